What follows belongs to an exercise in optimizing a design on an open flow for a short achievable clock period and few clock cycles; a production flow would make more cautious choices. RTL that was checked went through simulation tests only; none was proved equivalent to the original. The runs stand in the order in which they began. Some may have run side by side, so a run need not build on the results above it, and the first need not be the original design. The series may have gaps, and a smaller design here may also do less where the tests do not look. No functional check of the RTL was part of run 6.

**flow/run.sh**
```bash
#!/bin/bash
# synth_recipe.tcl (not shown) runs the flow's synth.tcl, then flattens the netlist and writes it again
# the make line also repeats each setting of config.mk as NAME=value (left out here)
make -C /OpenROAD-flow-scripts/flow DESIGN_CONFIG=/design/flow/config.mk WORK_HOME=/design/flow/orfs CLKGATE_MAP_FILE= SYNTH_SCRIPT=/design/flow/synth_recipe.tcl finish
```
**flow/constraint.sdc**
```tcl
create_clock -name core_clock -period 10.0 [get_ports {clk}]
set_input_delay 2.0000 -clock core_clock [delete_from_list [all_inputs] [get_ports {clk}]]
set_output_delay 2.0000 -clock core_clock [all_outputs]
set_load 0.01 [all_outputs]
```
**flow/design.v**
```verilog
localparam [7:0] OP_PULSE       = 8'h01,
                 OP_STACK_INIT  = 8'h02,
                 OP_BIND_WRAP   = 8'h03,
                 OP_DEFER_ERR   = 8'h04,
                 OP_PURGE_EPOCH = 8'h05,
                 OP_SET_REG     = 8'h10,
                 OP_PUSH        = 8'h11,
                 OP_POP         = 8'h12,
                 OP_PRINT_STACK = 8'h13,
                 OP_TIME_PULSE  = 8'h20,
                 OP_CJUMP       = 8'h21,
                 OP_RETURN      = 8'hFF;
localparam [2:0] ST_RUNNING                = 3'd0,
                 ST_DONE_RETURN            = 3'd1,
                 ST_DONE_EXHAUSTED         = 3'd2,
                 ST_DONE_STOPPED           = 3'd3,
                 ST_FAIL_UNKNOWN_OPCODE    = 3'd4,
                 ST_FAIL_DECODE_TRUNCATION = 3'd5,
                 ST_FAIL_JUMP_OUT_OF_BOUNDS = 3'd6,
                 ST_FAIL_STACK_OVERFLOW    = 3'd7;
module avion_regfile (
    input  wire        clk,
    input  wire        rst,
    input  wire        we,
    input  wire [7:0]  widx,
    input  wire [15:0] wdata,
    input  wire [7:0]  ridx,
    output wire [15:0] rdata,
    input  wire [3:0]  dbg_idx,
    output wire [15:0] dbg_data
);
    reg [15:0] x [0:15];
    integer i;
    always @(posedge clk) begin
        if (rst) begin
            for (i = 0; i < 16; i = i + 1)
                x[i] <= 16'd0;
        end else if (we && widx < 8'd16) begin
            x[widx[3:0]] <= wdata;
        end
    end
    assign rdata    = (ridx < 8'd16) ? x[ridx[3:0]] : 16'd0;
    assign dbg_data = x[dbg_idx];
endmodule
module avion_stack (
    input  wire       clk,
    input  wire       rst,
    input  wire       push,
    input  wire       pop,
    input  wire       clear,
    input  wire [7:0] din,
    output reg  [5:0] sp,
    output wire [7:0] top,
    input  wire [4:0] dbg_idx,
    output wire [7:0] dbg_data
);
    reg [7:0] mem [0:31];
    always @(posedge clk) begin
        if (rst) begin
            sp <= 6'd0;
        end else if (clear) begin
            sp <= 6'd0;
        end else if (push) begin
            mem[sp[4:0]] <= din;
            sp <= sp + 6'd1;
        end else if (pop) begin
            sp <= sp - 6'd1;
        end
    end
    assign top      = mem[sp[4:0] - 5'd1];
    assign dbg_data = mem[dbg_idx];
endmodule
module avion_core (
    input  wire        clk,
    input  wire        rst,         
    input  wire [15:0] len,         
    output reg         mem_rd,
    output reg  [15:0] mem_addr,
    input  wire [7:0]  mem_data,
    input  wire        stop,        
    output wire        delay_req,   
    input  wire        delay_ack,
    output reg         ev_valid,
    output reg  [7:0]  ev_op,
    output reg  [7:0]  ev_a,
    output reg  [7:0]  ev_b,
    output reg  [7:0]  ev_c,
    output reg         ev_flag,
    output reg  [2:0]  status,
    output reg  [15:0] pc,
    output reg  [1:0]  epoch,
    output reg         ledger,
    output wire [5:0]  sp,
    input  wire [5:0]  dbg_sel,
    output wire [15:0] dbg_data
);
localparam [7:0] OP_PULSE       = 8'h01,
                 OP_STACK_INIT  = 8'h02,
                 OP_BIND_WRAP   = 8'h03,
                 OP_DEFER_ERR   = 8'h04,
                 OP_PURGE_EPOCH = 8'h05,
                 OP_SET_REG     = 8'h10,
                 OP_PUSH        = 8'h11,
                 OP_POP         = 8'h12,
                 OP_PRINT_STACK = 8'h13,
                 OP_TIME_PULSE  = 8'h20,
                 OP_CJUMP       = 8'h21,
                 OP_RETURN      = 8'hFF;
localparam [2:0] ST_RUNNING                = 3'd0,
                 ST_DONE_RETURN            = 3'd1,
                 ST_DONE_EXHAUSTED         = 3'd2,
                 ST_DONE_STOPPED           = 3'd3,
                 ST_FAIL_UNKNOWN_OPCODE    = 3'd4,
                 ST_FAIL_DECODE_TRUNCATION = 3'd5,
                 ST_FAIL_JUMP_OUT_OF_BOUNDS = 3'd6,
                 ST_FAIL_STACK_OVERFLOW    = 3'd7;
    localparam [2:0] S_CHECK   = 3'd0,
                     S_DECODE  = 3'd1,
                     S_OPERAND = 3'd2,
                     S_EXEC    = 3'd3,
                     S_DELAY   = 3'd4,
                     S_HALT    = 3'd5;
    reg  [2:0]  state;
    reg         run;
    reg  [7:0]  op;
    reg  [1:0]  nops;           
    reg  [1:0]  cnt;            
    reg  [7:0]  b1, b2, b3;
    reg        dec_known;
    reg [1:0]  dec_nops;
    always @(*) begin
        dec_known = 1'b1;
        dec_nops  = 2'd0;
        case (mem_data)
            OP_PULSE, OP_STACK_INIT, OP_BIND_WRAP, OP_DEFER_ERR,
            OP_PURGE_EPOCH, OP_POP, OP_PRINT_STACK, OP_TIME_PULSE,
            OP_RETURN:   dec_nops = 2'd0;
            OP_PUSH:     dec_nops = 2'd1;
            OP_SET_REG:  dec_nops = 2'd2;
            OP_CJUMP:    dec_nops = 2'd3;
            default:     dec_known = 1'b0;
        endcase
    end
    wire [16:0] last_byte = {1'b0, pc} + {15'd0, dec_nops};
    wire        truncated = last_byte >= {1'b0, len};
    wire [15:0] reg_rdata;
    wire [15:0] reg_dbg;
    reg         reg_we;
    avion_regfile u_regs (
        .clk    (clk),
        .rst    (rst),
        .we     (reg_we),
        .widx   (b1),
        .wdata  ({8'd0, b2}),
        .ridx   (b1),
        .rdata  (reg_rdata),
        .dbg_idx(dbg_sel[3:0]),
        .dbg_data(reg_dbg)
    );
    reg         stk_push, stk_pop, stk_clear;
    wire [7:0]  stk_top;
    wire [7:0]  stk_dbg;
    avion_stack u_stack (
        .clk    (clk),
        .rst    (rst),
        .push   (stk_push),
        .pop    (stk_pop),
        .clear  (stk_clear),
        .din    (b1),
        .sp     (sp),
        .top    (stk_top),
        .dbg_idx(dbg_sel[4:0]),
        .dbg_data(stk_dbg)
    );
    assign dbg_data = dbg_sel[5]      ? {8'd0, stk_dbg} :
                      !dbg_sel[4]     ? reg_dbg : 16'd0;
    wire [16:0] next_pc   = {1'b0, pc} + 17'd1 + {15'd0, nops};
    wire        cj_equal  = (reg_rdata == {8'd0, b2});
    wire signed [17:0] cj_target = $signed({1'b0, next_pc}) + $signed({{10{b3[7]}}, b3});
    wire        cj_oob    = cj_target < 0 || cj_target > $signed({2'b00, len});
    wire        push_full = (sp == 6'd32);
    wire [1:0]  epoch_base = (op == OP_PURGE_EPOCH) ? 2'd0 : epoch;
    assign delay_req = (state == S_DELAY);
    always @(*) begin
        mem_rd   = 1'b0;
        mem_addr = pc;
        case (state)
            S_CHECK: begin
                mem_rd   = run && (pc < len);
                mem_addr = pc;
            end
            S_DECODE: begin
                mem_rd   = dec_known && !truncated && dec_nops != 2'd0;
                mem_addr = pc + 16'd1;
            end
            S_OPERAND: begin
                mem_rd   = ({1'b0, cnt} + 3'd1) < {1'b0, nops};
                mem_addr = pc + {14'd0, cnt} + 16'd2;
            end
            default: ;
        endcase
    end
    always @(*) begin
        reg_we    = 1'b0;
        stk_push  = 1'b0;
        stk_pop   = 1'b0;
        stk_clear = 1'b0;
        if (state == S_EXEC) begin
            case (op)
                OP_SET_REG:    reg_we   = 1'b1;
                OP_PUSH:       stk_push = !push_full;
                OP_POP:        stk_pop  = (sp != 6'd0);
                OP_STACK_INIT: stk_clear = 1'b1;
                default: ;
            endcase
        end
    end
    always @(posedge clk) begin
        if (rst) begin
            state    <= S_CHECK;
            run      <= 1'b1;
            status   <= ST_RUNNING;
            pc       <= 16'd0;
            epoch    <= 2'd0;
            ledger   <= 1'b0;
            op       <= 8'd0;
            nops     <= 2'd0;
            cnt      <= 2'd0;
            b1       <= 8'd0;
            b2       <= 8'd0;
            b3       <= 8'd0;
            ev_valid <= 1'b0;
            ev_op    <= 8'd0;
            ev_a     <= 8'd0;
            ev_b     <= 8'd0;
            ev_c     <= 8'd0;
            ev_flag  <= 1'b0;
        end else begin
            ev_valid <= 1'b0;
            if (stop)
                run <= 1'b0;
            case (state)
                S_CHECK: begin
                    if (!run) begin
                        status <= ST_DONE_STOPPED;
                        state  <= S_HALT;
                    end else if (pc >= len) begin
                        status <= ST_DONE_EXHAUSTED;
                        state  <= S_HALT;
                    end else begin
                        state  <= S_DECODE;
                    end
                end
                S_DECODE: begin
                    op   <= mem_data;
                    nops <= dec_nops;
                    cnt  <= 2'd0;
                    b1   <= 8'd0;
                    b2   <= 8'd0;
                    b3   <= 8'd0;
                    if (!dec_known) begin
                        status <= ST_FAIL_UNKNOWN_OPCODE;
                        state  <= S_HALT;
                    end else if (truncated) begin
                        status <= ST_FAIL_DECODE_TRUNCATION;
                        state  <= S_HALT;
                    end else if (dec_nops == 2'd0) begin
                        state  <= S_EXEC;
                    end else begin
                        state  <= S_OPERAND;
                    end
                end
                S_OPERAND: begin
                    case (cnt)
                        2'd0: b1 <= mem_data;
                        2'd1: b2 <= mem_data;
                        default: b3 <= mem_data;
                    endcase
                    cnt <= cnt + 2'd1;
                    if (cnt + 2'd1 == nops)
                        state <= S_EXEC;
                end
                S_EXEC: begin
                    if (op == OP_CJUMP && cj_equal && cj_oob) begin
                        status <= ST_FAIL_JUMP_OUT_OF_BOUNDS;
                        state  <= S_HALT;
                    end else if (op == OP_PUSH && push_full) begin
                        status <= ST_FAIL_STACK_OVERFLOW;
                        state  <= S_HALT;
                    end else begin
                        ev_valid <= 1'b1;
                        ev_op    <= op;
                        ev_a     <= 8'd0;
                        ev_b     <= 8'd0;
                        ev_c     <= 8'd0;
                        ev_flag  <= 1'b0;
                        case (op)
                            OP_SET_REG: begin
                                ev_a <= b1;
                                ev_b <= b2;
                            end
                            OP_PUSH:
                                ev_a <= b1;
                            OP_POP: begin
                                ev_a    <= (sp != 6'd0) ? stk_top : 8'd0;
                                ev_flag <= (sp == 6'd0);
                            end
                            OP_PRINT_STACK: begin
                                ev_a <= {2'b00, sp};
                                ev_b <= (sp != 6'd0) ? stk_top : 8'd0;
                            end
                            OP_CJUMP: begin
                                ev_a    <= b1;
                                ev_b    <= b2;
                                ev_c    <= b3;
                                ev_flag <= cj_equal;
                            end
                            default: ;
                        endcase
                        if (op == OP_CJUMP && cj_equal)
                            pc <= cj_target[15:0];
                        else
                            pc <= next_pc[15:0];
                        if (epoch_base == 2'd3) begin
                            epoch  <= 2'd0;
                            ledger <= 1'b0;
                        end else begin
                            epoch  <= epoch_base + 2'd1;
                            if (op == OP_DEFER_ERR)
                                ledger <= 1'b1;
                        end
                        if (op == OP_RETURN) begin
                            status <= ST_DONE_RETURN;
                            state  <= S_HALT;
                        end else if (op == OP_TIME_PULSE) begin
                            state  <= S_DELAY;
                        end else begin
                            state  <= S_CHECK;
                        end
                    end
                end
                S_DELAY: begin
                    if (delay_ack)
                        state <= S_CHECK;
                end
                default: ;    
            endcase
        end
    end
endmodule
```
**flow/config.mk**
```make
export PLATFORM = sky130hd
export DESIGN_NAME = avion_core
export DESIGN_NICKNAME = avion_core
export VERILOG_FILES = /design/flow/design.v
export SDC_FILE = /design/flow/constraint.sdc
export NUM_CORES = 4
export LEC_CHECK = 0
export CAP_MARGIN = 20
export CORE_MARGIN = 2
export CORE_UTILIZATION = 40
export SLEW_MARGIN = 20
```
==> reports/qor.yml, run 1 <==
die_w_um: 264
first_iter_violations: 2047
ys_warn_count: 3
synth_top_area_share_pct: 42.8
final_cells: 3038
mostFrequentLayoutCell: "edfxtp_1"
grt-ovfl-total: 0
worstSetupPathType: "input port to output port"
worst_setup_path_end_kind: "output port"
clkLatencyLatePin_ps: 610
nFillCells: 5882
grtUsageMet1_pct: 30.6
initial_core_util_pct: 40.3
worstPathArrival_ps: 7090
max_freq_ghz: 0.110
cts_hold_buf: 0
grt_pass1_vias: 17939
crit_fanout: 6
first_pass_iters: 6
finalWorstSetupSlack_ps: 911
syn_area_um2: 27000
synth_simple_gate_area_share_pct: 10.8
synth_ff_type: "edfxtp_1"
clkSinkCount: 490
die-area_um2: 69500
syn_area_per_cell_um2: 13.2
mostFrequentLayoutCells: "edfxtp_1, mux4_2, nor2_1"
diodes: 0
cts_tree: "built"
hold_viol: 0
tns_ps: 0
setup_viol: 0
grt_max_degree: 81
cpMaxStageDelayCell: "clkdlybuf4s50_1"
seqCellArea_um2: 13700
core_um2: 66900
nets: 2254
ys_types: 69
startpoint_type: "input port"
period_minus_slack_ps: 9090
r2r_slack_ps: 2990
synth_comb_area_leader: "multiplexers"
dp_hpwl_um: 54000
ys_seq_area_share_pct: 50.6
postCtsSetupBuffers: 0
slew_violations: 0
relSlewSlack_pct: 21.4
post_drt_wl_per_cell_um: 25.7
dp_slack_ps: 986
grtUsageMet3_pct: 5.61
synth_edf_count: 384
syn_to_final_growth_pct: 13.8
multi_input_area_um2: 12500
synthMuxAreaShare_pct: 21.2
cap_violations: 0
viasPerCell: 6.02
finalCritPeriodShare_pct: 90.9
rsz0062_at_grt: "false"
cts_buffer_depth: 3
synthTopCellsByArea: "edfxtp_1, mux4_2, dfxtp_1"
synthCells: 2050
grt_usage_pct: 22.1
async_flop_share_pct: 0
die_h_um: 264
ctsResizeCount: 0
route.vias.total: 18277
critPathMaxStageDelay_ps: 560
synth_compound_area_share_pct: 7.34
yosysTopAreaCell: "edfxtp_1"
grt_util_met2_pct: 34.5
path_clk_slew_ps: 60
root_buffer: "clkbuf_16"
io_buffers: 121
drcViolationCount: 0
place_inst: 2941
grt.busiest_layer: "met2"
placementRows: 95
status: "timing/DRC/antenna clean"
antenna_found_initial: 1
gp_congestion: 0.883
tightest_slew_ps: 1170
grt_pass1_wl_um: 116000
wl_um: 78200
cts_made_buffers: 53
htree_levels: 2
io_pins: 130
worstPathCellList: "clkdlybuf4s50_1 > or3_1 > nor3_1 > and3_1 > ha_1 > fa_1 > nand2_1 > or2_2 > xnor2_1 > ha_1 > and3_1 > nand3_1 > a211oi_1 > o311a_1 > nor3_1 > a21oi_1 > o21a_1 > nor2_1 > clkdlybuf4s50_1"
drt.antenna.violating_nets: 0
hold_path_class: "register to register"
ys_ff_latch: 490
synthAdderAreaFrac_pct: 4.65
fin_worst_skew_ps: 38.8
drive_above_1_share_pct: 17.7
required_ps: 8000
synth_xor_area_share_pct: 2.18
-- synth_stat cells, types with 4 or more instances --
cell      instances
dfxtp_1         106
mux2i_1          74
a21o_1           14
o21ai_0          55
and3_1           12
nor2_1          169
and2_1          136
a21oi_1          95
nand3b_1          6
xor2_1           21
mux4_2          218
inv_1            55
o22ai_1           6
buf_1            19
ha_1             89
clkbuf_1        104
nand2_1         117
nor3_1           23
a22oi_1          29
mux2_2            6
fa_1              7
nand3_1          60
nand4_1          14
a211oi_1         31
and4_1            4
or4_1             4
nand2b_1         14
o21a_1            7
buf_4            12
buf_2             9
nor4_1            6
o21ai_1           5
nor2b_1           7
o211ai_1          9
buf_6             6
edfxtp_1        384
or2_2             6
a31oi_1           4
a222oi_1          6
xnor2_1          46
-- cells by family after synthesis --
logic type | Yosys count
buffers and inverters | 205
and+or+nand+nor | 589
other | 1
AOI/OAI and AO/OA | 304
muxes | 298
xor gates and xnor gates | 67
adders and majority gates | 96
DFF | 490
-- registers in the layout, indices dropped and copies added, names as in the netlist, named ones only --
register	cells
b1	8
cnt	2
op	8
state	3
u_regs.x	128
ledger	1
b2	8
pc	16
u_stack.sp	6
u_stack.mem	256
ev_valid	1
ev_flag	1
ev_op	8
ev_b	8
nops	2
ev_c	8
status	3
b3	8
epoch	2
run	1
ev_a	8
-- final cells by class --
cell class | count | share of cell area (%)
Clock buffer | 66 | 4.69
Clock inverter | 30 | 0.791
Inverter | 55 | 0.672
Multi-Input combinational cell | 1362 | 40.8
Sequential cell | 490 | 44.5
Tap cell | 873 | 3.56
Timing Repair Buffer | 162 | 4.98
-- metal layers --
metal / share of wire, % / wire length, um
met5: 0.010 / 8
met4: 2.8 / 2200
met3: 9.0 / 7010
met2: 46 / 36100
met1: 42 / 32900
-- critical path, delay by kind of cell --
kind,cells,cell delay [ps]
xor gates and xnor gates,1,140
and+or+nand+nor,9,2280
AOI/OAI and AO/OA,4,760
buffers and inverters,2,1080
adders and majority gates,3,820
-- through the flow --
| stage | hold WS [ps] | cell area (um^2) | utilization, % |
|---|---|---|---|
| finish | 472 | 30700 | 45.9 |
| global placement | 458 | 29000 | 43.3 |
| floorplan | 449 | 27000 | - |
| CTS | 475 | 30700 | 45.8 |
| detailed placement | 462 | 29000 | 43.3 |
| global route | 501 | 30700 | 45.9 |
-- worst paths after layout --
| check | start | end | cells after the start |
|---|---|---|---|
| max | mem_data[7] | mem_rd | 19 |
| min reg2reg | ev_c[6] | ev_c[6] | 2 |
| max reg2reg | pc[0] | ledger | 23 |
| min | ev_c[6] | ev_c[6] | 2 |
Testbench counts, summed over its fixed seeds: cycles 56,684.
Power of run 1 is not shown: the default activity estimate is doubtful for this run.
==> inputs of run 2 (changes only) <==
==> flow/design.v (replaced) <==
localparam [7:0] OP_PULSE       = 8'h01,
                 OP_STACK_INIT  = 8'h02,
                 OP_BIND_WRAP   = 8'h03,
                 OP_DEFER_ERR   = 8'h04,
                 OP_PURGE_EPOCH = 8'h05,
                 OP_SET_REG     = 8'h10,
                 OP_PUSH        = 8'h11,
                 OP_POP         = 8'h12,
                 OP_PRINT_STACK = 8'h13,
                 OP_TIME_PULSE  = 8'h20,
                 OP_CJUMP       = 8'h21,
                 OP_RETURN      = 8'hFF;
localparam [2:0] ST_RUNNING                = 3'd0,
                 ST_DONE_RETURN            = 3'd1,
                 ST_DONE_EXHAUSTED         = 3'd2,
                 ST_DONE_STOPPED           = 3'd3,
                 ST_FAIL_UNKNOWN_OPCODE    = 3'd4,
                 ST_FAIL_DECODE_TRUNCATION = 3'd5,
                 ST_FAIL_JUMP_OUT_OF_BOUNDS = 3'd6,
                 ST_FAIL_STACK_OVERFLOW    = 3'd7;
module avion_regfile (
    input  wire        clk,
    input  wire        rst,
    input  wire        we,
    input  wire [7:0]  widx,
    input  wire [7:0]  wdata,
    input  wire [7:0]  ridx,
    output wire [7:0]  rdata,
    input  wire [3:0]  dbg_idx,
    output wire [7:0]  dbg_data
);
    reg [7:0] x [0:15];
    integer i;
    always @(posedge clk) begin
        if (rst) begin
            for (i = 0; i < 16; i = i + 1)
                x[i] <= 8'd0;
        end else if (we && widx < 8'd16) begin
            x[widx[3:0]] <= wdata;
        end
    end
    assign rdata    = (ridx < 8'd16) ? x[ridx[3:0]] : 8'd0;
    assign dbg_data = x[dbg_idx];
endmodule
module avion_stack (
    input  wire       clk,
    input  wire       rst,
    input  wire       push,
    input  wire       pop,
    input  wire       clear,
    input  wire [7:0] din,
    output reg  [5:0] sp,
    output wire [7:0] top,
    input  wire [4:0] dbg_idx,
    output wire [7:0] dbg_data
);
    reg [7:0] mem [0:31];
    always @(posedge clk) begin
        if (rst) begin
            sp <= 6'd0;
        end else if (clear) begin
            sp <= 6'd0;
        end else if (push) begin
            mem[sp[4:0]] <= din;
            sp <= sp + 6'd1;
        end else if (pop) begin
            sp <= sp - 6'd1;
        end
    end
    assign top      = mem[sp[4:0] - 5'd1];
    assign dbg_data = mem[dbg_idx];
endmodule
module avion_core (
    input  wire        clk,
    input  wire        rst,         
    input  wire [15:0] len,         
    output reg         mem_rd,
    output reg  [15:0] mem_addr,
    input  wire [7:0]  mem_data,
    input  wire        stop,
    output reg         delay_req,
    input  wire        delay_ack,
    output reg         ev_valid,
    output reg  [7:0]  ev_op,
    output reg  [7:0]  ev_a,
    output reg  [7:0]  ev_b,
    output reg  [7:0]  ev_c,
    output reg         ev_flag,
    output reg  [2:0]  status,
    output reg  [15:0] pc,
    output reg  [1:0]  epoch,
    output reg         ledger,
    output wire [5:0]  sp,
    input  wire [5:0]  dbg_sel,
    output wire [15:0] dbg_data
);
localparam [7:0] OP_PULSE       = 8'h01,
                 OP_STACK_INIT  = 8'h02,
                 OP_BIND_WRAP   = 8'h03,
                 OP_DEFER_ERR   = 8'h04,
                 OP_PURGE_EPOCH = 8'h05,
                 OP_SET_REG     = 8'h10,
                 OP_PUSH        = 8'h11,
                 OP_POP         = 8'h12,
                 OP_PRINT_STACK = 8'h13,
                 OP_TIME_PULSE  = 8'h20,
                 OP_CJUMP       = 8'h21,
                 OP_RETURN      = 8'hFF;
localparam [2:0] ST_RUNNING                = 3'd0,
                 ST_DONE_RETURN            = 3'd1,
                 ST_DONE_EXHAUSTED         = 3'd2,
                 ST_DONE_STOPPED           = 3'd3,
                 ST_FAIL_UNKNOWN_OPCODE    = 3'd4,
                 ST_FAIL_DECODE_TRUNCATION = 3'd5,
                 ST_FAIL_JUMP_OUT_OF_BOUNDS = 3'd6,
                 ST_FAIL_STACK_OVERFLOW    = 3'd7;
    reg  [15:0] len_r;        
    reg  [15:0] lenm1_r;      
    reg         run;
    reg         f_eof;        
    reg         tv, te;       
    reg  [15:0] nx_r;         
    reg         wt;           
    reg  [1:0]  role;
    reg         is_push, is_set;    
    reg  [7:0]  op_r, b1_r, b2_r, rv_r;
    reg         eq_r;
    reg  [15:0] pc4_r;        
    reg  [7:0]  hi_cap;       
    reg         hi_in;        
    reg  [7:0]  lo_cap;       
    wire [7:0]  d = mem_data;
    reg        dk;            
    reg        dz;            
    always @(*) begin
        dk = 1'b1;
        dz = 1'b0;
        case (d)
            OP_PULSE, OP_STACK_INIT, OP_BIND_WRAP, OP_DEFER_ERR,
            OP_PURGE_EPOCH, OP_POP, OP_PRINT_STACK, OP_TIME_PULSE,
            OP_RETURN:   dz = 1'b1;
            OP_PUSH, OP_SET_REG, OP_CJUMP: ;
            default:     dk = 1'b0;
        endcase
    end
    reg         reg_we;
    wire [7:0]  reg_rdata;
    wire [7:0]  reg_dbg;
    avion_regfile u_regs (
        .clk     (clk),
        .rst     (rst),
        .we      (reg_we),
        .widx    (b1_r),
        .wdata   (d),
        .ridx    (d),
        .rdata   (reg_rdata),
        .dbg_idx (dbg_sel[3:0]),
        .dbg_data(reg_dbg)
    );
    reg         stk_push, stk_pop, stk_clear;
    wire [7:0]  stk_top;
    wire [7:0]  stk_dbg;
    avion_stack u_stack (
        .clk     (clk),
        .rst     (rst),
        .push    (stk_push),
        .pop     (stk_pop),
        .clear   (stk_clear),
        .din     (d),
        .sp      (sp),
        .top     (stk_top),
        .dbg_idx (dbg_sel[4:0]),
        .dbg_data(stk_dbg)
    );
    assign dbg_data = dbg_sel[5]  ? {8'd0, stk_dbg} :
                      !dbg_sel[4] ? {8'd0, reg_dbg} : 16'd0;
    wire hold   = delay_req && !delay_ack;
    wire active = (status == ST_RUNNING) && !hold && !wt && run;
    wire tok    = active && tv;
    wire sp_empty = (sp == 6'd0);
    wire sp_full  = (sp == 6'd32);
    wire [15:0] target = pc4_r + {{8{d[7]}}, d};
    wire        oob    = ($signed(d) > $signed(hi_cap)) || ($signed(d) < $signed(lo_cap));
    wire        at_end = hi_in && (d == hi_cap);
    always @(*) begin
        reg_we    = 1'b0;
        stk_push  = 1'b0;
        stk_pop   = 1'b0;
        stk_clear = 1'b0;
        if (tok) begin
            case (role)
                2'd0: begin
                    stk_clear = (d == OP_STACK_INIT);
                    stk_pop   = (d == OP_POP) && !sp_empty;
                end
                2'd1: stk_push = is_push && !sp_full;
                2'd2: reg_we   = is_set;
                default: ;
            endcase
        end
    end
    wire [16:0] len_m_pc4 = {1'b0, len_r} - {1'b0, pc4_r};
    always @(posedge clk) begin
        len_r   <= len;
        lenm1_r <= len - 16'd1;
        pc4_r   <= pc + 16'd4;
        hi_in   <= len_m_pc4 <= 17'd127;
        hi_cap  <= (len_m_pc4 <= 17'd127) ? len_m_pc4[7:0] : 8'd127;
        lo_cap  <= (pc4_r >= 16'd128) ? 8'h80 : (8'd0 - pc4_r[7:0]);
        if (rst) begin
            run       <= 1'b1;
            status    <= ST_RUNNING;
            pc        <= 16'd0;
            epoch     <= 2'd0;
            ledger    <= 1'b0;
            mem_addr  <= 16'd0;
            mem_rd    <= (len != 16'd0);
            f_eof     <= (len == 16'd0);
            tv        <= 1'b0;
            te        <= 1'b0;
            nx_r      <= 16'd1;
            wt        <= 1'b0;
            role      <= 2'd0;
            is_push   <= 1'b0;
            is_set    <= 1'b0;
            op_r      <= 8'd0;
            b1_r      <= 8'd0;
            b2_r      <= 8'd0;
            rv_r      <= 8'd0;
            eq_r      <= 1'b0;
            delay_req <= 1'b0;
            ev_valid  <= 1'b0;
            ev_op     <= 8'd0;
            ev_a      <= 8'd0;
            ev_b      <= 8'd0;
            ev_c      <= 8'd0;
            ev_flag   <= 1'b0;
        end else begin
            ev_valid <= 1'b0;
            if (stop)
                run <= 1'b0;
            tv   <= mem_rd;
            te   <= f_eof;
            nx_r <= mem_addr + 16'd1;
            if (mem_rd) begin
                mem_addr <= mem_addr + 16'd1;
                if (mem_addr == lenm1_r) begin
                    mem_rd <= 1'b0;
                    f_eof  <= 1'b1;
                end
            end
            if (status != ST_RUNNING) begin
                mem_rd    <= 1'b0;
                f_eof     <= 1'b0;
                tv        <= 1'b0;
                te        <= 1'b0;
                delay_req <= 1'b0;
            end else if (hold) begin
                mem_rd <= 1'b0;
                f_eof  <= 1'b0;
                tv     <= 1'b0;
                te     <= 1'b0;
                wt     <= 1'b1;
                role   <= 2'd0;
            end else if (wt) begin
                wt        <= 1'b0;
                delay_req <= 1'b0;
                if (!run) begin
                    status <= ST_DONE_STOPPED;
                    mem_rd <= 1'b0;
                    f_eof  <= 1'b0;
                end else begin
                    mem_addr <= pc;
                    mem_rd   <= (pc != len_r);
                    f_eof    <= (pc == len_r);
                end
            end else begin
                delay_req <= 1'b0;
                if (!run) begin
                    status <= ST_DONE_STOPPED;
                    mem_rd <= 1'b0;
                    f_eof  <= 1'b0;
                end else if (te) begin
                    status <= (role == 2'd0) ? ST_DONE_EXHAUSTED : ST_FAIL_DECODE_TRUNCATION;
                    mem_rd <= 1'b0;
                    f_eof  <= 1'b0;
                end else if (tv) begin
                    case (role)
                        2'd0: begin
                            op_r    <= d;
                            is_push <= (d == OP_PUSH);
                            is_set  <= (d == OP_SET_REG);
                            if (!dk) begin
                                status <= ST_FAIL_UNKNOWN_OPCODE;
                                mem_rd <= 1'b0;
                                f_eof  <= 1'b0;
                            end else if (dz) begin
                                ev_valid <= 1'b1;
                                ev_op    <= d;
                                ev_a     <= 8'd0;
                                ev_b     <= 8'd0;
                                ev_c     <= 8'd0;
                                ev_flag  <= 1'b0;
                                if (d == OP_POP) begin
                                    ev_a    <= sp_empty ? 8'd0 : stk_top;
                                    ev_flag <= sp_empty;
                                end
                                if (d == OP_PRINT_STACK) begin
                                    ev_a <= {2'b00, sp};
                                    ev_b <= sp_empty ? 8'd0 : stk_top;
                                end
                                pc <= nx_r;
                                if (d != OP_PURGE_EPOCH && epoch == 2'd3) begin
                                    epoch  <= 2'd0;
                                    ledger <= 1'b0;
                                end else begin
                                    epoch <= (d == OP_PURGE_EPOCH) ? 2'd1 : epoch + 2'd1;
                                    if (d == OP_DEFER_ERR)
                                        ledger <= 1'b1;
                                end
                                if (d == OP_TIME_PULSE)
                                    delay_req <= 1'b1;
                                if (d == OP_RETURN) begin
                                    status <= ST_DONE_RETURN;
                                    mem_rd <= 1'b0;
                                    f_eof  <= 1'b0;
                                end
                            end else begin
                                role <= 2'd1;
                            end
                        end
                        2'd1: begin
                            b1_r <= d;
                            rv_r <= reg_rdata;
                            if (is_push) begin
                                if (sp_full) begin
                                    status <= ST_FAIL_STACK_OVERFLOW;
                                    mem_rd <= 1'b0;
                                    f_eof  <= 1'b0;
                                end else begin
                                    ev_valid <= 1'b1;
                                    ev_op    <= op_r;
                                    ev_a     <= d;
                                    ev_b     <= 8'd0;
                                    ev_c     <= 8'd0;
                                    ev_flag  <= 1'b0;
                                    pc       <= nx_r;
                                    role     <= 2'd0;
                                    if (epoch == 2'd3) begin
                                        epoch  <= 2'd0;
                                        ledger <= 1'b0;
                                    end else
                                        epoch <= epoch + 2'd1;
                                end
                            end else begin
                                role <= 2'd2;
                            end
                        end
                        2'd2: begin
                            b2_r <= d;
                            eq_r <= (rv_r == d);
                            if (is_set) begin
                                ev_valid <= 1'b1;
                                ev_op    <= op_r;
                                ev_a     <= b1_r;
                                ev_b     <= d;
                                ev_c     <= 8'd0;
                                ev_flag  <= 1'b0;
                                pc       <= nx_r;
                                role     <= 2'd0;
                                if (epoch == 2'd3) begin
                                    epoch  <= 2'd0;
                                    ledger <= 1'b0;
                                end else
                                    epoch <= epoch + 2'd1;
                            end else begin
                                role <= 2'd3;
                            end
                        end
                        default: begin
                            if (eq_r && oob) begin
                                status <= ST_FAIL_JUMP_OUT_OF_BOUNDS;
                                mem_rd <= 1'b0;
                                f_eof  <= 1'b0;
                            end else begin
                                ev_valid <= 1'b1;
                                ev_op    <= op_r;
                                ev_a     <= b1_r;
                                ev_b     <= b2_r;
                                ev_c     <= d;
                                ev_flag  <= eq_r;
                                role     <= 2'd0;
                                if (epoch == 2'd3) begin
                                    epoch  <= 2'd0;
                                    ledger <= 1'b0;
                                end else
                                    epoch <= epoch + 2'd1;
                                if (eq_r) begin
                                    pc       <= target;
                                    mem_addr <= target;
                                    mem_rd   <= !at_end;
                                    f_eof    <= at_end;
                                    tv       <= 1'b0;
                                    te       <= 1'b0;
                                end else begin
                                    pc <= nx_r;
                                end
                            end
                        end
                    endcase
                end
            end
        end
    end
endmodule
==> reports/qor.yml, run 2 <==
grt_pass1_wl_um: 140000  # was 116000 um
startpoint_type: "input port"  # unchanged
largest_reg_flops: 256  # unchanged
drcViolationCount: 0  # unchanged
fin_worst_skew_ps: 39.0  # was 38.8 ps
rsz0062_at_grt: "false"  # unchanged
nets: 2653  # was 2254
r2r_slack_ps: 5770  # was 2990 ps
clkLatencyLatePin_ps: 620  # was 610 ps
synth_common_cells: "edfxtp_1, mux4_2, dfxtp_1"  # was edfxtp_1, mux4_2, nor2_1
initial_core_util_pct: 40.5  # was 40.3%
slew_violations: 0  # unchanged
mostFrequentLayoutCell: "edfxtp_1"  # unchanged
cts_made_buffers: 67  # was 53
cts_tree: "built"  # unchanged
reg2reg_to: "ev_b[3]"  # was ledger
hold_viol: 0  # unchanged
period_minus_slack_ps: 7250  # was 9090 ps
clkSinkCount: 587  # was 490
postCtsSetupBuffers: 0  # unchanged
io_pins: 130  # unchanged
ys_seq_area_share_pct: 50.6  # about the same
synth_top_area_share_pct: 37.4  # was 42.8%
finalCritPeriodShare_pct: 72.5  # was 90.9%
required_ps: 8000  # about the same
tightest_slew_ps: 1130  # was 1170 ps
antenna_found_initial: 0  # was 1
wl_um: 93300  # was 78200 um
die_w_um: 282  # was 264 um
path_clk_slew_ps: 50  # was 60 ps
mostFrequentLayoutCells: "edfxtp_1, mux4_2, dfxtp_1"  # was edfxtp_1, mux4_2, nor2_1
crit_fanout: 69  # was 6
ys_warn_count: 3  # unchanged
viasPerCell: 6.08  # was 6.02
syn_area_per_cell_um2: 12.3  # was 13.2 um^2
cts_hold_buf: 0  # unchanged
critPathLaunch: "dbg_sel[0]"  # was mem_data[7]
async_flop_share_pct: 0  # unchanged
core_um2: 76100  # was 66900 um^2
io_buffers: 121  # unchanged
die-area_um2: 79200  # was 69500 um^2
synth_ff_type: "edfxtp_1"  # unchanged
reg2regPathDepth: 10  # was 23
status: "timing/DRC/antenna clean"  # unchanged
grt-ovfl-total: 0  # unchanged
route.vias.total: 22074  # was 18277
synthCells: 2509  # was 2050
gp_congestion: 0.953  # was 0.883
syn_area_um2: 30800  # was 27000 um^2
first_iter_violations: 2572  # was 2047
placementRows: 101  # was 95
drive_above_1_share_pct: 16.5  # was 17.7%
whs_ps: 454  # was 472 ps
grt_pass1_vias: 21197  # was 17939
worstSetupPathType: "input port to output port"  # unchanged
yosysTopAreaCell: "edfxtp_1"  # unchanged
yosysMostFrequentCell: "edfxtp_1"  # unchanged
cts_buffer_depth: 3  # unchanged
ctsResizeCount: 0  # unchanged
dp_hpwl_um: 65700  # was 54000 um
max_freq_ghz: 0.138  # was 0.110 GHz
diodes: 0  # unchanged
relSlewSlack_pct: 24.7  # was 21.4%
synth_edf_count: 384  # unchanged
grt_max_degree: 70  # was 81
setup_viol: 0  # unchanged
r2r_start: "u_stack.sp[0]"  # was pc[0]
drt.antenna.violating_nets: 0  # unchanged
worst_setup_path_end_kind: "output port"  # unchanged
grt_usage_pct: 23.5  # was 22.1%
ys_types: 94  # was 69
ys_ff_latch: 587  # was 490
tns_ps: 0  # unchanged
post_drt_wl_per_cell_um: 25.7  # about the same
htree_levels: 3  # was 2
endpoint: "dbg_data[0]"  # was mem_rd
die_h_um: 282  # was 264 um
first_pass_iters: 5  # was 6
worstPathArrival_ps: 5250  # was 7090 ps
root_buffer: "clkbuf_16"  # unchanged
syn_to_final_growth_pct: 13.8  # about the same
hold_path_class: "register to register"  # unchanged
cap_violations: 0  # unchanged
synthTopCellsByArea: "edfxtp_1, mux4_2, dfxtp_1"  # unchanged
## run 2: layout make-up
| class | instances | area [um^2] |
|---|---|---|
| clock buffers | 86 | 1840 |
| clock inverters | 36 | 428 |
| fillers | 6834 | 41000 |
| inverters | 60 | 225 |
| multi-input cells | 1678 | 14200 |
| flip-flops and latches | 587 | 15600 |
| well taps | 1030 | 1290 |
| repair buffers | 156 | 1450 |
## run 2: worst min-delay path by stage
stage | from | to | slack [ps] | cells past startpoint
after floorplan | pc[0] | pc4_r[0] | 430 | 0
after global placement | b2_r[4] | b2_r[4] | 440 | 2
after detailed placement | b2_r[1] | b2_r[1] | 440 | 2
after CTS | b2_r[1] | b2_r[1] | 450 | 2
after global routing | b2_r[1] | b2_r[1] | 460 | 2
final | op_r[2] | op_r[2] | 450 | 2
## run 2: worst max-delay path, stage by stage
cell and delay (ps):
buf_6 680, buf_4 450, mux4_2 560, mux4_2 510, mux2i_1 200, o21ai_0 240
clkdlybuf4s50_1 560
## run 2: logic make-up (layout without fill, tap and decap cells)
kind of cell / Yosys count / count (layout) / synth area share (%)
adder cells (fa/ha/maj): 69 / 69 / 2.88
buffers and inverters: 252 / 338 / 3.41
AND/OR/NAND/NOR: 866 / 866 / 14.4
AO/OA/AOI/OAI: 357 / 357 / 7.85
multiplexers: 253 / 253 / 17.3
XOR/XNOR: 124 / 124 / 3.53
other: 1 / 9 / 0.0122
flip-flops: 587 / 587 / 50.6
## run 2: per-layer routing
metal / share of wire, % / global-route usage [%] / routed length (um)
met4: 3.0 / 7.79 / 2800
met2: 44 / 35.3 / 41400
met3: 9.5 / 4.80 / 8890
met1: 43 / 34.0 / 40200
met5: 0 / 0 / 0
## run 2: through the flow
stage	setup slack, ps	utilization (%)	instances	instance area [um^2]
after floorplan	4030	-	2517	30800
after global placement	2750	43.1	3510	32800
after detailed placement	2670	43.1	3511	32800
after CTS	2670	46.1	3633	35000
after global routing	2500	46.1	3633	35000
final	2750	46.1	3633	35000
Testbench counts for the RTL of run 2, summed over its fixed seeds: cycles 29,934.
Power of run 2 is not shown: the default activity estimate is doubtful for this run.
==> inputs of run 3 (changes only) <==
--- a/flow/config.mk
+++ b/flow/config.mk
@@ -5,7 +5,9 @@
 export SDC_FILE = /design/flow/constraint.sdc
 export NUM_CORES = 4
 export LEC_CHECK = 0
+export ABC_CLOCK_PERIOD_IN_PS = 4000
 export CAP_MARGIN = 20
 export CORE_MARGIN = 2
 export CORE_UTILIZATION = 40
+export SETUP_SLACK_MARGIN = 5
 export SLEW_MARGIN = 20
==> reports/qor.yml, run 3 <==
status: "timing/DRC/antenna clean"  # unchanged
finalCritPeriodShare_pct: 58.6  # was 72.5%
cts_made_buffers: 67  # unchanged
gp_congestion: 0.915  # was 0.953
tightest_slew_ps: 1170  # was 1130 ps
clkLatencyLatePin_ps: 620  # about the same
tns_ps: 0  # unchanged
drive_above_1_share_pct: 18.8  # was 16.5%
critPathLaunch: "dbg_sel[0]"  # unchanged
syn_to_final_growth_pct: 15.3  # was 13.8%
io_pins: 130  # unchanged
ys_warn_count: 3  # unchanged
dp_hpwl_um: 63000  # was 65700 um
syn_area_per_cell_um2: 12.3  # unchanged
async_flop_share_pct: 0  # unchanged
synth_common_cells: "edfxtp_1, mux4_2, dfxtp_1"  # unchanged
synth_edf_count: 384  # unchanged
largest_reg_flops: 256  # unchanged
synthTopCellsByArea: "edfxtp_1, mux4_2, dfxtp_1"  # unchanged
grt_max_degree: 74  # was 70
nFillCells: 6810  # was 6834
mostFrequentLayoutCells: "edfxtp_1, mux4_2, dfxtp_1"  # unchanged
cts_tree: "built"  # unchanged
period_minus_slack_ps: 5860  # was 7250 ps
cap_violations: 0  # unchanged
setup_viol: 0  # unchanged
path_clk_slew_ps: 60  # was 50 ps
synth_ff_type: "edfxtp_1"  # unchanged
die_h_um: 282  # unchanged
slew_violations: 0  # unchanged
mostFrequentLayoutCell: "edfxtp_1"  # unchanged
drcViolationCount: 0  # unchanged
drt.antenna.violating_nets: 0  # unchanged
synth_top_area_share_pct: 37.4  # unchanged
hold_path_class: "register to register"  # unchanged
synthCells: 2509  # unchanged
grt_pass1_wl_um: 141000  # was 140000 um
first_pass_iters: 5  # unchanged
seqCellArea_um2: 15600  # unchanged
yosysTopAreaCell: "edfxtp_1"  # unchanged
dp_slack_ps: 2710  # was 2670 ps
ys_seq_area_share_pct: 50.6  # unchanged
required_ps: 8000  # about the same
relSlewSlack_pct: 21.7  # was 24.7%
rsz0062_at_grt: "true"  # was false
first_iter_violations: 2457  # was 2572
initial_core_util_pct: 40.5  # unchanged
post_drt_wl_per_cell_um: 25.8  # was 25.7 um
die_w_um: 282  # unchanged
max_freq_ghz: 0.171  # was 0.138 GHz
finalWorstSetupSlack_ps: 4140  # was 2750 ps
ys_types: 94  # unchanged
hold_viol: 0  # unchanged
viasPerCell: 6.06  # was 6.08
worstPathArrival_ps: 3860  # was 5250 ps
die-area_um2: 79200  # unchanged
fin_worst_skew_ps: 30.9  # was 39.0 ps
wl_um: 93800  # was 93300 um
worst_setup_path_end_kind: "output port"  # unchanged
core_um2: 76100  # unchanged
r2r_start: "u_stack.sp[0]"  # unchanged
min_from: "b2_r[1]"  # was op_r[2]
clkSinkCount: 587  # unchanged
worstSetupPathType: "input port to output port"  # unchanged
route.vias.total: 22077  # was 22074
grt_usage_pct: 23.7  # was 23.5%
yosysMostFrequentCell: "edfxtp_1"  # unchanged
grt-ovfl-total: 0  # unchanged
io_buffers: 121  # unchanged
crit_fanout: 9  # was 69
htree_levels: 3  # unchanged
multi_input_area_um2: 14400  # was 14200 um^2
antenna_found_initial: 1  # was 0
grt_pass1_vias: 21706  # was 21197
root_buffer: "clkbuf_16"  # unchanged
startpoint_type: "input port"  # unchanged
syn_area_um2: 30800  # unchanged
nets: 2665  # was 2653
cts_buffer_depth: 3  # unchanged
ys_ff_latch: 587  # unchanged
placementRows: 101  # unchanged
==> run 3: cell families (layout without fill, tap and decap cells) <==
logic type | count (synthesis) | in the layout | synth area share [%]
simple gates | 866 | 866 | 14.4
flops | 587 | 587 | 50.6
compound gates | 357 | 357 | 7.85
mux | 253 | 253 | 17.3
buf+inv | 252 | 348 | 3.41
xor+xnor | 124 | 124 | 3.53
fa+ha+maj | 69 | 69 | 2.88
other cells | 1 | 10 | 0.0122
==> run 3: through the flow <==
stage / hold WS (ps) / utilization (%) / std cells / area, um^2
after floorplan: 428 / - / 2517 / 30900
after global placement: 440 / 43.0 / 3504 / 32700
after detailed placement: 447 / 43.0 / 3505 / 32700
after CTS: 457 / 46.4 / 3638 / 35300
after global routing: 470 / 46.7 / 3643 / 35500
final: 455 / 46.7 / 3644 / 35500
==> run 3: cell type report <==
class                           instances  area share (%)
Sequential cell                       587            43.9
Tap cell                             1030            3.63
Inverter                               60           0.634
Clock buffer                           86            5.18
Multi-Input combinational cell       1678            40.5
Timing Repair Buffer                  168            5.13
Clock inverter                         34           0.941
Antenna cell                            1         0.00705
==> run 3: routing by layer <==
metal,track usage [%],routed length [um],up-vias
li1,-,-,9612
met1,33.3,39800,11120
met2,36.2,42400,1189
met3,5.49,8990,156
met4,7.67,2750,0
met5,0,0,-
==> run 3: worst paths after layout <==
kind | to | cells past startpoint | slack (ps)
worst max register to register | ev_b[6] | 10 | 5350
worst min register to register | b2_r[1] | 2 | 460
worst min-delay path | b2_r[1] | 2 | 460
worst max-delay path | dbg_data[5] | 7 | 4140
==> run 3: critical path, stage by stage <==
cell       delay [ps]
clkbuf_16         170
buf_16            160
mux4_2            510
mux4_2            530
mux2i_1           160
o21ai_1           130
buf_2             200
==> run 3: what timing repair did <==
action / in CTS / in global routing
pin swaps: 3 / 2
hold buffers: 0 / 0
gates cloned: 6 / 3
resized for setup: 88 / 28
setup buffers: 7 / 0
setup endpoints to repair: 288 / 198
Power of run 3 is not shown: the default activity estimate is doubtful for this run.
==> inputs of run 4 (changes only) <==
--- a/flow/design.v
+++ b/flow/design.v
@@ -26,7 +26,7 @@
     input  wire [7:0]  wdata,
     input  wire [7:0]  ridx,
     output wire [7:0]  rdata,
-    input  wire [3:0]  dbg_idx,
+    input  wire [5:0]  dbg_sel,
     output wire [7:0]  dbg_data
 );
     reg [7:0] x [0:15];
@@ -40,7 +40,14 @@
         end
     end
     assign rdata    = (ridx < 8'd16) ? x[ridx[3:0]] : 8'd0;
-    assign dbg_data = x[dbg_idx];
+    reg  [7:0] dbg_o;
+    integer    k;
+    always @(*) begin
+        dbg_o = 8'd0;
+        for (k = 0; k < 16; k = k + 1)
+            dbg_o = dbg_o | ({8{dbg_sel == k}} & x[k]);
+    end
+    assign dbg_data = dbg_o;
 endmodule
 module avion_stack (
     input  wire       clk,
@@ -51,7 +58,7 @@
     input  wire [7:0] din,
     output reg  [5:0] sp,
     output wire [7:0] top,
-    input  wire [4:0] dbg_idx,
+    input  wire [5:0] dbg_sel,
     output wire [7:0] dbg_data
 );
     reg [7:0] mem [0:31];
@@ -68,7 +75,14 @@
         end
     end
     assign top      = mem[sp[4:0] - 5'd1];
-    assign dbg_data = mem[dbg_idx];
+    reg  [7:0] dbg_o;
+    integer    k;
+    always @(*) begin
+        dbg_o = 8'd0;
+        for (k = 0; k < 32; k = k + 1)
+            dbg_o = dbg_o | ({8{dbg_sel == 32 + k}} & mem[k]);
+    end
+    assign dbg_data = dbg_o;
 endmodule
 module avion_core (
     input  wire        clk,
@@ -154,7 +168,7 @@
         .wdata   (d),
         .ridx    (d),
         .rdata   (reg_rdata),
-        .dbg_idx (dbg_sel[3:0]),
+        .dbg_sel (dbg_sel),
         .dbg_data(reg_dbg)
     );
     reg         stk_push, stk_pop, stk_clear;
@@ -169,11 +183,10 @@
         .din     (d),
         .sp      (sp),
         .top     (stk_top),
-        .dbg_idx (dbg_sel[4:0]),
+        .dbg_sel (dbg_sel),
         .dbg_data(stk_dbg)
     );
-    assign dbg_data = dbg_sel[5]  ? {8'd0, stk_dbg} :
-                      !dbg_sel[4] ? {8'd0, reg_dbg} : 16'd0;
+    assign dbg_data = {8'd0, reg_dbg | stk_dbg};
     wire hold   = delay_req && !delay_ack;
     wire active = (status == ST_RUNNING) && !hold && !wt && run;
     wire tok    = active && tv;
==> reports/qor.yml, run 4 <==
synthMuxAreaShare_pct: 8.74  # was 17.3%
worstSetupPathType: "input port to output port"  # unchanged
die_w_um: 278  # was 282 um
grt_pass1_vias: 23356  # was 21706
synth_common_cells: "edfxtp_1, nor2_1, nand2_1"  # was edfxtp_1, mux4_2, dfxtp_1
grt_max_degree: 65  # was 74
synth_comb_area_leader: "simple AND/OR/NAND/NOR gates"  # was multiplexers
slew_violations: 0  # unchanged
htree_levels: 3  # unchanged
critPathBufInv: 3  # unchanged
synth_ff_type: "edfxtp_1"  # unchanged
syn_to_final_growth_pct: 21.1  # was 15.3%
viasPerCell: 6.57  # was 6.06
syn_area_um2: 30000  # was 30800 um^2
multi_input_area_um2: 14700  # was 14400 um^2
status: "timing/DRC/antenna clean"  # unchanged
hold_path_class: "register to register"  # unchanged
synthCells: 2605  # was 2509
synth_compound_area_share_pct: 13.0  # was 7.85%
wl_um: 137000  # was 93800 um
gp_congestion: 1.05  # was 0.915
drcViolationCount: 0  # unchanged
yosysTopAreaCell: "edfxtp_1"  # unchanged
die_h_um: 278  # was 282 um
finalCritPeriodShare_pct: 60.1  # was 58.6%
post_drt_wl_per_cell_um: 36.3  # was 25.8 um
grt-ovfl-total: 0  # unchanged
io_buffers: 121  # unchanged
antenna_found_initial: 6  # was 1
syn_area_per_cell_um2: 11.5  # was 12.3 um^2
first_pass_iters: 6  # was 5
cts_buffer_depth: 3  # unchanged
critPathMaxStageDelay_ps: 590  # was 530 ps
cpLargestDelayFamily: "simple AND/OR/NAND/NOR gates"  # was multiplexers
place_inst: 3582  # was 3505
core_um2: 74300  # was 76100 um^2
synthAdderAreaFrac_pct: 2.91  # was 2.88%
ys_types: 90  # was 94
hold_viol: 0  # unchanged
worst_setup_path_end_kind: "output port"  # unchanged
clkSinkCount: 587  # unchanged
first_iter_violations: 3329  # was 2457
die-area_um2: 77100  # was 79200 um^2
dp_hpwl_um: 102000  # was 63000 um
worstPathArrival_ps: 4010  # was 3860 ps
period_minus_slack_ps: 6010  # was 5860 ps
ys_seq_area_share_pct: 52.0  # was 50.6%
mostFrequentLayoutCells: "edfxtp_1, dfxtp_1, nand2_1"  # was edfxtp_1, mux4_2, dfxtp_1
final_cells: 3770  # was 3644
io_pins: 130  # unchanged
drive_above_1_share_pct: 21.9  # was 18.8%
rsz0062_at_grt: "true"  # unchanged
synth_edf_count: 384  # unchanged
fin_worst_skew_ps: 36.4  # was 30.9 ps
max_freq_ghz: 0.166  # was 0.171 GHz
seqCellArea_um2: 15600  # unchanged
root_buffer: "clkbuf_16"  # unchanged
required_ps: 8000  # about the same
placementRows: 100  # was 101
synth_xor_area_share_pct: 3.74  # was 3.53%
cts_made_buffers: 67  # unchanged
cts_tree: "built"  # unchanged
relSlewSlack_pct: 25.6  # was 21.7%
grt_usage_pct: 34.8  # was 23.7%
clkLatencyLatePin_ps: 620  # about the same
async_flop_share_pct: 0  # unchanged
tns_ps: 0  # unchanged
path_clk_slew_ps: 60  # about the same
yosysMostFrequentCell: "edfxtp_1"  # unchanged
synth_top_area_share_pct: 38.5  # was 37.4%
largest_reg_flops: 256  # unchanged
worstPathCellList: "buf_8 > or2_4 > buf_4 > nor2_4 > a22o_4 > a221oi_1 > nand4_1 > or4_4 > buf_6"  # was clkbuf_16 > buf_16 > mux4_2 > mux4_2 > mux2i_1 > o21ai_1 > buf_2
synth_simple_gate_area_share_pct: 16.0  # was 14.4%
drt.antenna.violating_nets: 0  # unchanged
setup_viol: 0  # unchanged
ys_ff_latch: 587  # unchanged
crit_fanout: 8  # was 9
mostFrequentLayoutCell: "edfxtp_1"  # unchanged
initial_core_util_pct: 40.3  # was 40.5%
nets: 2849  # was 2665
tightest_slew_ps: 1110  # was 1170 ps
cap_violations: 0  # unchanged
cpMaxStageDelayCell: "or4_4"  # was mux4_2
route.vias.total: 24761  # was 22077
ys_warn_count: 3  # unchanged
cts_hold_buf: 0  # unchanged
synthTopCellsByArea: "edfxtp_1, dfxtp_1, mux4_2"  # was edfxtp_1, mux4_2, dfxtp_1
startpoint_type: "input port"  # unchanged
grt_pass1_wl_um: 188000  # was 141000 um
nFillCells: 6587  # was 6810
## run 4: cell count changes after synthesis, sizes merged, moves of 19 or more
cell / change
buf: -19
mux4: -118
nand2: +22
a22o: +76
a221oi: +74
nor2: +36
a22oi: +48
nand3: +28
## run 4: worst paths after layout
| kind | start | endpoint | slack [ps] | cells after the start |
|---|---|---|---|---|
| max | dbg_sel[4] | dbg_data[4] | 3990 | 9 |
| min | b2_r[5] | b2_r[5] | 450 | 2 |
| max reg2reg | u_stack.sp[0] | ev_b[4] | 5620 | 11 |
| min reg2reg | b2_r[5] | b2_r[5] | 450 | 2 |
## run 4: worst min-delay path: cells and delay by family (launching register included)
kind | cells | cell delay [ps]
compound gates | 1 | 50
flops | 1 | 300
simple gates | 1 | 50
## run 4: repair_timing
item | CTS | global route
endpoints found under the hold margin | 0 | 0
endpoints found under the setup margin | 461 | 357
pin swaps | 42 | 31
gates cloned | 1 | 3
setup buffers | 45 | 15
resized for setup | 222 | 74
## run 4: layout make-up
cell class | count | area share (%)
Multi-Input combinational cell | 1792 | 40.6
Inverter | 66 | 0.693
Sequential cell | 587 | 43.0
Timing Repair Buffer | 233 | 6.39
Antenna cell | 2 | 0.0138
Tap cell | 969 | 3.34
Clock buffer | 82 | 5.05
Clock inverter | 39 | 0.996
## run 4: kinds of logic (layout without fill, tap and decap cells)
| kind of cell | Yosys count | after routing |
|---|---|---|
| AO/OA/AOI/OAI | 511 | 512 |
| XOR/XNOR | 128 | 128 |
| adder cells (fa/ha/maj) | 68 | 68 |
| buffers and inverters | 235 | 420 |
| flip-flops | 587 | 587 |
| multiplexers | 129 | 129 |
| other | 1 | 11 |
| AND/OR/NAND/NOR | 946 | 946 |
## run 4: per-stage QoR
| stage | instance area (um^2) | worst slack, ps | hold slack, ps | utilization, % |
|---|---|---|---|---|
| after global placement | 32500 | 2360 | 438 | 43.7 |
| after global routing | 36300 | 3950 | 476 | 48.8 |
| after CTS | 35800 | 3980 | 452 | 48.1 |
| after floorplan | 30600 | 4480 | 428 | - |
| after detailed placement | 32500 | 2330 | 444 | 43.7 |
| final | 36300 | 3990 | 452 | 48.8 |
## run 4: per-layer routing
layer  part of all wire (%)  vias to the layer above  track usage (%)
met5                  0.026                        -                0
met4                    6.4                        6             18.5
met3                    9.9                      334             7.48
met2                     45                     1633             53.9
met1                     39                    12589             45.7
li1                       -                    10199                -
Testbench counts for the RTL of run 4, summed over its fixed seeds: cycles 29,934.
Power of run 4 is not shown: the default activity estimate is doubtful for this run.
==> inputs of run 5 (changes only) <==
==> flow/design.v (replaced) <==
localparam [7:0] OP_PULSE       = 8'h01,
                 OP_STACK_INIT  = 8'h02,
                 OP_BIND_WRAP   = 8'h03,
                 OP_DEFER_ERR   = 8'h04,
                 OP_PURGE_EPOCH = 8'h05,
                 OP_SET_REG     = 8'h10,
                 OP_PUSH        = 8'h11,
                 OP_POP         = 8'h12,
                 OP_PRINT_STACK = 8'h13,
                 OP_TIME_PULSE  = 8'h20,
                 OP_CJUMP       = 8'h21,
                 OP_RETURN      = 8'hFF;
localparam [2:0] ST_RUNNING                = 3'd0,
                 ST_DONE_RETURN            = 3'd1,
                 ST_DONE_EXHAUSTED         = 3'd2,
                 ST_DONE_STOPPED           = 3'd3,
                 ST_FAIL_UNKNOWN_OPCODE    = 3'd4,
                 ST_FAIL_DECODE_TRUNCATION = 3'd5,
                 ST_FAIL_JUMP_OUT_OF_BOUNDS = 3'd6,
                 ST_FAIL_STACK_OVERFLOW    = 3'd7;
module avion_regfile (
    input  wire        clk,
    input  wire        rst,
    input  wire        we,
    input  wire [7:0]  widx,
    input  wire [7:0]  wdata,
    input  wire [7:0]  ridx,
    output wire [7:0]  rdata,
    input  wire [3:0]  dbg_idx,
    output wire [7:0]  dbg_data
);
    reg [7:0] x [0:15];
    integer i;
    always @(posedge clk) begin
        if (rst) begin
            for (i = 0; i < 16; i = i + 1)
                x[i] <= 8'd0;
        end else if (we && widx < 8'd16) begin
            x[widx[3:0]] <= wdata;
        end
    end
    assign rdata    = (ridx < 8'd16) ? x[ridx[3:0]] : 8'd0;
    assign dbg_data = x[dbg_idx];
endmodule
module avion_stack (
    input  wire       clk,
    input  wire       rst,
    input  wire       push,
    input  wire       pop,
    input  wire       clear,
    input  wire [7:0] din,
    output reg  [5:0] sp,
    output wire [7:0] top,
    input  wire [4:0] dbg_idx,
    output wire [7:0] dbg_data
);
    reg [7:0] mem [0:31];
    always @(posedge clk) begin
        if (rst) begin
            sp <= 6'd0;
        end else if (clear) begin
            sp <= 6'd0;
        end else if (push) begin
            mem[sp[4:0]] <= din;
            sp <= sp + 6'd1;
        end else if (pop) begin
            sp <= sp - 6'd1;
        end
    end
    assign top      = mem[sp[4:0] - 5'd1];
    assign dbg_data = mem[dbg_idx];
endmodule
module avion_core (
    input  wire        clk,
    input  wire        rst,         
    input  wire [15:0] len,         
    output reg         mem_rd,
    output reg  [15:0] mem_addr,
    input  wire [7:0]  mem_data,
    input  wire        stop,
    output reg         delay_req,
    input  wire        delay_ack,
    output reg         ev_valid,
    output reg  [7:0]  ev_op,
    output reg  [7:0]  ev_a,
    output reg  [7:0]  ev_b,
    output reg  [7:0]  ev_c,
    output reg         ev_flag,
    output reg  [2:0]  status,
    output reg  [15:0] pc,
    output reg  [1:0]  epoch,
    output reg         ledger,
    output wire [5:0]  sp,
    input  wire [5:0]  dbg_sel,
    output wire [15:0] dbg_data
);
localparam [7:0] OP_PULSE       = 8'h01,
                 OP_STACK_INIT  = 8'h02,
                 OP_BIND_WRAP   = 8'h03,
                 OP_DEFER_ERR   = 8'h04,
                 OP_PURGE_EPOCH = 8'h05,
                 OP_SET_REG     = 8'h10,
                 OP_PUSH        = 8'h11,
                 OP_POP         = 8'h12,
                 OP_PRINT_STACK = 8'h13,
                 OP_TIME_PULSE  = 8'h20,
                 OP_CJUMP       = 8'h21,
                 OP_RETURN      = 8'hFF;
localparam [2:0] ST_RUNNING                = 3'd0,
                 ST_DONE_RETURN            = 3'd1,
                 ST_DONE_EXHAUSTED         = 3'd2,
                 ST_DONE_STOPPED           = 3'd3,
                 ST_FAIL_UNKNOWN_OPCODE    = 3'd4,
                 ST_FAIL_DECODE_TRUNCATION = 3'd5,
                 ST_FAIL_JUMP_OUT_OF_BOUNDS = 3'd6,
                 ST_FAIL_STACK_OVERFLOW    = 3'd7;
    localparam [1:0] K_INSTR = 2'd0,
                     K_EXH   = 2'd1,
                     K_UNK   = 2'd2,
                     K_TRUNC = 2'd3;
    reg  [15:0] len_r;
    reg         sm;           
    reg         run;
    reg         tv;           
    reg  [15:0] ra;           
    reg  [7:0]  cd [0:255];
    reg         ck [0:255];
    reg  [1:0]  cn [0:255];
    reg  [255:0] cv;
    reg  [8:0]  cnt;          
    reg         dk_in;
    reg  [1:0]  dn_in;
    always @(*) begin
        dk_in = 1'b1;
        dn_in = 2'd0;
        case (mem_data)
            OP_PULSE, OP_STACK_INIT, OP_BIND_WRAP, OP_DEFER_ERR,
            OP_PURGE_EPOCH, OP_POP, OP_PRINT_STACK, OP_TIME_PULSE,
            OP_RETURN:   dn_in = 2'd0;
            OP_PUSH:     dn_in = 2'd1;
            OP_SET_REG:  dn_in = 2'd2;
            OP_CJUMP:    dn_in = 2'd3;
            default:     dk_in = 1'b0;
        endcase
    end
    reg  [15:0] pf;
    reg  [7:0]  ix0, ix1, ix2, ix3;    
    reg  [15:0] rem;                   
    wire [7:0]  c0 = cd[ix0];
    wire [7:0]  c1 = cd[ix1];
    wire [7:0]  c2 = cd[ix2];
    wire [7:0]  c3 = cd[ix3];
    wire        dk = ck[ix0];
    wire [1:0]  dn = cn[ix0];
    wire        h0 = sm ? cv[ix0] : (cnt > 9'd0);
    wire        h1 = sm ? cv[ix1] : (cnt > 9'd1);
    wire        h2 = sm ? cv[ix2] : (cnt > 9'd2);
    wire        h3 = sm ? cv[ix3] : (cnt > 9'd3);
    wire        at_len = (rem == 16'd0);
    wire        le1    = (rem <= 16'd1);
    wire        le2    = (rem <= 16'd2);
    wire        le3    = (rem <= 16'd3);
    wire        trunc  = (dn == 2'd1 && le1) || (dn == 2'd2 && le2) || (dn == 2'd3 && le3);
    wire        ops_ok = (dn == 2'd0) ||
                         (dn == 2'd1 && h1) ||
                         (dn == 2'd2 && h1 && h2) ||
                         (dn == 2'd3 && h1 && h2 && h3);
    wire        if_mark  = at_len || (h0 && (!dk || trunc));
    wire        if_instr = !at_len && h0 && dk && !trunc && ops_ok;
    wire        if_out   = if_mark || if_instr;
    wire [1:0]  if_kind  = at_len ? K_EXH : !dk ? K_UNK : trunc ? K_TRUNC : K_INSTR;
    wire [15:0] pf1 = pf + 16'd1, pf2 = pf + 16'd2, pf3 = pf + 16'd3, pf4 = pf + 16'd4;
    wire [7:0]  pf5 = pf[7:0] + 8'd5, pf6 = pf[7:0] + 8'd6, pf7 = pf[7:0] + 8'd7;
    wire [15:0] rm1 = rem - 16'd1, rm2 = rem - 16'd2, rm3 = rem - 16'd3, rm4 = rem - 16'd4;
    reg  [15:0] pf_seq, rem_seq;
    reg  [7:0]  nx0, nx1, nx2, nx3;
    always @(*) begin
        case (dn)
            2'd0: begin pf_seq = pf1; rem_seq = rm1;
                        nx0 = pf1[7:0]; nx1 = pf2[7:0]; nx2 = pf3[7:0]; nx3 = pf4[7:0]; end
            2'd1: begin pf_seq = pf2; rem_seq = rm2;
                        nx0 = pf2[7:0]; nx1 = pf3[7:0]; nx2 = pf4[7:0]; nx3 = pf5; end
            2'd2: begin pf_seq = pf3; rem_seq = rm3;
                        nx0 = pf3[7:0]; nx1 = pf4[7:0]; nx2 = pf5;      nx3 = pf6; end
            default: begin pf_seq = pf4; rem_seq = rm4;
                        nx0 = pf4[7:0]; nx1 = pf5;      nx2 = pf6;      nx3 = pf7; end
        endcase
    end
    wire        if_miss = !at_len && !if_out;
    wire [7:0]  dist0 = ix0 - mem_addr[7:0];
    wire [7:0]  dist1 = ix1 - mem_addr[7:0];
    wire [7:0]  dist2 = ix2 - mem_addr[7:0];
    wire [7:0]  dist3 = ix3 - mem_addr[7:0];
    wire        cov0 = (tv && ra[7:0] == ix0) || (mem_rd && dist0 <= 8'd2);
    wire        cov1 = (tv && ra[7:0] == ix1) || (mem_rd && dist1 <= 8'd2);
    wire        cov2 = (tv && ra[7:0] == ix2) || (mem_rd && dist2 <= 8'd2);
    wire        cov3 = (tv && ra[7:0] == ix3) || (mem_rd && dist3 <= 8'd2);
    wire [7:0]  miss_a   = !h0 ? ix0 : !h1 ? ix1 : !h2 ? ix2 : ix3;
    wire        miss_cov = !h0 ? cov0 : !h1 ? cov1 : !h2 ? cov2 : cov3;
    reg         ir_v;
    reg  [1:0]  ir_k;
    reg  [7:0]  ir_op, ir_b1, ir_b2, ir_b3;
    reg  [15:0] ir_nx;                  
    reg         o_set, o_push, o_pop, o_print, o_init, o_cj, o_tp, o_ret, o_defer, o_purge;
    reg  [15:0] ir_rnx;                 
    reg  [7:0]  ir_n0, ir_n1, ir_n2, ir_n3;    
    reg  [7:0]  ir_hi, ir_lo;           
    reg  [7:0]  x [0:15];
    reg  [7:0]  stk [0:31];
    reg  [5:0]  sp_r;
    assign sp = sp_r;
    wire [7:0]  stk_top  = stk[sp_r[4:0] - 5'd1];
    wire        sp_empty = (sp_r == 6'd0);
    wire        sp_full  = (sp_r == 6'd32);
    reg  [7:0]  dbg_o;
    integer     k;
    always @(*) begin
        dbg_o = 8'd0;
        for (k = 0; k < 16; k = k + 1)
            dbg_o = dbg_o | ({8{dbg_sel == k}} & x[k]);
        for (k = 0; k < 32; k = k + 1)
            dbg_o = dbg_o | ({8{dbg_sel == 32 + k}} & stk[k]);
    end
    assign dbg_data = {8'd0, dbg_o};
    wire        hold    = delay_req && !delay_ack;
    wire        ex_go   = (status == ST_RUNNING) && !hold && run;
    wire        ex_take = ex_go && ir_v;
    wire        is_ins  = (ir_k == K_INSTR);
    wire [7:0]  r_val   = (ir_b1[7:4] == 4'd0) ? x[ir_b1[3:0]] : 8'd0;
    wire        taken   = o_cj && (r_val == ir_b2);
    wire        oob     = ($signed(ir_b3) > $signed(ir_hi)) || ($signed(ir_b3) < $signed(ir_lo));
    wire        ovf     = o_push && sp_full;
    wire        ex_ok   = ex_take && is_ins && !(taken && oob) && !ovf;
    wire        redir   = ex_ok && taken;
    wire [15:0] sx3     = {{8{ir_b3[7]}}, ir_b3};
    wire [15:0] tgt     = ir_nx + sx3;
    wire [15:0] rem_t   = ir_rnx - sx3;
    wire [7:0]  t0 = ir_n0 + ir_b3, t1 = ir_n1 + ir_b3, t2 = ir_n2 + ir_b3, t3 = ir_n3 + ir_b3;
    wire        tgt_cached = cv[t0] || (rem_t == 16'd0) ||
                             (tv && ra[7:0] == t0) || (mem_rd && mem_addr[7:0] == t0);
    wire        ir_free  = !ir_v || ex_take;
    wire        if_load  = ir_free && if_instr && !redir;
    integer i;
    always @(posedge clk) begin
        len_r <= len;
        if (tv) begin
            cd[ra[7:0]] <= mem_data;
            ck[ra[7:0]] <= dk_in;
            cn[ra[7:0]] <= dn_in;
        end
        if (rst) begin
            sm        <= (len <= 16'd256);
            run       <= 1'b1;
            status    <= ST_RUNNING;
            pc        <= 16'd0;
            epoch     <= 2'd0;
            ledger    <= 1'b0;
            sp_r      <= 6'd0;
            for (i = 0; i < 16; i = i + 1)
                x[i] <= 8'd0;
            cv        <= 256'd0;
            cnt       <= 9'd0;
            mem_addr  <= 16'd0;
            mem_rd    <= (len != 16'd0);
            tv        <= 1'b0;
            ra        <= 16'd0;
            pf        <= 16'd0;
            ix0       <= 8'd0;
            ix1       <= 8'd1;
            ix2       <= 8'd2;
            ix3       <= 8'd3;
            rem       <= len;
            ir_v      <= 1'b0;
            ir_k      <= K_INSTR;
            ir_op     <= 8'd0;
            ir_b1     <= 8'd0;
            ir_b2     <= 8'd0;
            ir_b3     <= 8'd0;
            ir_nx     <= 16'd0;
            o_set     <= 1'b0;
            o_push    <= 1'b0;
            o_pop     <= 1'b0;
            o_print   <= 1'b0;
            o_init    <= 1'b0;
            o_cj      <= 1'b0;
            o_tp      <= 1'b0;
            o_ret     <= 1'b0;
            o_defer   <= 1'b0;
            o_purge   <= 1'b0;
            ir_rnx    <= 16'd0;
            ir_n0     <= 8'd0;
            ir_n1     <= 8'd0;
            ir_n2     <= 8'd0;
            ir_n3     <= 8'd0;
            ir_hi     <= 8'd0;
            ir_lo     <= 8'd0;
            delay_req <= 1'b0;
            ev_valid  <= 1'b0;
            ev_op     <= 8'd0;
            ev_a      <= 8'd0;
            ev_b      <= 8'd0;
            ev_c      <= 8'd0;
            ev_flag   <= 1'b0;
        end else begin
            ev_valid <= 1'b0;
            if (stop)
                run <= 1'b0;
            if (tv)
                cv[ra[7:0]] <= 1'b1;
            tv <= mem_rd;
            ra <= mem_addr;
            if (sm) begin
                if (redir && !tgt_cached) begin
                    mem_addr <= tgt;
                    mem_rd   <= 1'b1;
                end else if (!redir && if_miss && !miss_cov) begin
                    mem_addr <= {8'd0, miss_a};
                    mem_rd   <= 1'b1;
                end else if (mem_rd) begin
                    mem_addr <= mem_addr + 16'd1;
                    mem_rd   <= (mem_addr + 16'd1 != len_r);
                end
            end else begin
                if (redir) begin
                    mem_addr <= tgt;
                    mem_rd   <= (rem_t != 16'd0);
                    tv       <= 1'b0;
                end else if (mem_rd) begin
                    mem_addr <= mem_addr + 16'd1;
                    mem_rd   <= (mem_addr + 16'd1 != len_r) && (cnt < 9'd120);
                end else begin
                    mem_rd   <= (mem_addr != len_r) && (cnt < 9'd120);
                end
            end
            if (redir)
                cnt <= 9'd0;
            else if (if_load)
                cnt <= cnt + {8'd0, tv} - {7'd0, dn} - 9'd1;
            else
                cnt <= cnt + {8'd0, tv};
            if (redir) begin
                ir_v <= 1'b0;
                pf   <= tgt;
                rem  <= rem_t;
                ix0  <= t0;
                ix1  <= t1;
                ix2  <= t2;
                ix3  <= t3;
            end else if (ir_free) begin
                ir_v <= if_out;
                if (if_instr) begin
                    pf  <= pf_seq;
                    rem <= rem_seq;
                    ix0 <= nx0;
                    ix1 <= nx1;
                    ix2 <= nx2;
                    ix3 <= nx3;
                end
            end
            if (ir_free) begin
                ir_k    <= if_kind;
                ir_op   <= c0;
                ir_b1   <= c1;
                ir_b2   <= c2;
                ir_b3   <= c3;
                ir_nx   <= pf_seq;
                o_set   <= (c0 == OP_SET_REG);
                o_push  <= (c0 == OP_PUSH);
                o_pop   <= (c0 == OP_POP);
                o_print <= (c0 == OP_PRINT_STACK);
                o_init  <= (c0 == OP_STACK_INIT);
                o_cj    <= (c0 == OP_CJUMP);
                o_tp    <= (c0 == OP_TIME_PULSE);
                o_ret   <= (c0 == OP_RETURN);
                o_defer <= (c0 == OP_DEFER_ERR);
                o_purge <= (c0 == OP_PURGE_EPOCH);
                ir_rnx  <= rm4;
                ir_n0   <= pf4[7:0];
                ir_n1   <= pf5;
                ir_n2   <= pf6;
                ir_n3   <= pf7;
                ir_hi   <= (rm4[15:7] == 9'd0) ? rm4[7:0] : 8'd127;
                ir_lo   <= (pf4[15:7] == 9'd0) ? (8'd0 - pf4[7:0]) : 8'h80;
            end
            if (status != ST_RUNNING) begin
                mem_rd    <= 1'b0;
                tv        <= 1'b0;
                delay_req <= 1'b0;
            end else if (hold) begin
            end else begin
                delay_req <= 1'b0;
                if (!run) begin
                    status <= ST_DONE_STOPPED;
                    mem_rd <= 1'b0;
                end else if (ir_v) begin
                    if (!is_ins) begin
                        status <= (ir_k == K_EXH) ? ST_DONE_EXHAUSTED :
                                  (ir_k == K_UNK) ? ST_FAIL_UNKNOWN_OPCODE :
                                                    ST_FAIL_DECODE_TRUNCATION;
                        mem_rd <= 1'b0;
                    end else if (taken && oob) begin
                        status <= ST_FAIL_JUMP_OUT_OF_BOUNDS;
                        mem_rd <= 1'b0;
                    end else if (ovf) begin
                        status <= ST_FAIL_STACK_OVERFLOW;
                        mem_rd <= 1'b0;
                    end else begin
                        ev_valid <= 1'b1;
                        ev_op    <= ir_op;
                        ev_a     <= (o_set || o_push || o_cj) ? ir_b1 :
                                    o_pop   ? (sp_empty ? 8'd0 : stk_top) :
                                    o_print ? {2'b00, sp_r} : 8'd0;
                        ev_b     <= (o_set || o_cj) ? ir_b2 :
                                    (o_print && !sp_empty) ? stk_top : 8'd0;
                        ev_c     <= o_cj ? ir_b3 : 8'd0;
                        ev_flag  <= (o_pop && sp_empty) || taken;
                        if (o_set && ir_b1[7:4] == 4'd0)
                            x[ir_b1[3:0]] <= ir_b2;
                        if (o_push) begin
                            stk[sp_r[4:0]] <= ir_b1;
                            sp_r <= sp_r + 6'd1;
                        end
                        if (o_pop && !sp_empty)
                            sp_r <= sp_r - 6'd1;
                        if (o_init)
                            sp_r <= 6'd0;
                        pc <= taken ? tgt : ir_nx;
                        if (!o_purge && epoch == 2'd3) begin
                            epoch  <= 2'd0;
                            ledger <= 1'b0;
                        end else begin
                            epoch <= o_purge ? 2'd1 : epoch + 2'd1;
                            if (o_defer)
                                ledger <= 1'b1;
                        end
                        if (o_tp)
                            delay_req <= 1'b1;
                        if (o_ret) begin
                            status <= ST_DONE_RETURN;
                            mem_rd <= 1'b0;
                        end
                    end
                end
            end
        end
    end
endmodule
==> reports/qor.yml, run 5 <==
status: "timing/DRC/antenna clean"  # unchanged
period_minus_slack_ps: 6060  # was 6010 ps
synth_top_area_share_pct: 45.1  # was 38.5%
hold_path_class: "register to register"  # unchanged
worst_setup_path_end_kind: "output port"  # unchanged
synth_edf_count: 3217  # was 384
yosysTopAreaCell: "edfxtp_1"  # unchanged
grt_pass1_wl_um: 1180000  # was 188000 um
grt_pass1_vias: 138100  # was 23356
fin_worst_skew_ps: 70.4  # was 36.4 ps
ys_warn_count: 1  # was 3
core_um2: 533000  # was 74300 um^2
syn_to_final_growth_pct: 15.5  # was 21.1%
clkSinkCount: 3765  # was 587
io_buffers: 121  # unchanged
mostFrequentLayoutCell: "mux4_2"  # was edfxtp_1
async_flop_share_pct: 0  # unchanged
die-area_um2: 542000  # was 77100 um^2
largest_reg_flops: 2048  # was 256
ys_seq_area_share_pct: 50.2  # was 52.0%
ys_ff_latch: 3765  # was 587
cts_buffer_depth: 4  # was 3
first_iter_violations: 23260  # was 3329
ys_types: 100  # was 90
max_freq_ghz: 0.165  # was 0.166 GHz
mostFrequentLayoutCells: "mux4_2, edfxtp_1, nor2_1"  # was edfxtp_1, dfxtp_1, nand2_1
initial_core_util_pct: 40.2  # was 40.3%
startpoint_type: "input port"  # unchanged
worstSetupPathType: "input port to output port"  # unchanged
slew_violations: 0  # unchanged
cts_tree: "built"  # unchanged
synthTopCellsByArea: "edfxtp_1, mux4_2, dfxtp_1"  # was edfxtp_1, dfxtp_1, mux4_2
clkLatencyLatePin_ps: 1070  # was 620 ps
post_drt_wl_per_cell_um: 42.6  # was 36.3 um
finalCritPeriodShare_pct: 60.6  # was 60.1%
cts_made_buffers: 419  # was 67
dr.max_layer_used: "met5"  # unchanged
drive_above_1_share_pct: 42.2  # was 21.9%
grt-ovfl-total: 0  # unchanged
rsz0062_at_grt: "true"  # unchanged
drt.antenna.violating_nets: 0  # unchanged
die_h_um: 736  # was 278 um
wl_met3_um: 115000  # was 13600 um
synth_common_cells: "mux4_2, edfxtp_1, nor2_1"  # was edfxtp_1, nor2_1, nand2_1
nets: 13105  # was 2849
dp_hpwl_um: 552000  # was 102000 um
wl_um: 867000  # was 137000 um
crit_fanout: 7  # was 8
syn_area_per_cell_um2: 16.9  # was 11.5 um^2
worstPathArrival_ps: 4060  # was 4010 ps
critPathLaunch: "dbg_sel[2]"  # was dbg_sel[4]
yosysMostFrequentCell: "mux4_2"  # was edfxtp_1
synthCells: 12649  # was 2605
first_pass_iters: 8  # was 6
syn_area_um2: 214000  # was 30000 um^2
required_ps: 8000  # about the same
die_w_um: 736  # was 278 um
gp_congestion: 0.980  # was 1.05
min_from: "ir_hi[7]"  # was b2_r[5]
placementRows: 268  # was 100
path_clk_slew_ps: 60  # about the same
route.vias.total: 145431  # was 24761
relSlewSlack_pct: 11.8  # was 25.6%
root_buffer: "clkbuf_16"  # unchanged
drcViolationCount: 0  # unchanged
dr_wl_met2_um: 381000  # was 61400 um
grt_usage_pct: 31.3  # was 34.8%
antenna_found_initial: 63  # was 6
viasPerCell: 7.14  # was 6.57
setup_viol: 0  # unchanged
grt_max_degree: 199  # was 65
tightest_slew_ps: 1320  # was 1110 ps
cap_violations: 0  # unchanged
htree_levels: 5  # was 3
tns_ps: 0  # unchanged
hold_viol: 0  # unchanged
synth_ff_type: "edfxtp_1"  # unchanged
io_pins: 130  # unchanged
routedLengthMet1_um: 305000  # was 53200 um
==> run 5: worst paths after layout <==
| path | to | slack, ps | depth (start not counted) |
|---|---|---|---|
| min reg2reg | ir_hi[7] | 450 | 2 |
| max | dbg_data[4] | 3940 | 10 |
| min | ir_hi[7] | 450 | 2 |
| max reg2reg | mem_addr[6] | 4130 | 26 |
==> run 5: repair_timing <==
| action | CTS | global route |
|---|---|---|
| gates resized for setup | 787 | 209 |
| setup buffers | 183 | 57 |
| pin swaps | 171 | 134 |
| endpoints found under the hold margin | 0 | 0 |
| cloned | 52 | 5 |
| endpoints found under the setup margin | 754 | 608 |
| hold buffers | 0 | 0 |
==> run 5: area by class of cell <==
cell class	count	area, um^2
tap	7020	8780
antenna	63	158
clock buffer	515	11200
sequential	3765	108000
multi-input combinational	7622	105000
fill	45108	286000
inverter	121	477
clock inverter	265	2900
timing repair buffer	992	11200
==> run 5: worst max-delay path: stages <==
cell,delay [ps]
buf_12,110
nor2_4,70
nand2_4,100
nor2_1,70
buf_6,150
a22o_1,260
a221oi_4,300
nand4_1,200
or4_4,630
buf_6,150
==> run 5: kinds of logic (layout without fill, tap and decap cells) <==
logic type      after synthesis  in the layout  share of synthesized area, %
flops                      3765           3765                          50.2
mux                        3571           3571                          36.3
simple gates               2149           2155                          4.49
compound gates             1490           1490                          4.56
buf+inv                    1275           1893                          2.47
xor+xnor                    248            248                          1.02
fa+ha+maj                   150            150                         0.918
other cells                   1             71                       0.00175
==> run 5: routing by layer <==
metal	global-route usage [%]	vias to the layer above
met3	9.50	2274
met4	18.7	30
met1	40.8	77016
met5	0	-
li1	-	54809
met2	46.3	11302
==> run 5: metrics by stage <==
stage	setup slack (ps)	std cells	hold slack [ps]	instance area [um^2]	util, %
floorplan	4420	12656	428	215000	-
global placement	2150	19214	439	225000	42.2
detailed placement	2040	19222	441	225000	42.3
CTS	3910	20237	450	246000	46.1
global route	3930	20336	462	248000	46.4
finish	3940	20363	449	248000	46.4
Testbench counts for the RTL of run 5, summed over its fixed seeds: cycles 24,522.
Power of run 5 is not shown: the default activity estimate is doubtful for this run.
==> inputs of run 6 (changes only) <==
==> flow/design.v (replaced) <==
localparam [7:0] OP_PULSE       = 8'h01,
                 OP_STACK_INIT  = 8'h02,
                 OP_BIND_WRAP   = 8'h03,
                 OP_DEFER_ERR   = 8'h04,
                 OP_PURGE_EPOCH = 8'h05,
                 OP_SET_REG     = 8'h10,
                 OP_PUSH        = 8'h11,
                 OP_POP         = 8'h12,
                 OP_PRINT_STACK = 8'h13,
                 OP_TIME_PULSE  = 8'h20,
                 OP_CJUMP       = 8'h21,
                 OP_RETURN      = 8'hFF;
localparam [2:0] ST_RUNNING                = 3'd0,
                 ST_DONE_RETURN            = 3'd1,
                 ST_DONE_EXHAUSTED         = 3'd2,
                 ST_DONE_STOPPED           = 3'd3,
                 ST_FAIL_UNKNOWN_OPCODE    = 3'd4,
                 ST_FAIL_DECODE_TRUNCATION = 3'd5,
                 ST_FAIL_JUMP_OUT_OF_BOUNDS = 3'd6,
                 ST_FAIL_STACK_OVERFLOW    = 3'd7;
module avion_regfile (
    input  wire        clk,
    input  wire        rst,
    input  wire        we,
    input  wire [7:0]  widx,
    input  wire [7:0]  wdata,
    input  wire [7:0]  ridx,
    output wire [7:0]  rdata,
    output wire [127:0] xs
);
    reg [7:0] x [0:15];
    integer i;
    always @(posedge clk) begin
        if (rst) begin
            for (i = 0; i < 16; i = i + 1)
                x[i] <= 8'd0;
        end else if (we && widx < 8'd16) begin
            x[widx[3:0]] <= wdata;
        end
    end
    assign rdata    = (ridx < 8'd16) ? x[ridx[3:0]] : 8'd0;
    genvar g;
    generate for (g = 0; g < 16; g = g + 1) begin : g_xs
        assign xs[8*g +: 8] = x[g];
    end endgenerate
endmodule
module avion_stack (
    input  wire       clk,
    input  wire       rst,
    input  wire       push,
    input  wire       pop,
    input  wire       clear,
    input  wire [7:0] din,
    output reg  [5:0] sp,
    output wire [7:0] top,
    output wire [255:0] ms
);
    reg [7:0] mem [0:31];
    always @(posedge clk) begin
        if (rst) begin
            sp <= 6'd0;
        end else if (clear) begin
            sp <= 6'd0;
        end else if (push) begin
            mem[sp[4:0]] <= din;
            sp <= sp + 6'd1;
        end else if (pop) begin
            sp <= sp - 6'd1;
        end
    end
    assign top      = mem[sp[4:0] - 5'd1];
    genvar g;
    generate for (g = 0; g < 32; g = g + 1) begin : g_ms
        assign ms[8*g +: 8] = mem[g];
    end endgenerate
endmodule
module avion_core (
    input  wire        clk,
    input  wire        rst,         
    input  wire [15:0] len,         
    output reg         mem_rd,
    output reg  [15:0] mem_addr,
    input  wire [7:0]  mem_data,
    input  wire        stop,
    output reg         delay_req,
    input  wire        delay_ack,
    output reg         ev_valid,
    output reg  [7:0]  ev_op,
    output reg  [7:0]  ev_a,
    output reg  [7:0]  ev_b,
    output reg  [7:0]  ev_c,
    output reg         ev_flag,
    output reg  [2:0]  status,
    output reg  [15:0] pc,
    output reg  [1:0]  epoch,
    output reg         ledger,
    output wire [5:0]  sp,
    input  wire [5:0]  dbg_sel,
    output wire [15:0] dbg_data
);
localparam [7:0] OP_PULSE       = 8'h01,
                 OP_STACK_INIT  = 8'h02,
                 OP_BIND_WRAP   = 8'h03,
                 OP_DEFER_ERR   = 8'h04,
                 OP_PURGE_EPOCH = 8'h05,
                 OP_SET_REG     = 8'h10,
                 OP_PUSH        = 8'h11,
                 OP_POP         = 8'h12,
                 OP_PRINT_STACK = 8'h13,
                 OP_TIME_PULSE  = 8'h20,
                 OP_CJUMP       = 8'h21,
                 OP_RETURN      = 8'hFF;
localparam [2:0] ST_RUNNING                = 3'd0,
                 ST_DONE_RETURN            = 3'd1,
                 ST_DONE_EXHAUSTED         = 3'd2,
                 ST_DONE_STOPPED           = 3'd3,
                 ST_FAIL_UNKNOWN_OPCODE    = 3'd4,
                 ST_FAIL_DECODE_TRUNCATION = 3'd5,
                 ST_FAIL_JUMP_OUT_OF_BOUNDS = 3'd6,
                 ST_FAIL_STACK_OVERFLOW    = 3'd7;
    reg  [15:0] len_r;        
    reg  [15:0] lenm1_r;      
    reg         run;
    reg         f_eof;        
    reg         tv, te;       
    reg  [15:0] nx_r;         
    reg         wt;           
    reg  [1:0]  role;
    reg         is_push, is_set;    
    reg  [7:0]  op_r, b1_r, b2_r, rv_r;
    reg         eq_r;
    reg  [15:0] pc4_r;        
    reg  [7:0]  hi_cap;       
    reg         hi_in;        
    reg  [7:0]  lo_cap;       
    wire [7:0]  d = mem_data;
    reg        dk;            
    reg        dz;            
    always @(*) begin
        dk = 1'b1;
        dz = 1'b0;
        case (d)
            OP_PULSE, OP_STACK_INIT, OP_BIND_WRAP, OP_DEFER_ERR,
            OP_PURGE_EPOCH, OP_POP, OP_PRINT_STACK, OP_TIME_PULSE,
            OP_RETURN:   dz = 1'b1;
            OP_PUSH, OP_SET_REG, OP_CJUMP: ;
            default:     dk = 1'b0;
        endcase
    end
    reg         reg_we;
    wire [7:0]  reg_rdata;
    avion_regfile u_regs (
        .clk     (clk),
        .rst     (rst),
        .we      (reg_we),
        .widx    (b1_r),
        .wdata   (d),
        .ridx    (d),
        .rdata   (reg_rdata),
        .xs      (xs)
    );
    reg         stk_push, stk_pop, stk_clear;
    wire [7:0]  stk_top;
    avion_stack u_stack (
        .clk     (clk),
        .rst     (rst),
        .push    (stk_push),
        .pop     (stk_pop),
        .clear   (stk_clear),
        .din     (d),
        .sp      (sp),
        .top     (stk_top),
        .ms      (ms)
    );
    wire [127:0] xs;
    wire [255:0] ms;
    avion_dbg u_dbg (
        .xs      (xs),
        .ms      (ms),
        .dbg_sel (dbg_sel),
        .dbg_data(dbg_data)
    );
    wire hold   = delay_req && !delay_ack;
    wire active = (status == ST_RUNNING) && !hold && !wt && run;
    wire tok    = active && tv;
    wire sp_empty = (sp == 6'd0);
    wire sp_full  = (sp == 6'd32);
    wire [15:0] target = pc4_r + {{8{d[7]}}, d};
    wire        oob    = ($signed(d) > $signed(hi_cap)) || ($signed(d) < $signed(lo_cap));
    wire        at_end = hi_in && (d == hi_cap);
    always @(*) begin
        reg_we    = 1'b0;
        stk_push  = 1'b0;
        stk_pop   = 1'b0;
        stk_clear = 1'b0;
        if (tok) begin
            case (role)
                2'd0: begin
                    stk_clear = (d == OP_STACK_INIT);
                    stk_pop   = (d == OP_POP) && !sp_empty;
                end
                2'd1: stk_push = is_push && !sp_full;
                2'd2: reg_we   = is_set;
                default: ;
            endcase
        end
    end
    wire [16:0] len_m_pc4 = {1'b0, len_r} - {1'b0, pc4_r};
    always @(posedge clk) begin
        len_r   <= len;
        lenm1_r <= len - 16'd1;
        pc4_r   <= pc + 16'd4;
        hi_in   <= len_m_pc4 <= 17'd127;
        hi_cap  <= (len_m_pc4 <= 17'd127) ? len_m_pc4[7:0] : 8'd127;
        lo_cap  <= (pc4_r >= 16'd128) ? 8'h80 : (8'd0 - pc4_r[7:0]);
        if (rst) begin
            run       <= 1'b1;
            status    <= ST_RUNNING;
            pc        <= 16'd0;
            epoch     <= 2'd0;
            ledger    <= 1'b0;
            mem_addr  <= 16'd0;
            mem_rd    <= (len != 16'd0);
            f_eof     <= (len == 16'd0);
            tv        <= 1'b0;
            te        <= 1'b0;
            nx_r      <= 16'd1;
            wt        <= 1'b0;
            role      <= 2'd0;
            is_push   <= 1'b0;
            is_set    <= 1'b0;
            op_r      <= 8'd0;
            b1_r      <= 8'd0;
            b2_r      <= 8'd0;
            rv_r      <= 8'd0;
            eq_r      <= 1'b0;
            delay_req <= 1'b0;
            ev_valid  <= 1'b0;
            ev_op     <= 8'd0;
            ev_a      <= 8'd0;
            ev_b      <= 8'd0;
            ev_c      <= 8'd0;
            ev_flag   <= 1'b0;
        end else begin
            ev_valid <= 1'b0;
            if (stop)
                run <= 1'b0;
            tv   <= mem_rd;
            te   <= f_eof;
            nx_r <= mem_addr + 16'd1;
            if (mem_rd) begin
                mem_addr <= mem_addr + 16'd1;
                if (mem_addr == lenm1_r) begin
                    mem_rd <= 1'b0;
                    f_eof  <= 1'b1;
                end
            end
            if (status != ST_RUNNING) begin
                mem_rd    <= 1'b0;
                f_eof     <= 1'b0;
                tv        <= 1'b0;
                te        <= 1'b0;
                delay_req <= 1'b0;
            end else if (hold) begin
                mem_rd <= 1'b0;
                f_eof  <= 1'b0;
                tv     <= 1'b0;
                te     <= 1'b0;
                wt     <= 1'b1;
                role   <= 2'd0;
            end else if (wt) begin
                wt        <= 1'b0;
                delay_req <= 1'b0;
                if (!run) begin
                    status <= ST_DONE_STOPPED;
                    mem_rd <= 1'b0;
                    f_eof  <= 1'b0;
                end else begin
                    mem_addr <= pc;
                    mem_rd   <= (pc != len_r);
                    f_eof    <= (pc == len_r);
                end
            end else begin
                delay_req <= 1'b0;
                if (!run) begin
                    status <= ST_DONE_STOPPED;
                    mem_rd <= 1'b0;
                    f_eof  <= 1'b0;
                end else if (te) begin
                    status <= (role == 2'd0) ? ST_DONE_EXHAUSTED : ST_FAIL_DECODE_TRUNCATION;
                    mem_rd <= 1'b0;
                    f_eof  <= 1'b0;
                end else if (tv) begin
                    case (role)
                        2'd0: begin
                            op_r    <= d;
                            is_push <= (d == OP_PUSH);
                            is_set  <= (d == OP_SET_REG);
                            if (!dk) begin
                                status <= ST_FAIL_UNKNOWN_OPCODE;
                                mem_rd <= 1'b0;
                                f_eof  <= 1'b0;
                            end else if (dz) begin
                                ev_valid <= 1'b1;
                                ev_op    <= d;
                                ev_a     <= 8'd0;
                                ev_b     <= 8'd0;
                                ev_c     <= 8'd0;
                                ev_flag  <= 1'b0;
                                if (d == OP_POP) begin
                                    ev_a    <= sp_empty ? 8'd0 : stk_top;
                                    ev_flag <= sp_empty;
                                end
                                if (d == OP_PRINT_STACK) begin
                                    ev_a <= {2'b00, sp};
                                    ev_b <= sp_empty ? 8'd0 : stk_top;
                                end
                                pc <= nx_r;
                                if (d != OP_PURGE_EPOCH && epoch == 2'd3) begin
                                    epoch  <= 2'd0;
                                    ledger <= 1'b0;
                                end else begin
                                    epoch <= (d == OP_PURGE_EPOCH) ? 2'd1 : epoch + 2'd1;
                                    if (d == OP_DEFER_ERR)
                                        ledger <= 1'b1;
                                end
                                if (d == OP_TIME_PULSE)
                                    delay_req <= 1'b1;
                                if (d == OP_RETURN) begin
                                    status <= ST_DONE_RETURN;
                                    mem_rd <= 1'b0;
                                    f_eof  <= 1'b0;
                                end
                            end else begin
                                role <= 2'd1;
                            end
                        end
                        2'd1: begin
                            b1_r <= d;
                            rv_r <= reg_rdata;
                            if (is_push) begin
                                if (sp_full) begin
                                    status <= ST_FAIL_STACK_OVERFLOW;
                                    mem_rd <= 1'b0;
                                    f_eof  <= 1'b0;
                                end else begin
                                    ev_valid <= 1'b1;
                                    ev_op    <= op_r;
                                    ev_a     <= d;
                                    ev_b     <= 8'd0;
                                    ev_c     <= 8'd0;
                                    ev_flag  <= 1'b0;
                                    pc       <= nx_r;
                                    role     <= 2'd0;
                                    if (epoch == 2'd3) begin
                                        epoch  <= 2'd0;
                                        ledger <= 1'b0;
                                    end else
                                        epoch <= epoch + 2'd1;
                                end
                            end else begin
                                role <= 2'd2;
                            end
                        end
                        2'd2: begin
                            b2_r <= d;
                            eq_r <= (rv_r == d);
                            if (is_set) begin
                                ev_valid <= 1'b1;
                                ev_op    <= op_r;
                                ev_a     <= b1_r;
                                ev_b     <= d;
                                ev_c     <= 8'd0;
                                ev_flag  <= 1'b0;
                                pc       <= nx_r;
                                role     <= 2'd0;
                                if (epoch == 2'd3) begin
                                    epoch  <= 2'd0;
                                    ledger <= 1'b0;
                                end else
                                    epoch <= epoch + 2'd1;
                            end else begin
                                role <= 2'd3;
                            end
                        end
                        default: begin
                            if (eq_r && oob) begin
                                status <= ST_FAIL_JUMP_OUT_OF_BOUNDS;
                                mem_rd <= 1'b0;
                                f_eof  <= 1'b0;
                            end else begin
                                ev_valid <= 1'b1;
                                ev_op    <= op_r;
                                ev_a     <= b1_r;
                                ev_b     <= b2_r;
                                ev_c     <= d;
                                ev_flag  <= eq_r;
                                role     <= 2'd0;
                                if (epoch == 2'd3) begin
                                    epoch  <= 2'd0;
                                    ledger <= 1'b0;
                                end else
                                    epoch <= epoch + 2'd1;
                                if (eq_r) begin
                                    pc       <= target;
                                    mem_addr <= target;
                                    mem_rd   <= !at_end;
                                    f_eof    <= at_end;
                                    tv       <= 1'b0;
                                    te       <= 1'b0;
                                end else begin
                                    pc <= nx_r;
                                end
                            end
                        end
                    endcase
                end
            end
        end
    end
endmodule
module avion_dbg (
    input  wire [127:0] xs,
    input  wire [255:0] ms,
    input  wire [5:0]   dbg_sel,
    output wire [15:0]  dbg_data
);
    wire [7:0] hi, lo;
    avion_dec3 u_hi (.a(dbg_sel[5:3]), .y(hi));
    avion_dec3 u_lo (.a(dbg_sel[2:0]), .y(lo));
    wire [383:0] dat = {ms, xs};
    wire [383:0] t;           
    genvar e, b, q;
    generate
        for (e = 0; e < 48; e = e + 1) begin : g_e
            for (b = 0; b < 8; b = b + 1) begin : g_b
                avion_nand3 u_t (
                    .a(hi[(e < 16) ? (e >> 3) : ((e + 16) >> 3)]),
                    .b(lo[e & 7]),
                    .c(dat[8*e + b]),
                    .y(t[8*e + b])
                );
            end
        end
        for (b = 0; b < 8; b = b + 1) begin : g_o
            wire [11:0] u;
            wire [3:0]  v;
            for (q = 0; q < 12; q = q + 1) begin : g_u
                avion_nand4 u_u (.a(t[8*(4*q) + b]), .b(t[8*(4*q+1) + b]),
                                 .c(t[8*(4*q+2) + b]), .d(t[8*(4*q+3) + b]), .y(u[q]));
            end
            for (q = 0; q < 4; q = q + 1) begin : g_v
                avion_nor3 u_v (.a(u[3*q]), .b(u[3*q+1]), .c(u[3*q+2]), .y(v[q]));
            end
            avion_nand4 u_w (.a(v[0]), .b(v[1]), .c(v[2]), .d(v[3]), .y(dbg_data[b]));
        end
    endgenerate
    assign dbg_data[15:8] = 8'd0;
endmodule
module avion_dec3 (
    input  wire [2:0] a,
    output wire [7:0] y
);
    assign y = 8'd1 << a;
endmodule
module avion_nand3 (
    input  wire a, b, c,
    output wire y
);
    assign y = !(a && b && c);
endmodule
module avion_nand4 (
    input  wire a, b, c, d,
    output wire y
);
    assign y = !(a && b && c && d);
endmodule
module avion_nor3 (
    input  wire a, b, c,
    output wire y
);
    assign y = !(a || b || c);
endmodule
--- a/flow/config.mk
+++ b/flow/config.mk
@@ -11,3 +11,4 @@
 export CORE_UTILIZATION = 40
 export SETUP_SLACK_MARGIN = 5
 export SLEW_MARGIN = 20
+export SYNTH_HIERARCHICAL = 1
==> reports/qor.yml, run 6 <==
tns_ps: 0  # unchanged
io_buffers: 121  # unchanged
status: "timing/DRC/antenna clean"  # unchanged
path_clk_slew_ps: 60  # about the same
grt_pass1_vias: 24427  # was 138100
wl_um: 108000  # was 867000 um
nFillCells: 6648  # was 45108
largest_reg_flops: 256  # was 2048
placementRows: 101  # was 268
clkLatencyLatePin_ps: 620  # was 1070 ps
grt_usage_pct: 26.4  # was 31.3%
htree_levels: 3  # was 5
grt-ovfl-total: 0  # unchanged
core_um2: 75700  # was 533000 um^2
cts_made_buffers: 66  # was 419
io_pins: 130  # unchanged
place_area_um2: 32700  # was 225000 um^2
fin_worst_skew_ps: 35.4  # was 70.4 ps
rsz0062_at_grt: "true"  # unchanged
r2r_start: "u_stack.sp[0]"
setup_viol: 0  # unchanged
max_freq_ghz: 0.173  # was 0.165 GHz
root_buffer: "clkbuf_16"  # unchanged
mostFrequentLayoutCell: "nand3_1"  # was mux4_2
final_cells: 3998  # was 20363
grt_pass1_wl_um: 157000  # was 1180000 um
syn_to_final_growth_pct: 20.1  # was 15.5%
grt_max_degree: 65  # was 199
diodes: 0  # was 63
gp_congestion: 0.904  # was 0.980
hold_path_class: "register to register"  # unchanged
relSlewSlack_pct: 27.3  # was 11.8%
cap_violations: 0  # unchanged
nets: 3072  # was 13105
antenna_found_initial: 0  # was 63
period_minus_slack_ps: 5800  # was 6060 ps
seqCellArea_um2: 15600  # was 108000 um^2
drt.antenna.violating_nets: 0  # unchanged
multi_input_area_um2: 14800  # was 105000 um^2
slew_violations: 0  # unchanged
syn_area_um2: 30500  # was 214000 um^2
startpoint_type: "input port"  # unchanged
viasPerCell: 6.35  # was 7.14
worstPathArrival_ps: 3800  # was 4060 ps
route.vias.total: 25373  # was 145431
required_ps: 8000  # about the same
design_area_um2: 36600  # was 248000 um^2
min_from: "f_eof"  # was ir_hi[7]
die_w_um: 280  # was 736 um
first_pass_iters: 10  # was 8
post_drt_wl_per_cell_um: 27.0  # was 42.6 um
worst_setup_path_end_kind: "output port"  # unchanged
crit_fanout: 8  # was 7
mostFrequentLayoutCells: "nand3_1, edfxtp_1, nand2_1"  # was mux4_2, edfxtp_1, nor2_1
dp_hpwl_um: 67600  # was 552000 um
die-area_um2: 78400  # was 542000 um^2
hold_viol: 0  # unchanged
finalCritPeriodShare_pct: 58.0  # was 60.6%
tightest_slew_ps: 1080  # was 1320 ps
clkSinkCount: 587  # was 3765
initial_core_util_pct: 40.3  # was 40.2%
syn_area_per_cell_um2: 10.9  # was 16.9 um^2
worstSetupPathType: "input port to output port"  # unchanged
cts_tree: "built"  # unchanged
critPathLaunch: "dbg_sel[1]"  # was dbg_sel[2]
drive_above_1_share_pct: 15.5  # was 42.2%
drcViolationCount: 0  # unchanged
synthCells: 2808  # was 12649
cts_buffer_depth: 3  # was 4
place_inst: 3823  # was 19222
first_iter_violations: 3125  # was 23260
die_h_um: 280  # was 736 um
ys_warn_count: 9  # was 1
==> run 6: cell type report <==
cell class                      count  area share, %
Sequential cell                   587           42.6
Tap cell                          978           3.34
Timing Repair Buffer              215           7.03
Multi-Input combinational cell   2026           40.3
Clock inverter                     27          0.872
Clock buffer                       91           5.08
Inverter                           74          0.759
==> run 6: worst paths after layout <==
path | cells past startpoint | end | slack, ps
setup / recovery | 8 | dbg_data[6] | 4200
hold / removal | 2 | te | 440
setup reg to reg | 11 | ev_b[6] | 5160
hold reg to reg | 2 | te | 440
==> run 6: timing repair <==
item	CTS	global route
setup buffers	10	23
pin swaps	46	37
resized for setup	227	50
cloned	18	6
hold buffers	0	0
setup endpoints to repair	331	358
==> run 6: per-stage QoR <==
stage | hold slack [ps] | worst slack, ps | util [%]
final | 439 | 4200 | 48.4
after detailed placement | 425 | 2980 | 43.2
after CTS | 434 | 4270 | 47.5
after global placement | 416 | 3010 | 43.2
after floorplan | 409 | 4280 | -
after global routing | 464 | 4250 | 48.4
==> run 6: metal layers <==
layer	track usage (%)	share of wire (%)
met3	4.98	10
met1	34.2	38
met2	42.4	47
met5	0	0
met4	13.4	5.0
==> run 6: worst max-delay path, cell delays in order <==
cell	delay (ps)
buf_8	110
and3b_4	280
buf_4	200
nand3_1	70
nand4_1	220
nor3_2	320
nand4_1	320
buf_2	250
Power of run 6 is not shown: the default activity estimate is doubtful for this run.
==> inputs of run 7 (changes only) <==
==> flow/design.v (replaced) <==
localparam [7:0] OP_PULSE       = 8'h01,
                 OP_STACK_INIT  = 8'h02,
                 OP_BIND_WRAP   = 8'h03,
                 OP_DEFER_ERR   = 8'h04,
                 OP_PURGE_EPOCH = 8'h05,
                 OP_SET_REG     = 8'h10,
                 OP_PUSH        = 8'h11,
                 OP_POP         = 8'h12,
                 OP_PRINT_STACK = 8'h13,
                 OP_TIME_PULSE  = 8'h20,
                 OP_CJUMP       = 8'h21,
                 OP_RETURN      = 8'hFF;
localparam [2:0] ST_RUNNING                = 3'd0,
                 ST_DONE_RETURN            = 3'd1,
                 ST_DONE_EXHAUSTED         = 3'd2,
                 ST_DONE_STOPPED           = 3'd3,
                 ST_FAIL_UNKNOWN_OPCODE    = 3'd4,
                 ST_FAIL_DECODE_TRUNCATION = 3'd5,
                 ST_FAIL_JUMP_OUT_OF_BOUNDS = 3'd6,
                 ST_FAIL_STACK_OVERFLOW    = 3'd7;
module avion_regfile (
    input  wire        clk,
    input  wire        rst,
    input  wire        we,
    input  wire [7:0]  widx,
    input  wire [7:0]  wdata,
    input  wire [7:0]  ridx,
    output wire [7:0]  rdata,
    input  wire [3:0]  dbg_idx,
    output wire [7:0]  dbg_data
);
    reg [7:0] x [0:15];
    integer i;
    always @(posedge clk) begin
        if (rst) begin
            for (i = 0; i < 16; i = i + 1)
                x[i] <= 8'd0;
        end else if (we && widx < 8'd16) begin
            x[widx[3:0]] <= wdata;
        end
    end
    assign rdata    = (ridx < 8'd16) ? x[ridx[3:0]] : 8'd0;
    assign dbg_data = x[dbg_idx];
endmodule
module avion_stack (
    input  wire       clk,
    input  wire       rst,
    input  wire       push,
    input  wire       pop,
    input  wire       clear,
    input  wire [7:0] din,
    output reg  [5:0] sp,
    output wire [7:0] top,
    input  wire [4:0] dbg_idx,
    output wire [7:0] dbg_data
);
    reg [7:0] mem [0:31];
    always @(posedge clk) begin
        if (rst) begin
            sp <= 6'd0;
        end else if (clear) begin
            sp <= 6'd0;
        end else if (push) begin
            mem[sp[4:0]] <= din;
            sp <= sp + 6'd1;
        end else if (pop) begin
            sp <= sp - 6'd1;
        end
    end
    assign top      = mem[sp[4:0] - 5'd1];
    assign dbg_data = mem[dbg_idx];
endmodule
module avion_core (
    input  wire        clk,
    input  wire        rst,         
    input  wire [15:0] len,         
    output reg         mem_rd,
    output reg  [15:0] mem_addr,
    input  wire [7:0]  mem_data,
    input  wire        stop,
    output reg         delay_req,
    input  wire        delay_ack,
    output reg         ev_valid,
    output reg  [7:0]  ev_op,
    output reg  [7:0]  ev_a,
    output reg  [7:0]  ev_b,
    output reg  [7:0]  ev_c,
    output reg         ev_flag,
    output reg  [2:0]  status,
    output reg  [15:0] pc,
    output reg  [1:0]  epoch,
    output reg         ledger,
    output wire [5:0]  sp,
    input  wire [5:0]  dbg_sel,
    output wire [15:0] dbg_data
);
localparam [7:0] OP_PULSE       = 8'h01,
                 OP_STACK_INIT  = 8'h02,
                 OP_BIND_WRAP   = 8'h03,
                 OP_DEFER_ERR   = 8'h04,
                 OP_PURGE_EPOCH = 8'h05,
                 OP_SET_REG     = 8'h10,
                 OP_PUSH        = 8'h11,
                 OP_POP         = 8'h12,
                 OP_PRINT_STACK = 8'h13,
                 OP_TIME_PULSE  = 8'h20,
                 OP_CJUMP       = 8'h21,
                 OP_RETURN      = 8'hFF;
localparam [2:0] ST_RUNNING                = 3'd0,
                 ST_DONE_RETURN            = 3'd1,
                 ST_DONE_EXHAUSTED         = 3'd2,
                 ST_DONE_STOPPED           = 3'd3,
                 ST_FAIL_UNKNOWN_OPCODE    = 3'd4,
                 ST_FAIL_DECODE_TRUNCATION = 3'd5,
                 ST_FAIL_JUMP_OUT_OF_BOUNDS = 3'd6,
                 ST_FAIL_STACK_OVERFLOW    = 3'd7;
    localparam [1:0] K_INSTR = 2'd0,
                     K_EXH   = 2'd1,
                     K_UNK   = 2'd2,
                     K_TRUNC = 2'd3;
    reg  [15:0] len_r;
    reg         sm;           
    reg         run;
    reg         tv;           
    reg  [15:0] ra;           
    reg  [7:0]  cd [0:255];
    reg         ck [0:255];
    reg  [1:0]  cn [0:255];
    reg  [255:0] cv;
    reg  [8:0]  cnt;          
    reg         dk_in;
    reg  [1:0]  dn_in;
    always @(*) begin
        dk_in = 1'b1;
        dn_in = 2'd0;
        case (mem_data)
            OP_PULSE, OP_STACK_INIT, OP_BIND_WRAP, OP_DEFER_ERR,
            OP_PURGE_EPOCH, OP_POP, OP_PRINT_STACK, OP_TIME_PULSE,
            OP_RETURN:   dn_in = 2'd0;
            OP_PUSH:     dn_in = 2'd1;
            OP_SET_REG:  dn_in = 2'd2;
            OP_CJUMP:    dn_in = 2'd3;
            default:     dk_in = 1'b0;
        endcase
    end
    reg  [15:0] pf;
    reg  [7:0]  ix0, ix1, ix2, ix3;    
    reg  [15:0] rem;                   
    wire [7:0]  c0 = cd[ix0];
    wire [7:0]  c1 = cd[ix1];
    wire [7:0]  c2 = cd[ix2];
    wire [7:0]  c3 = cd[ix3];
    wire        dk = ck[ix0];
    wire [1:0]  dn = cn[ix0];
    wire        h0 = sm ? cv[ix0] : (cnt > 9'd0);
    wire        h1 = sm ? cv[ix1] : (cnt > 9'd1);
    wire        h2 = sm ? cv[ix2] : (cnt > 9'd2);
    wire        h3 = sm ? cv[ix3] : (cnt > 9'd3);
    wire        at_len = (rem == 16'd0);
    wire        le1    = (rem <= 16'd1);
    wire        le2    = (rem <= 16'd2);
    wire        le3    = (rem <= 16'd3);
    wire        trunc  = (dn == 2'd1 && le1) || (dn == 2'd2 && le2) || (dn == 2'd3 && le3);
    wire        ops_ok = (dn == 2'd0) ||
                         (dn == 2'd1 && h1) ||
                         (dn == 2'd2 && h1 && h2) ||
                         (dn == 2'd3 && h1 && h2 && h3);
    wire        if_mark  = at_len || (h0 && (!dk || trunc));
    wire        if_instr = !at_len && h0 && dk && !trunc && ops_ok;
    wire        if_out   = if_mark || if_instr;
    wire [1:0]  if_kind  = at_len ? K_EXH : !dk ? K_UNK : trunc ? K_TRUNC : K_INSTR;
    wire [15:0] pf1 = pf + 16'd1, pf2 = pf + 16'd2, pf3 = pf + 16'd3, pf4 = pf + 16'd4;
    wire [7:0]  pf5 = pf[7:0] + 8'd5, pf6 = pf[7:0] + 8'd6, pf7 = pf[7:0] + 8'd7;
    wire [15:0] rm1 = rem - 16'd1, rm2 = rem - 16'd2, rm3 = rem - 16'd3, rm4 = rem - 16'd4;
    reg  [15:0] pf_seq, rem_seq;
    reg  [7:0]  nx0, nx1, nx2, nx3;
    always @(*) begin
        case (dn)
            2'd0: begin pf_seq = pf1; rem_seq = rm1;
                        nx0 = pf1[7:0]; nx1 = pf2[7:0]; nx2 = pf3[7:0]; nx3 = pf4[7:0]; end
            2'd1: begin pf_seq = pf2; rem_seq = rm2;
                        nx0 = pf2[7:0]; nx1 = pf3[7:0]; nx2 = pf4[7:0]; nx3 = pf5; end
            2'd2: begin pf_seq = pf3; rem_seq = rm3;
                        nx0 = pf3[7:0]; nx1 = pf4[7:0]; nx2 = pf5;      nx3 = pf6; end
            default: begin pf_seq = pf4; rem_seq = rm4;
                        nx0 = pf4[7:0]; nx1 = pf5;      nx2 = pf6;      nx3 = pf7; end
        endcase
    end
    wire        if_miss = !at_len && !if_out;
    wire [7:0]  dist0 = ix0 - mem_addr[7:0];
    wire [7:0]  dist1 = ix1 - mem_addr[7:0];
    wire [7:0]  dist2 = ix2 - mem_addr[7:0];
    wire [7:0]  dist3 = ix3 - mem_addr[7:0];
    wire        cov0 = (tv && ra[7:0] == ix0) || (mem_rd && dist0 <= 8'd2);
    wire        cov1 = (tv && ra[7:0] == ix1) || (mem_rd && dist1 <= 8'd2);
    wire        cov2 = (tv && ra[7:0] == ix2) || (mem_rd && dist2 <= 8'd2);
    wire        cov3 = (tv && ra[7:0] == ix3) || (mem_rd && dist3 <= 8'd2);
    wire [7:0]  miss_a   = !h0 ? ix0 : !h1 ? ix1 : !h2 ? ix2 : ix3;
    wire        miss_cov = !h0 ? cov0 : !h1 ? cov1 : !h2 ? cov2 : cov3;
    reg         mreq;
    reg  [7:0]  mreq_a;
    reg         ir_v;
    reg  [1:0]  ir_k;
    reg  [7:0]  ir_op, ir_b1, ir_b2, ir_b3;
    reg  [15:0] ir_nx;                  
    reg         o_set, o_push, o_pop, o_print, o_init, o_cj, o_tp, o_ret, o_defer, o_purge;
    reg  [15:0] ir_rnx;                 
    reg  [7:0]  ir_n0, ir_n1, ir_n2, ir_n3;    
    reg  [7:0]  ir_hi, ir_lo;           
    reg  [7:0]  x [0:15];
    reg  [7:0]  stk [0:31];
    reg  [5:0]  sp_r;
    assign sp = sp_r;
    wire [7:0]  stk_top  = stk[sp_r[4:0] - 5'd1];
    wire        sp_empty = (sp_r == 6'd0);
    wire        sp_full  = (sp_r == 6'd32);
    wire        hold    = delay_req && !delay_ack;
    wire        ex_go   = (status == ST_RUNNING) && !hold && run;
    wire        ex_take = ex_go && ir_v;
    wire        is_ins  = (ir_k == K_INSTR);
    wire [7:0]  r_val   = (ir_b1[7:4] == 4'd0) ? x[ir_b1[3:0]] : 8'd0;
    wire        taken   = o_cj && (r_val == ir_b2);
    wire        oob     = ($signed(ir_b3) > $signed(ir_hi)) || ($signed(ir_b3) < $signed(ir_lo));
    wire        ovf     = o_push && sp_full;
    wire        ex_ok   = ex_take && is_ins && !(taken && oob) && !ovf;
    wire        redir   = ex_ok && taken;
    wire [15:0] sx3     = {{8{ir_b3[7]}}, ir_b3};
    wire [15:0] tgt     = ir_nx + sx3;
    wire [15:0] rem_t   = ir_rnx - sx3;
    wire [7:0]  t0 = ir_n0 + ir_b3, t1 = ir_n1 + ir_b3, t2 = ir_n2 + ir_b3, t3 = ir_n3 + ir_b3;
    wire        tgt_cached = cv[t0] || (rem_t == 16'd0) ||
                             (tv && ra[7:0] == t0) || (mem_rd && mem_addr[7:0] == t0);
    avion_dbg u_dbg (
        .clk     (clk),
        .rst     (rst),
        .xwe     (ex_ok && o_set && ir_b1[7:4] == 4'd0),
        .xwi     (ir_b1[3:0]),
        .xwd     (ir_b2),
        .swe     (ex_ok && o_push),
        .swi     (sp_r[4:0]),
        .swd     (ir_b1),
        .dbg_sel (dbg_sel),
        .dbg_data(dbg_data)
    );
    wire        ir_free  = !ir_v || ex_take;
    wire        if_load  = ir_free && if_instr && !redir;
    integer i;
    always @(posedge clk) begin
        len_r <= len;
        if (tv) begin
            cd[ra[7:0]] <= mem_data;
            ck[ra[7:0]] <= dk_in;
            cn[ra[7:0]] <= dn_in;
        end
        if (rst) begin
            sm        <= (len <= 16'd256);
            run       <= 1'b1;
            status    <= ST_RUNNING;
            pc        <= 16'd0;
            epoch     <= 2'd0;
            ledger    <= 1'b0;
            sp_r      <= 6'd0;
            for (i = 0; i < 16; i = i + 1)
                x[i] <= 8'd0;
            cv        <= 256'd0;
            cnt       <= 9'd0;
            mreq      <= 1'b0;
            mreq_a    <= 8'd0;
            mem_addr  <= 16'd0;
            mem_rd    <= (len != 16'd0);
            tv        <= 1'b0;
            ra        <= 16'd0;
            pf        <= 16'd0;
            ix0       <= 8'd0;
            ix1       <= 8'd1;
            ix2       <= 8'd2;
            ix3       <= 8'd3;
            rem       <= len;
            ir_v      <= 1'b0;
            ir_k      <= K_INSTR;
            ir_op     <= 8'd0;
            ir_b1     <= 8'd0;
            ir_b2     <= 8'd0;
            ir_b3     <= 8'd0;
            ir_nx     <= 16'd0;
            o_set     <= 1'b0;
            o_push    <= 1'b0;
            o_pop     <= 1'b0;
            o_print   <= 1'b0;
            o_init    <= 1'b0;
            o_cj      <= 1'b0;
            o_tp      <= 1'b0;
            o_ret     <= 1'b0;
            o_defer   <= 1'b0;
            o_purge   <= 1'b0;
            ir_rnx    <= 16'd0;
            ir_n0     <= 8'd0;
            ir_n1     <= 8'd0;
            ir_n2     <= 8'd0;
            ir_n3     <= 8'd0;
            ir_hi     <= 8'd0;
            ir_lo     <= 8'd0;
            delay_req <= 1'b0;
            ev_valid  <= 1'b0;
            ev_op     <= 8'd0;
            ev_a      <= 8'd0;
            ev_b      <= 8'd0;
            ev_c      <= 8'd0;
            ev_flag   <= 1'b0;
        end else begin
            ev_valid <= 1'b0;
            if (stop)
                run <= 1'b0;
            if (tv)
                cv[ra[7:0]] <= 1'b1;
            tv <= mem_rd;
            ra <= mem_addr;
            if (sm) begin
                if (redir && !tgt_cached) begin
                    mem_addr <= tgt;
                    mem_rd   <= 1'b1;
                end else if (!redir && mreq && !(tv && ra[7:0] == mreq_a) &&
                             !(mem_rd && mem_addr[7:0] == mreq_a)) begin
                    mem_addr <= {8'd0, mreq_a};
                    mem_rd   <= 1'b1;
                end else if (mem_rd) begin
                    mem_addr <= mem_addr + 16'd1;
                    mem_rd   <= (mem_addr + 16'd1 != len_r);
                end
            end else begin
                if (redir) begin
                    mem_addr <= tgt;
                    mem_rd   <= (rem_t != 16'd0);
                    tv       <= 1'b0;
                end else if (mem_rd) begin
                    mem_addr <= mem_addr + 16'd1;
                    mem_rd   <= (mem_addr + 16'd1 != len_r) && (cnt < 9'd120);
                end else begin
                    mem_rd   <= (mem_addr != len_r) && (cnt < 9'd120);
                end
            end
            mreq   <= if_miss && !miss_cov && !redir;
            mreq_a <= miss_a;
            if (redir)
                cnt <= 9'd0;
            else if (if_load)
                cnt <= cnt + {8'd0, tv} - {7'd0, dn} - 9'd1;
            else
                cnt <= cnt + {8'd0, tv};
            if (redir) begin
                ir_v <= 1'b0;
                pf   <= tgt;
                rem  <= rem_t;
                ix0  <= t0;
                ix1  <= t1;
                ix2  <= t2;
                ix3  <= t3;
            end else if (ir_free) begin
                ir_v <= if_out;
                if (if_instr) begin
                    pf  <= pf_seq;
                    rem <= rem_seq;
                    ix0 <= nx0;
                    ix1 <= nx1;
                    ix2 <= nx2;
                    ix3 <= nx3;
                end
            end
            if (ir_free) begin
                ir_k    <= if_kind;
                ir_op   <= c0;
                ir_b1   <= c1;
                ir_b2   <= c2;
                ir_b3   <= c3;
                ir_nx   <= pf_seq;
                o_set   <= (c0 == OP_SET_REG);
                o_push  <= (c0 == OP_PUSH);
                o_pop   <= (c0 == OP_POP);
                o_print <= (c0 == OP_PRINT_STACK);
                o_init  <= (c0 == OP_STACK_INIT);
                o_cj    <= (c0 == OP_CJUMP);
                o_tp    <= (c0 == OP_TIME_PULSE);
                o_ret   <= (c0 == OP_RETURN);
                o_defer <= (c0 == OP_DEFER_ERR);
                o_purge <= (c0 == OP_PURGE_EPOCH);
                ir_rnx  <= rm4;
                ir_n0   <= pf4[7:0];
                ir_n1   <= pf5;
                ir_n2   <= pf6;
                ir_n3   <= pf7;
                ir_hi   <= (rm4[15:7] == 9'd0) ? rm4[7:0] : 8'd127;
                ir_lo   <= (pf4[15:7] == 9'd0) ? (8'd0 - pf4[7:0]) : 8'h80;
            end
            if (status != ST_RUNNING) begin
                mem_rd    <= 1'b0;
                tv        <= 1'b0;
                delay_req <= 1'b0;
            end else if (hold) begin
            end else begin
                delay_req <= 1'b0;
                if (!run) begin
                    status <= ST_DONE_STOPPED;
                    mem_rd <= 1'b0;
                end else if (ir_v) begin
                    if (!is_ins) begin
                        status <= (ir_k == K_EXH) ? ST_DONE_EXHAUSTED :
                                  (ir_k == K_UNK) ? ST_FAIL_UNKNOWN_OPCODE :
                                                    ST_FAIL_DECODE_TRUNCATION;
                        mem_rd <= 1'b0;
                    end else if (taken && oob) begin
                        status <= ST_FAIL_JUMP_OUT_OF_BOUNDS;
                        mem_rd <= 1'b0;
                    end else if (ovf) begin
                        status <= ST_FAIL_STACK_OVERFLOW;
                        mem_rd <= 1'b0;
                    end else begin
                        ev_valid <= 1'b1;
                        ev_op    <= ir_op;
                        ev_a     <= (o_set || o_push || o_cj) ? ir_b1 :
                                    o_pop   ? (sp_empty ? 8'd0 : stk_top) :
                                    o_print ? {2'b00, sp_r} : 8'd0;
                        ev_b     <= (o_set || o_cj) ? ir_b2 :
                                    (o_print && !sp_empty) ? stk_top : 8'd0;
                        ev_c     <= o_cj ? ir_b3 : 8'd0;
                        ev_flag  <= (o_pop && sp_empty) || taken;
                        if (o_set && ir_b1[7:4] == 4'd0)
                            x[ir_b1[3:0]] <= ir_b2;
                        if (o_push) begin
                            stk[sp_r[4:0]] <= ir_b1;
                            sp_r <= sp_r + 6'd1;
                        end
                        if (o_pop && !sp_empty)
                            sp_r <= sp_r - 6'd1;
                        if (o_init)
                            sp_r <= 6'd0;
                        pc <= taken ? tgt : ir_nx;
                        if (!o_purge && epoch == 2'd3) begin
                            epoch  <= 2'd0;
                            ledger <= 1'b0;
                        end else begin
                            epoch <= o_purge ? 2'd1 : epoch + 2'd1;
                            if (o_defer)
                                ledger <= 1'b1;
                        end
                        if (o_tp)
                            delay_req <= 1'b1;
                        if (o_ret) begin
                            status <= ST_DONE_RETURN;
                            mem_rd <= 1'b0;
                        end
                    end
                end
            end
        end
    end
endmodule
module avion_dbg (
    input  wire         clk,
    input  wire         rst,
    input  wire         xwe,
    input  wire [3:0]   xwi,
    input  wire [7:0]   xwd,
    input  wire         swe,
    input  wire [4:0]   swi,
    input  wire [7:0]   swd,
    input  wire [5:0]   dbg_sel,
    output wire [15:0]  dbg_data
);
    reg  [7:0] xc [0:15];
    reg  [7:0] sc [0:31];
    integer i;
    always @(posedge clk) begin
        if (rst) begin
            for (i = 0; i < 16; i = i + 1)
                xc[i] <= 8'd0;
        end else if (xwe) begin
            xc[xwi] <= xwd;
        end
        if (!rst && swe)
            sc[swi] <= swd;
    end
    wire [127:0] xs;
    wire [255:0] ms;
    genvar g;
    generate
        for (g = 0; g < 16; g = g + 1) begin : g_xs
            assign xs[8*g +: 8] = xc[g];
        end
        for (g = 0; g < 32; g = g + 1) begin : g_ms
            assign ms[8*g +: 8] = sc[g];
        end
    endgenerate
    wire [7:0] hi, lo;
    avion_dec3 u_hi (.a(dbg_sel[5:3]), .y(hi));
    avion_dec3 u_lo (.a(dbg_sel[2:0]), .y(lo));
    wire [383:0] dat = {ms, xs};
    wire [383:0] t;           
    genvar e, b, q;
    generate
        for (e = 0; e < 48; e = e + 1) begin : g_e
            for (b = 0; b < 8; b = b + 1) begin : g_b
                avion_nand3 u_t (
                    .a(hi[(e < 16) ? (e >> 3) : ((e + 16) >> 3)]),
                    .b(lo[e & 7]),
                    .c(dat[8*e + b]),
                    .y(t[8*e + b])
                );
            end
        end
        for (b = 0; b < 8; b = b + 1) begin : g_o
            wire [11:0] u;
            wire [3:0]  v;
            for (q = 0; q < 12; q = q + 1) begin : g_u
                avion_nand4 u_u (.a(t[8*(4*q) + b]), .b(t[8*(4*q+1) + b]),
                                 .c(t[8*(4*q+2) + b]), .d(t[8*(4*q+3) + b]), .y(u[q]));
            end
            for (q = 0; q < 4; q = q + 1) begin : g_v
                avion_nor3 u_v (.a(u[3*q]), .b(u[3*q+1]), .c(u[3*q+2]), .y(v[q]));
            end
            avion_nand4 u_w (.a(v[0]), .b(v[1]), .c(v[2]), .d(v[3]), .y(dbg_data[b]));
        end
    endgenerate
    assign dbg_data[15:8] = 8'd0;
endmodule
module avion_dec3 (
    input  wire [2:0] a,
    output wire [7:0] y
);
    assign y = 8'd1 << a;
endmodule
module avion_nand3 (
    input  wire a, b, c,
    output wire y
);
    assign y = !(a && b && c);
endmodule
module avion_nand4 (
    input  wire a, b, c, d,
    output wire y
);
    assign y = !(a && b && c && d);
endmodule
module avion_nor3 (
    input  wire a, b, c,
    output wire y
);
    assign y = !(a || b || c);
endmodule
--- a/flow/config.mk
+++ b/flow/config.mk
@@ -8,7 +8,7 @@
 export ABC_CLOCK_PERIOD_IN_PS = 4000
 export CAP_MARGIN = 20
 export CORE_MARGIN = 2
-export CORE_UTILIZATION = 40
+export CORE_UTILIZATION = 50
 export SETUP_SLACK_MARGIN = 5
 export SLEW_MARGIN = 20
 export SYNTH_HIERARCHICAL = 1
==> reports/qor.yml, run 7 <==
io_pins: 130  # unchanged
max_freq_ghz: 0.175  # was 0.173 GHz
cts_made_buffers: 455  # was 66
io_buffers: 121  # unchanged
grt_pass1_wl_um: 1200000  # was 157000 um
root_buffer: "clkbuf_16"  # unchanged
finalCritPeriodShare_pct: 57.1  # was 58.0%
die-area_um2: 464000  # was 78400 um^2
startpoint_type: "register"  # was input port
dp_hpwl_um: 535000  # was 67600 um
relSlewSlack_pct: 14.9  # was 27.3%
cts_tree: "built"  # unchanged
endpoint: "pf[13]"  # was dbg_data[6]
worstSetupPathType: "register to register"  # was input port to output port
grt_max_degree: 257  # was 65
syn_area_per_cell_um2: 16.8  # was 10.9 um^2
rsz0062_at_grt: "true"  # unchanged
die_w_um: 681  # was 280 um
cap_violations: 0  # unchanged
route.vias.total: 154074  # was 25373
hold_path_class: "register to register"  # unchanged
status: "timing/DRC/antenna clean"  # unchanged
mostFrequentLayoutCells: "edfxtp_1, mux4_2, nor2_1"  # was nand3_1, edfxtp_1, nand2_1
gp_congestion: 0.967  # was 0.904
fin_worst_skew_ps: 64.2  # was 35.4 ps
core_um2: 456000  # was 75700 um^2
tightest_slew_ps: 1280  # was 1080 ps
drt.antenna.violating_nets: 0  # unchanged
reg2regPathDepth: 22  # was 11
grt_pass1_vias: 148619  # was 24427
path_clk_slew_ps: 60  # about the same
die_h_um: 681  # was 280 um
period_minus_slack_ps: 5710  # was 5800 ps
slew_violations: 0  # unchanged
initial_core_util_pct: 50.2  # was 40.3%
first_iter_violations: 24365  # was 3125
nFillCells: 34162  # was 6648
htree_levels: 5  # was 3
clkLatencyLatePin_ps: 1090  # was 620 ps
grt-ovfl-total: 0  # unchanged
syn_area_um2: 229000  # was 30500 um^2
drcViolationCount: 0  # unchanged
r2r_slack_ps: 4290  # was 5160 ps
largest_reg_flops: 2048  # was 256
grt_usage_pct: 37.2  # was 26.4%
nets: 14139  # was 3072
drive_above_1_share_pct: 38.6  # was 15.5%
first_pass_iters: 6  # was 10
wl_um: 873000  # was 108000 um
antenna_found_initial: 65  # was 0
worstPathArrival_ps: 6650  # was 3800 ps
cts_buffer_depth: 4  # was 3
post_drt_wl_per_cell_um: 42.9  # was 27.0 um
synthCells: 13676  # was 2808
clkSinkCount: 4158  # was 587
ys_warn_count: 8  # was 9
syn_to_final_growth_pct: 13.9  # was 20.1%
viasPerCell: 7.56  # was 6.35
hold_viol: 0  # unchanged
tns_ps: 0  # unchanged
setup_viol: 0  # unchanged
worst_setup_path_end_kind: "register"  # was output port
crit_fanout: 6  # was 8
placementRows: 248  # was 101
mostFrequentLayoutCell: "edfxtp_1"  # was nand3_1
reg2reg_to: "pf[13]"  # was ev_b[6]
required_ps: 10930  # was 8000 ps
run 7: through the flow:
| step | worst slack [ps] | std cells | instance area, um^2 | hold WS [ps] | util (%) |
|---|---|---|---|---|---|
| finish | 4290 | 20378 | 261000 | 453 | 57.2 |
| global route | 4270 | 20357 | 261000 | 471 | 57.2 |
| CTS | 4410 | 20268 | 259000 | 452 | 56.7 |
| detailed placement | 2710 | 19213 | 238000 | 444 | 52.2 |
| global placement | 2880 | 19210 | 238000 | 436 | 52.2 |
| floorplan | 2040 | 13683 | 229000 | 420 | - |
run 7: worst min path at each step:
stage | cells past startpoint | from | slack [ps] | to
2_1_floorplan | 2 | o_tp | 420 | o_tp
3_3_place_gp | 2 | ir_hi[7] | 440 | ir_hi[7]
3_5_place_dp | 2 | ir_hi[7] | 440 | ir_hi[7]
4_1_cts | 2 | ir_hi[7] | 450 | ir_hi[7]
5_1_grt | 2 | ir_lo[4] | 470 | ir_lo[4]
6_report | 2 | ir_hi[7] | 450 | ir_hi[7]
run 7: timing repair:
item / 4_1_cts / 5_1_grt
setup buffers: 139 / 59
endpoints found under the setup margin: 1239 / 898
pin swaps: 95 / 128
hold buffers: 0 / 0
gates resized for setup: 654 / 278
cloned: 69 / 15
run 7: worst max-delay path, cell delays in order (launching register included):
cell        delay [ps]
dfxtp_4            400
buf_12             220
buf_12             140
buf_16             110
buf_6               90
mux4_2             480
mux4_2             540
mux4_2             660
mux4_2             530
buf_12             180
ha_4               180
clkinvlp_4         120
nand4_1            130
o41a_1             450
a41oi_2            310
nor4_4              90
buf_4              160
buf_12             150
nor2_4             120
buf_12             160
buf_6              100
a22oi_2             60
o22ai_1            160
run 7: cell type report:
type	count	area [um^2]	share of cell area (%)
well taps	6000	7510	2.88
inverters	144	566	0.217
multi-input cells	8198	107000	40.9
clock buffers	550	12100	4.63
clock inverters	297	3240	1.24
repair buffers	997	11400	4.37
flip-flops and latches	4158	119000	45.8
diodes	34	85.1	0.0326
run 7: layer usage:
layer	vias to the layer above	share of wire (%)	GRT usage [%]
met3	2499	14	11.6
met5	-	0.049	0
met1	80587	35	49.4
li1	58544	-	-
met4	46	7.4	21.5
met2	12398	44	54.6
Testbench counts for the RTL of run 7, summed over its fixed seeds: cycles 24,523.
Power of run 7 is not shown: the default activity estimate is doubtful for this run.

==> re-timing with driven ports <==
No port has a modelled driver above. Below, the same layouts with a new extraction and two added sets of constraints.
Step 1, drivers: a clkbuf_16 drives clk and a buf_2 each remaining input, both assumed.
Step 2 adds t to the input delays and takes it off the output delays; t is the mean of the earliest and latest rising clock arrival at the registers after step 1. Input paths then give back, and output paths get back, about the clock's delay inside the block.
Slacks: ideal / step 1 / step 2; pairs: ideal / step 1.
| run | t, ns | slack for setup (ns) | hold WS [ns] | clock arrival spread, ns | worst slew at a driven data input, ns |
|---|---|---|---|---|---|
| run 1 | 0.651 | 0.911 / 0.887 / 0.887 | 0.472 / 0.472 / 0.472 | 0.039 / 0.039 | 0.04 |
| run 2 | 0.661 | 2.747 / 2.706 / 2.706 | 0.454 / 0.454 / 0.454 | 0.045 / 0.044 | 0.04 |
| run 3 | 0.661 | 4.135 / 3.800 / 3.800 | 0.455 / 0.455 / 0.455 | 0.031 / 0.031 | 0.33 |
| run 4 | 0.672 | 3.994 / 3.926 / 3.926 | 0.452 / 0.452 / 0.452 | 0.037 / 0.036 | 0.11 |
| run 5 | 1.184 | 3.941 / 3.869 / 3.869 | 0.449 / 0.449 / 0.449 | 0.082 / 0.082 | 0.08 |
| run 6 | 0.673 | 4.203 / 4.148 / 4.148 | 0.439 / 0.439 / 0.439 | 0.035 / 0.035 | 0.07 |
| run 7 | 1.186 | 4.285 / 4.220 / 4.137 | 0.453 / 0.453 / 0.453 | 0.080 / 0.080 | 0.17 |
After both steps every run listed still meets setup and hold. The setup slack of run 3, which loses most, moves by -0.335 ns with the drivers and by -0.335 ns with both steps.
